Source: an optimization exercise on an open RTL-to-GDS flow (aim: small area, a short achievable clock period and few clock cycles per item). Production flows keep margins and buffers that such runs may drop. RTL that was checked went through simulation tests only; none was proved equivalent to the original. Runs are listed by start time; runs that overlapped did not see each other's results, and the first one shown may already differ from the original design. The series may have gaps, and a smaller design here may also do less where the tests do not look. The RTL of runs 2, 3 and 8 was laid out without a check of its function.

--- design/flow/run.sh ---
#!/bin/bash
# synth_recipe.tcl (not shown) runs the flow's synth.tcl, then flattens the netlist and writes it again
# the make line also repeats each setting of config.mk as NAME=value (left out here)
make -C /OpenROAD-flow-scripts/flow DESIGN_CONFIG=/design/flow/config.mk WORK_HOME=/design/flow/orfs CLKGATE_MAP_FILE= SYNTH_SCRIPT=/design/flow/synth_recipe.tcl finish
--- design/flow/config.mk ---
export PLATFORM = sky130hd
export DESIGN_NAME = pid_unit
export DESIGN_NICKNAME = pid_unit
export VERILOG_FILES = /design/flow/design.v
export SDC_FILE = /design/flow/constraint.sdc
export NUM_CORES = 4
export LEC_CHECK = 0
export CAP_MARGIN = 20
export CORE_MARGIN = 2
export CORE_UTILIZATION = 40
export SLEW_MARGIN = 20
--- design/flow/design.v ---
module pid_unit (
    input  wire        clk,
    input  wire        rst,
    input  wire        cmd_valid,
    output wire        cmd_ready,
    input  wire [3:0]  cmd_op,
    input  wire [31:0] cmd_data,
    input  wire [31:0] cmd_now,
    output reg  [31:0] kp,
    output reg  [31:0] ki,
    output reg  [31:0] kd,
    output reg  [31:0] maxi,
    output reg         dir_neg,
    output reg  [31:0] sgain,
    output reg  [31:0] i_acc,
    output reg  [31:0] prev_err,
    output reg  [31:0] prev_time,
    output reg  [31:0] servo_out,
    output reg         tb_valid,
    output reg         dt_zero,
    output reg  [1:0]  cmd_status
);
    localparam [31:0] KP_INIT     = 32'd52429;    
    localparam [31:0] KI_INIT     = 32'd0;
    localparam [31:0] KD_INIT     = 32'd26214;    
    localparam [31:0] MAXI_INIT   = 32'd327680;   
    localparam        DIRNEG_INIT = 1'b1;
    localparam [31:0] SGAIN_INIT  = 32'd65536;    
    localparam signed [49:0] LIM = 50'sd3276800;  
    localparam [3:0] OP_NOP = 4'h0, OP_RESET = 4'h1, OP_UPDATE = 4'h2,
                     OP_WR_KP = 4'h3, OP_WR_KI = 4'h4, OP_WR_KD = 4'h5,
                     OP_WR_MAXI = 4'h6, OP_WR_DIR = 4'h7, OP_WR_SGAIN = 4'h8;
    localparam [1:0] ST_OK = 2'd0, ST_RANGE = 2'd1, ST_ILLEGAL = 2'd2;
    localparam [1:0] S_IDLE = 2'd0, S_MUL = 2'd1, S_DIV = 2'd2, S_FIN = 2'd3;
    reg [1:0] state;
    assign cmd_ready = (state == S_IDLE);
    wire accept = cmd_valid && cmd_ready;
    reg signed [31:0] e_r;      
    reg signed [32:0] de_r;     
    reg        [31:0] dt_r;     
    reg        [31:0] now_r;
    wire signed [31:0] tgt    = cmd_data;
    wire signed [31:0] e_new  = (tgt == 32'sh80000000) ? 32'sh7FFFFFFF : -tgt;
    wire signed [32:0] de_new = {e_new[31], e_new} - {prev_err[31], prev_err};
    wire signed [63:0] p_prod = $signed(kp) * e_r;
    wire signed [63:0] i_prod = $signed(ki) * e_r;
    wire signed [64:0] d_prod = $signed(kd) * de_r;
    wire signed [47:0] p_val  = (p_prod + (p_prod[63] ? 64'sd65535 : 64'sd0)) >>> 16;
    wire signed [47:0] i_inc  = (i_prod + (i_prod[63] ? 64'sd65535 : 64'sd0)) >>> 16;
    wire signed [48:0] i_sum  = $signed(i_inc) + $signed(i_acc);
    wire signed [48:0] maxi_s = {17'd0, maxi};
    wire signed [31:0] i_clamped =
        (i_sum >  maxi_s) ?  maxi :
        (i_sum < -maxi_s) ? -maxi : i_sum[31:0];
    wire        d_neg_w = d_prod[64];
    wire [64:0] d_mag   = d_neg_w ? -d_prod : d_prod;
    reg signed [47:0] p_r;
    reg signed [31:0] inew_r;
    reg               d_neg_r;
    localparam NUM_W = 47;
    reg [NUM_W-1:0] quo_r;      
    reg [32:0]      rem_r;
    reg [5:0]       cnt_r;
    wire [32:0] rem_shift = {rem_r[31:0], quo_r[NUM_W-1]};
    wire        q_bit     = (rem_shift >= {1'b0, dt_r});
    wire [32:0] rem_next  = q_bit ? (rem_shift - {1'b0, dt_r}) : rem_shift;
    wire signed [49:0] d_val  = d_neg_r ? -$signed({3'b000, quo_r}) : $signed({3'b000, quo_r});
    wire signed [49:0] sum    = p_r + inew_r + d_val;
    wire signed [49:0] raw    = dir_neg ? -sum : sum;
    wire signed [31:0] srv    = (raw >  LIM) ? LIM[31:0] :
                                (raw < -LIM) ? -LIM[31:0] : raw[31:0];
    always @(posedge clk) begin
        if (rst) begin
            state      <= S_IDLE;
            kp         <= KP_INIT;
            ki         <= KI_INIT;
            kd         <= KD_INIT;
            maxi       <= MAXI_INIT;
            dir_neg    <= DIRNEG_INIT;
            sgain      <= SGAIN_INIT;
            i_acc      <= 32'd0;
            prev_err   <= 32'd0;
            prev_time  <= 32'd0;
            servo_out  <= 32'd0;
            tb_valid   <= 1'b0;
            dt_zero    <= 1'b0;
            cmd_status <= ST_OK;
        end else begin
            case (state)
            S_IDLE: begin
                if (accept) begin
                    cmd_status <= ST_OK;
                    case (cmd_op)
                    OP_NOP: ;
                    OP_RESET: begin
                        i_acc     <= 32'd0;
                        prev_err  <= 32'd0;
                        prev_time <= cmd_now;
                        servo_out <= 32'd0;
                        dt_zero   <= 1'b0;
                        tb_valid  <= 1'b1;
                    end
                    OP_UPDATE: begin
                        e_r   <= e_new;
                        de_r  <= de_new;
                        dt_r  <= cmd_now - prev_time;
                        now_r <= cmd_now;
                        state <= S_MUL;
                    end
                    OP_WR_KP: kp <= cmd_data;
                    OP_WR_KI: ki <= cmd_data;
                    OP_WR_KD: kd <= cmd_data;
                    OP_WR_MAXI: begin
                        if (cmd_data[31]) cmd_status <= ST_RANGE;
                        else              maxi       <= cmd_data;
                    end
                    OP_WR_DIR: begin
                        if (cmd_data[31:1] != 31'd0) cmd_status <= ST_RANGE;
                        else                         dir_neg    <= cmd_data[0];
                    end
                    OP_WR_SGAIN: sgain <= cmd_data;
                    default: cmd_status <= ST_ILLEGAL;
                    endcase
                end
            end
            S_MUL: begin
                p_r     <= p_val;
                inew_r  <= i_clamped;
                d_neg_r <= d_neg_w;
                quo_r   <= d_mag[62:16];
                rem_r   <= 33'd0;
                cnt_r   <= NUM_W[5:0];
                state   <= (dt_r == 32'd0) ? S_FIN : S_DIV;
                if (dt_r == 32'd0) quo_r <= {NUM_W{1'b0}};
            end
            S_DIV: begin
                rem_r <= rem_next;
                quo_r <= {quo_r[NUM_W-2:0], q_bit};
                cnt_r <= cnt_r - 6'd1;
                if (cnt_r == 6'd1) state <= S_FIN;
            end
            S_FIN: begin
                i_acc     <= inew_r;
                prev_err  <= e_r;
                prev_time <= now_r;
                servo_out <= srv;
                dt_zero   <= (dt_r == 32'd0);
                state     <= S_IDLE;
            end
            endcase
        end
    end
endmodule
--- design/flow/constraint.sdc ---
create_clock -name core_clock -period 17.5 [get_ports {clk}]
set_input_delay 3.5000 -clock core_clock [delete_from_list [all_inputs] [get_ports {clk}]]
set_output_delay 3.5000 -clock core_clock [all_outputs]
set_load 0.01 [all_outputs]
==> results of run 1 <==
-- tightest hold or removal path: cells and delay by family (launching register included) --
kind | cells | cell delay (ps)
compound gates | 1 | 50
simple gates | 1 | 50
flops | 1 | 310
-- how the worst max path moves through the flow --
stage	to	slack [ps]	cells past startpoint
2_1_floorplan	inew_r[18]$_DFFE_PP_	890	78
3_3_place_gp	inew_r[22]$_DFFE_PP_	250	75
5_1_grt	inew_r[12]$_DFFE_PP_	20	73
6_report	inew_r[30]$_DFFE_PP_	920	75
3_5_place_dp	inew_r[22]$_DFFE_PP_	-130	74
4_1_cts	inew_r[22]$_DFFE_PP_	120	73
-- synth_stat cells (134+ instances only) --
library cell               number
sky130_fd_sc_hd__inv_1       3751
sky130_fd_sc_hd__fa_1        3330
sky130_fd_sc_hd__nand2_1     2915
sky130_fd_sc_hd__and2_1       909
sky130_fd_sc_hd__clkbuf_1     864
sky130_fd_sc_hd__ha_1         858
sky130_fd_sc_hd__a21oi_1      563
sky130_fd_sc_hd__nor2_1       397
sky130_fd_sc_hd__xnor2_1      373
sky130_fd_sc_hd__edfxtp_1     295
sky130_fd_sc_hd__dfxtp_1      294
sky130_fd_sc_hd__o21ai_0      269
sky130_fd_sc_hd__nand3_1      228
sky130_fd_sc_hd__xor2_1       227
sky130_fd_sc_hd__a21o_1       175
sky130_fd_sc_hd__nor3_1       169
sky130_fd_sc_hd__nand2b_1     134
-- logic make-up (layout without fill, tap and decap cells) --
group | after synthesis | in the layout
mux | 88 | 88
fa+ha+maj | 4189 | 4189
compound gates | 1720 | 1720
simple gates | 5274 | 5274
other cells | 1 | 12
buf+inv | 4638 | 4669
xor+xnor | 602 | 602
flops | 589 | 589
-- what timing repair did --
action	in CTS	in global routing
cloned	0	1
pin swaps	0	8
setup buffers	0	7
resized for setup	2	43
endpoints found under the setup margin	30	32
-- per-stage QoR --
stage          cell area (µm²)  hold slack (ps)  setup slack (ps)  TNS, ps
4_1_cts                 164000              455               121        0
2_1_floorplan           152000              471               886        0
3_3_place_gp            162000              440               254        0
5_1_grt                 164000              473              15.5        0
3_5_place_dp            162000              441              -131    -1020
6_report                164000              455               915        0
-- sequential cells by signal, summed over array words and instances, names as in the netlist --
name / flops
p_r: 48
quo_r: 47
de_r: 33
dt_r: 32
e_r: 32
i_acc: 32
inew_r: 32
kd: 32
ki: 32
kp: 32
now_r: 32
prev_err: 32
prev_time: 32
rem_r: 32
servo_out: 32
sgain: 32
maxi: 31
cnt_r: 6
cmd_status: 2
state: 2
d_neg_r: 1
dir_neg: 1
dt_zero: 1
tb_valid: 1
-- metal layers --
layer / up-vias / share of wire / GRT usage
met5: - / 0.00054 / 0.00328
met4: 14 / 0.052 / 0.113
met3: 820 / 0.076 / 0.0381
met2: 4220 / 0.46 / 0.423
li1: 51700 / - / -
met1: 60300 / 0.41 / 0.348
-- final cells by class --
cell class              instances  area [µm²]  area share
diodes                         11        27.5    0.000168
clock buffers                  83        1780      0.0108
clock inverters                33         340     0.00207
inverters                    3755       14100      0.0859
multi-input cells           11900      120000       0.730
flip-flops and latches        589       14800      0.0899
well taps                    5016        6280      0.0382
repair buffers                798        7140      0.0435
==> impl_metrics.env, run 1 <==
export IMPL_status="no timing/DRC/antenna violations"
export IMPL_synthSimpleGateAreaFrac=0.162
export IMPL_dpl_hpwl_um=399000
export IMPL_synth_compound_area_share=0.0745
export IMPL_tritoncts_clock_tree="built"
export IMPL_h_tree_levels=2
export IMPL_gp_congestion=0.982
export IMPL_placement_rows=226
export IMPL_route_detailed_drc=0
export IMPL_regToRegEndpoint="inew_r[30]$_DFFE_PP_"
export IMPL_critical_path_max_stage_delay_ps=550
export IMPL_initial_antenna_violation_count=27
export IMPL_layoutNonFillerInstCount=22200
export IMPL_number_of_enable_type_register_cells_in_the_synthesized_netlist=295
export IMPL_max_cap_violations=0
export IMPL_synth_cell_area_um2=152000
export IMPL_worstReg2RegStart="e_r[9]$_DFFE_PP_"
export IMPL_max_clock_path_buffers=3
export IMPL_synthesis_yosys_warnings=1
export IMPL_i_o_pins=365
export IMPL_yosys_reg_bits=589
export IMPL_timing_critical_path_slowest_stage_cell="sky130_fd_sc_hd__fa_1"
export IMPL_clkTransAtPathRegs_ps=70
export IMPL_cp_arrival_ps=17120
export IMPL_clock_latency_of_the_later_clocked_register_in_the_worst_skew_pair_ps=780
export IMPL_core_area_um2=378000
export IMPL_vias_per_cell=5.28
export IMPL_dieArea_um2=384000
export IMPL_drt_pass_1_iters=6
export IMPL_setup_worst_path_start_class="flip-flop"
export IMPL_hold_end="sgain[1]$_SDFFE_PP0P_"
export IMPL_combinational_family_with_the_most_area_after_synthesis="adder cells"
export IMPL_most_common_cell_after_layout_fill_and_taps_aside="sky130_fd_sc_hd__inv_1"
export IMPL_area_growth_syn_to_layout_pct=8.28
export IMPL_fillers=37300
export IMPL_hp_start="sgain[1]$_SDFFE_PP0P_"
export IMPL_post_route_util=0.434
export IMPL_final_period_utilization=0.948
export IMPL_reg2reg_depth=75
export IMPL_post_place_cells=22000
export IMPL_crit_start="e_r[9]$_DFFE_PP_"
export IMPL_highest_count_cells_in_the_layout_ignoring_fill_and_taps="sky130_fd_sc_hd__inv_1, sky130_fd_sc_hd__fa_1, sky130_fd_sc_hd__nand2_1"
export IMPL_netlist_cell_type_count=111
export IMPL_netlist_top_cells_area="sky130_fd_sc_hd__fa_1, sky130_fd_sc_hd__inv_1, sky130_fd_sc_hd__nand2_1"
export IMPL_unrepaired_setup_endpoints_after_global_routing="false"
export IMPL_crit_fanout=20
export IMPL_num_vias=117000
export IMPL_worstSetupEndpointType="flip-flop"
export IMPL_finalHoldViolations=0
export IMPL_postSynthCellCount=17100
export IMPL_min_path_type="flip-flop to flip-flop"
export IMPL_maxSlewViolCount=0
export IMPL_critPathKind="flip-flop to flip-flop"
export IMPL_cell_accounting_for_the_most_synthesized_area="sky130_fd_sc_hd__fa_1"
export IMPL_yosysTopAreaCellShare=0.440
export IMPL_finalSetupViolations=0
export IMPL_synthAdderAreaFrac=0.510
export IMPL_antenna_violating_nets_post_route=0
export IMPL_buffer_ports_inserted=363
export IMPL_initial_utilization=0.401
export IMPL_postSynth_topFlopCell="sky130_fd_sc_hd__edfxtp_1"
export IMPL_gr_total_overflow=0
export IMPL_synth_mux_area_fraction=0.00587
export IMPL_die_w_um=620
export IMPL_clkSinkCount=589
export IMPL_grt_usage=0.261
export IMPL_async_flop_share=0
export IMPL_pin_count_of_the_biggest_net_entering_global_routing=150
export IMPL_max_slew_worst_pin_slew_ps=1230
export IMPL_layout_net_count=21300
export IMPL_die_h_um=620
export IMPL_count_of_buffering_cells_on_the_critical_path_with_inverters_included=7
export IMPL_slew_headroom=0.171
export IMPL_post_route_min_period_ps=16580
export IMPL_crit_path_leading_delay_family="compound AO/OA/AOI/OAI gates"
export IMPL_hold_buffers=0
export IMPL_critPathRequiredTime_ps=18030
export IMPL_dr_first_iter_drc_count=9347
export IMPL_routedWlPerCell_um=22.3
export IMPL_min_path_cells=2
export IMPL_syn_mean_instance_area_um2=8.87
export IMPL_cp_common_cell="sky130_fd_sc_hd__fa_1"
export IMPL_first_global_vias=122000
export IMPL_worst_clock_skew_ps=99.3
export IMPL_layout_drive_gt1_share=0.0411
export IMPL_post_synth_xor_area_fraction=0.0349
export IMPL_numCtsBuffers=61
export IMPL_fmax_ghz=0.0603
export IMPL_routed_wirelength_um=493000
export IMPL_ys_seq_area_frac=0.0972
export IMPL_clock_tree_root_cell="sky130_fd_sc_hd__clkbuf_16"
export IMPL_reg2reg_setup_slack_ps=920
export IMPL_wire_length_of_the_first_global_routing_pass_um=760000
Testbench counts, summed over its fixed seeds: cycles 78,141, items 1,600.
Power of run 1 is not shown: the default activity estimate is doubtful for this run.
==> run 2, diff against run 1 <==
==> design/flow/design.v (replaced) <==
module pid_unit (
    input  wire        clk,
    input  wire        rst,
    input  wire        cmd_valid,
    output wire        cmd_ready,
    input  wire [3:0]  cmd_op,
    input  wire [31:0] cmd_data,
    input  wire [31:0] cmd_now,
    output reg  [31:0] kp,
    output reg  [31:0] ki,
    output reg  [31:0] kd,
    output reg  [31:0] maxi,
    output reg         dir_neg,
    output reg  [31:0] sgain,
    output reg  [31:0] i_acc,
    output reg  [31:0] prev_err,
    output reg  [31:0] prev_time,
    output reg  [31:0] servo_out,
    output reg         tb_valid,
    output reg         dt_zero,
    output reg  [1:0]  cmd_status
);
    localparam [31:0] KP_INIT     = 32'd52429;    
    localparam [31:0] KI_INIT     = 32'd0;
    localparam [31:0] KD_INIT     = 32'd26214;    
    localparam [31:0] MAXI_INIT   = 32'd327680;   
    localparam        DIRNEG_INIT = 1'b1;
    localparam [31:0] SGAIN_INIT  = 32'd65536;    
    localparam [3:0] OP_NOP = 4'h0, OP_RESET = 4'h1, OP_UPDATE = 4'h2,
                     OP_WR_KP = 4'h3, OP_WR_KI = 4'h4, OP_WR_KD = 4'h5,
                     OP_WR_MAXI = 4'h6, OP_WR_DIR = 4'h7, OP_WR_SGAIN = 4'h8;
    localparam [1:0] ST_OK = 2'd0, ST_RANGE = 2'd1, ST_ILLEGAL = 2'd2;
    localparam [2:0] M_IDLE = 3'd0, M_D = 3'd1, M_I = 3'd2, M_P = 3'd3,
                     M_DONE = 3'd4;
    localparam [1:0] V_IDLE = 2'd0, V_WAIT = 2'd1, V_DIV = 2'd2, V_DONE = 2'd3;
    reg        rdy;
    assign cmd_ready = rdy;
    wire accept = cmd_valid && rdy;
    wire acc_upd = accept && (cmd_op == OP_UPDATE);
    reg signed [32:0] s_r;      
    reg        [31:0] dt_r;     
    wire        tgt_min = (cmd_data == 32'h80000000);
    wire [31:0] e_new   = tgt_min ? 32'h7FFFFFFF : (32'd0 - cmd_data);
    wire [32:0] s_new   = {cmd_data[31], cmd_data} + {prev_err[31], prev_err}
                          + {32'd0, tgt_min};
    reg [2:0]  mst;
    reg [1:0]  mdig;            
    reg        mfirst;
    reg signed [64:0] acc;
    wire [31:0] g_sel = (mst == M_D) ? kd : (mst == M_I) ? ki : kp;
    wire signed [32:0] m_sel = (mst == M_D) ? s_r : {prev_err[31], prev_err};
    wire        m_neg = g_sel[31] ^ m_sel[32];
    wire [31:0] g_eff = g_sel ^ {32{m_neg}};
    function [1:0] start_dig(input [31:0] g);
        begin
            if (g[31:9] == {23{g[31]}})       start_dig = 2'd0;
            else if (g[31:19] == {13{g[31]}}) start_dig = 2'd1;
            else if (g[31:29] == {3{g[31]}})  start_dig = 2'd2;
            else                              start_dig = 2'd3;
        end
    endfunction
    reg [9:0] dbits;
    always @(*) begin
        case (mdig)
        2'd0: dbits = g_eff[9:0];
        2'd1: dbits = g_eff[19:10];
        2'd2: dbits = g_eff[29:20];
        default: dbits = {{8{g_eff[31]}}, g_eff[31:30]};
        endcase
    end
    wire        dsign = mfirst & dbits[9];
    wire signed [11:0] dval = $signed({dsign, dsign, dbits})
                              + $signed({11'd0, m_neg & (mdig == 2'd0)});
    wire signed [44:0] pp = dval * m_sel;
    wire signed [64:0] acc_sh = mfirst ? 65'sd0 : (acc <<< 10);
    wire signed [64:0] acc_nx = acc_sh + pp;
    reg        neg_i, neg_p, neg_d;
    wire [47:0] mag16   = acc[63:16];
    wire signed [49:0] i_inc = neg_i ? -$signed({2'b00, mag16}) : $signed({2'b00, mag16});
    wire signed [49:0] i_sum = i_inc + $signed({{18{i_acc[31]}}, i_acc});
    wire signed [49:0] maxi_s = $signed({18'd0, maxi});
    wire [31:0] i_clamped = (i_sum > maxi_s)  ? maxi :
                            (i_sum < -maxi_s) ? (32'd0 - maxi) : i_sum[31:0];
    reg [1:0]  vst;
    reg [31:0] rem_r;
    reg [47:0] quo_r;
    reg [4:0]  vcnt;
    function [5:0] lzc48(input [47:0] x);
        integer k;
        reg found;
        begin
            lzc48 = 6'd48;
            found = 1'b0;
            for (k = 47; k >= 0; k = k - 1)
                if (!found && x[k]) begin
                    lzc48 = 47 - k;
                    found = 1'b1;
                end
        end
    endfunction
    function [5:0] bitlen32(input [31:0] x);
        integer k;
        reg found;
        begin
            bitlen32 = 6'd0;
            found = 1'b0;
            for (k = 31; k >= 0; k = k - 1)
                if (!found && x[k]) begin
                    bitlen32 = k + 1;
                    found = 1'b1;
                end
        end
    endfunction
    wire [5:0] n_lz  = lzc48(mag16);
    wire [5:0] dt_bl = bitlen32(dt_r);
    wire signed [7:0] q_bits = 8'sd49 - $signed({2'b00, n_lz}) - $signed({2'b00, dt_bl});
    reg  [4:0] k_steps;
    always @(*) begin
        if (q_bits <= 0) k_steps = 5'd0;
        else k_steps = (q_bits + 8'sd2) / 8'sd3;
    end
    wire [4:0]  j_skip = 5'd16 - k_steps;
    wire [79:0] norm0 = {32'd0, mag16};
    wire [79:0] norm1 = j_skip[0] ? (norm0 << 3)  : norm0;
    wire [79:0] norm2 = j_skip[1] ? (norm1 << 6)  : norm1;
    wire [79:0] norm3 = j_skip[2] ? (norm2 << 12) : norm2;
    wire [79:0] norm4 = j_skip[3] ? (norm3 << 24) : norm3;
    wire [32:0] r1s = {rem_r, quo_r[47]};
    wire [33:0] d1  = {1'b0, r1s} - {2'b00, dt_r};
    wire        q1  = ~d1[33];
    wire [31:0] r1  = q1 ? d1[31:0] : r1s[31:0];
    wire [32:0] r2s = {r1, quo_r[46]};
    wire [33:0] d2  = {1'b0, r2s} - {2'b00, dt_r};
    wire        q2  = ~d2[33];
    wire [31:0] r2  = q2 ? d2[31:0] : r2s[31:0];
    wire [32:0] r3s = {r2, quo_r[45]};
    wire [33:0] d3  = {1'b0, r3s} - {2'b00, dt_r};
    wire        q3  = ~d3[33];
    wire [31:0] r3  = q3 ? d3[31:0] : r3s[31:0];
    localparam signed [49:0] LIM = 50'sd3276800;
    wire        na = neg_p ^ dir_neg;
    wire        nb = dir_neg;
    wire        nc = neg_d ^ dir_neg;
    wire [49:0] ta = {2'b00, mag16} ^ {50{na}};
    wire [49:0] tb = {{18{i_acc[31]}}, i_acc} ^ {50{nb}};
    wire [49:0] tc = {2'b00, quo_r} ^ {50{nc}};
    wire signed [49:0] raw = ta + tb + tc + {48'd0, na} + {48'd0, nb} + {48'd0, nc};
    wire [31:0] srv = (raw >  LIM) ? LIM[31:0] :
                      (raw < -LIM) ? -LIM[31:0] : raw[31:0];
    wire fin = (mst == M_DONE) && (vst == V_DONE);
    always @(posedge clk) begin
        if (rst) begin
            rdy        <= 1'b1;
            mst        <= M_IDLE;
            vst        <= V_IDLE;
            kp         <= KP_INIT;
            ki         <= KI_INIT;
            kd         <= KD_INIT;
            maxi       <= MAXI_INIT;
            dir_neg    <= DIRNEG_INIT;
            sgain      <= SGAIN_INIT;
            i_acc      <= 32'd0;
            prev_err   <= 32'd0;
            prev_time  <= 32'd0;
            servo_out  <= 32'd0;
            tb_valid   <= 1'b0;
            dt_zero    <= 1'b0;
            cmd_status <= ST_OK;
        end else begin
            if (accept) begin
                cmd_status <= ST_OK;
                case (cmd_op)
                OP_NOP: ;
                OP_RESET: begin
                    i_acc     <= 32'd0;
                    prev_err  <= 32'd0;
                    prev_time <= cmd_now;
                    servo_out <= 32'd0;
                    dt_zero   <= 1'b0;
                    tb_valid  <= 1'b1;
                end
                OP_UPDATE: begin
                    s_r       <= s_new;
                    dt_r      <= cmd_now - prev_time;
                    dt_zero   <= (cmd_now == prev_time);
                    prev_err  <= e_new;
                    prev_time <= cmd_now;
                    rdy       <= 1'b0;
                    mst       <= M_D;
                    vst       <= V_WAIT;
                    mfirst    <= 1'b1;
                    mdig      <= start_dig(kd);
                end
                OP_WR_KP: kp <= cmd_data;
                OP_WR_KI: ki <= cmd_data;
                OP_WR_KD: kd <= cmd_data;
                OP_WR_MAXI: begin
                    if (cmd_data[31]) cmd_status <= ST_RANGE;
                    else              maxi       <= cmd_data;
                end
                OP_WR_DIR: begin
                    if (cmd_data[31:1] != 31'd0) cmd_status <= ST_RANGE;
                    else                         dir_neg    <= cmd_data[0];
                end
                OP_WR_SGAIN: sgain <= cmd_data;
                default: cmd_status <= ST_ILLEGAL;
                endcase
            end
            if (mst == M_D || mst == M_I || mst == M_P) begin
                acc    <= acc_nx;
                mfirst <= 1'b0;
                if (mdig != 2'd0) begin
                    mdig <= mdig - 2'd1;
                end else begin
                    mfirst <= 1'b1;
                    case (mst)
                    M_D: begin
                        neg_d <= kd[31] ^ ~s_r[32];
                        mst   <= M_I;
                        mdig  <= start_dig(ki);
                    end
                    M_I: begin
                        neg_i <= m_neg;
                        mst   <= M_P;
                        mdig  <= start_dig(kp);
                    end
                    default: begin
                        neg_p <= m_neg;
                        mst   <= M_DONE;
                    end
                    endcase
                end
            end
            if (mst == M_P && mfirst) i_acc <= i_clamped;
            case (vst)
            V_WAIT: begin
                if (mst == M_I && mfirst) begin
                    rem_r <= norm4[79:48];
                    quo_r <= norm4[47:0];
                    vcnt  <= k_steps;
                    if (dt_r == 32'd0 || k_steps == 5'd0) begin
                        quo_r <= 48'd0;
                        vst   <= V_DONE;
                    end else begin
                        vst   <= V_DIV;
                    end
                end
            end
            V_DIV: begin
                rem_r <= r3;
                quo_r <= {quo_r[44:0], q1, q2, q3};
                vcnt  <= vcnt - 5'd1;
                if (vcnt == 5'd1) vst <= V_DONE;
            end
            default: ;
            endcase
            if (fin) begin
                servo_out <= srv;
                mst       <= M_IDLE;
                vst       <= V_IDLE;
                rdy       <= 1'b1;
            end
        end
    end
endmodule
==> run 2 against run 1 <==
Effect of this change: sequential share of layout area grew 8.6 points; synthesized area decreased by 58%; still clean on timing, DRC and antenna; via count is 52% lower; critical path depth decreased by 31; first-iteration DRC count is 48% lower; flip-flop and latch count is 71 lower; core utilization rose by 2.2 points.
==> impl_metrics.env, run 2 <==
export IMPL_vias_per_cell=5.76
export IMPL_antenna_violating_nets_post_route=0
export IMPL_first_global_vias=56000
export IMPL_dr_first_iter_drc_count=4824
export IMPL_reg2reg_setup_slack_ps=3540
export IMPL_clkTransAtPathRegs_ps=70
export IMPL_area_growth_syn_to_layout_pct=13.1
export IMPL_timing_critical_path_slowest_stage_cell="sky130_fd_sc_hd__nor4_1"
export IMPL_hp_start="servo_out[26]$_SDFFE_PP0P_"
export IMPL_postSynthCellCount=7475
export IMPL_dpl_cell_area_um2=68900
export IMPL_most_common_cell_after_layout_fill_and_taps_aside="sky130_fd_sc_hd__nand2_1"
export IMPL_tritoncts_clock_tree="built"
export IMPL_layout_drive_gt1_share=0.0579
export IMPL_min_path_type="flip-flop to flip-flop"
export IMPL_min_path_cells=2
export IMPL_status="no timing/DRC/antenna violations"
export IMPL_fin_area_um2=71400
export IMPL_initial_utilization=0.404
export IMPL_maxSlewViolCount=0
export IMPL_gp_congestion=0.977
export IMPL_setup_ws_ps=3540
export IMPL_syn_mean_instance_area_um2=8.44
export IMPL_async_flop_share=0
export IMPL_cp_arrival_ps=14350
export IMPL_cts_resized=0
export IMPL_die_h_um=401
export IMPL_number_of_enable_type_register_cells_in_the_synthesized_netlist=220
export IMPL_routedWlPerCell_um=22.9
export IMPL_yosysTopAreaCellShare=0.165
export IMPL_yosys_reg_bits=518
export IMPL_buffer_ports_inserted=363
export IMPL_reg2reg_depth=44
export IMPL_critPathRequiredTime_ps=17890
export IMPL_post_place_cells=9650
export IMPL_max_slew_worst_pin_slew_ps=1100
export IMPL_dieArea_um2=161000
export IMPL_slew_headroom=0.266
export IMPL_dpl_hpwl_um=176000
export IMPL_netlist_cell_type_count=118
export IMPL_cp_common_cell="sky130_fd_sc_hd__fa_1"
export IMPL_synthesis_yosys_warnings=1
export IMPL_synthMostInstantiatedCell="sky130_fd_sc_hd__nand2_1"
export IMPL_netlist_top_cells_count="sky130_fd_sc_hd__nand2_1, sky130_fd_sc_hd__inv_1, sky130_fd_sc_hd__ha_1"
export IMPL_worst_clock_skew_ps=88.5
export IMPL_crit_fanout=71
export IMPL_hold_end="servo_out[26]$_SDFFE_PP0P_"
export IMPL_critPathKind="flip-flop to flip-flop"
export IMPL_clock_latency_of_the_later_clocked_register_in_the_worst_skew_pair_ps=730
export IMPL_core_area_um2=156000
export IMPL_cell_accounting_for_the_most_synthesized_area="sky130_fd_sc_hd__fa_1"
export IMPL_layout_net_count=8814
export IMPL_finalSetupViolations=0
export IMPL_post_cts_buffers=0
export IMPL_postSynth_topFlopCell="sky130_fd_sc_hd__dfxtp_1"
export IMPL_post_route_min_period_ps=13960
export IMPL_reg_top3="acc (64), quo_r (48), s_r (33)"
export IMPL_netlist_top_cells_area="sky130_fd_sc_hd__fa_1, sky130_fd_sc_hd__ha_1, sky130_fd_sc_hd__edfxtp_1"
export IMPL_route_detailed_drc=0
export IMPL_routed_wirelength_um=224000
export IMPL_numCtsBuffers=72
export IMPL_finalHoldViolations=0
export IMPL_ys_seq_area_frac=0.199
export IMPL_critical_path_max_stage_delay_ps=840
export IMPL_gr_total_overflow=0
export IMPL_initial_antenna_violation_count=8
export IMPL_hold_buffers=0
export IMPL_layoutNonFillerInstCount=9782
export IMPL_pin_count_of_the_biggest_net_entering_global_routing=96
export IMPL_register_with_the_highest_flop_count="acc"
export IMPL_wire_length_of_the_first_global_routing_pass_um=341000
export IMPL_die_w_um=401
export IMPL_max_clock_path_buffers=3
export IMPL_worstSetupEndpointType="flip-flop"
export IMPL_h_tree_levels=3
export IMPL_synth_cell_area_um2=63100
export IMPL_fmax_ghz=0.0717
export IMPL_dpl_worst_slack_ps=3750
export IMPL_worstReg2RegStart="mst[0]$_SDFF_PP0_"
export IMPL_unrepaired_setup_endpoints_after_global_routing="false"
export IMPL_max_cap_violations=0
export IMPL_clock_tree_root_cell="sky130_fd_sc_hd__clkbuf_16"
export IMPL_placement_rows=145
export IMPL_regToRegEndpoint="acc[62]$_DFFE_PP_"
export IMPL_largest_reg_flops=64
export IMPL_setup_worst_path_start_class="flip-flop"
export IMPL_drt_pass_1_iters=8
export IMPL_grt_usage=0.272
export IMPL_final_period_utilization=0.797
export IMPL_finalSetupTns_ps=0
export IMPL_num_vias=56400
export IMPL_i_o_pins=365
export IMPL_highest_count_cells_in_the_layout_ignoring_fill_and_taps="sky130_fd_sc_hd__nand2_1, sky130_fd_sc_hd__inv_1, sky130_fd_sc_hd__ha_1"
export IMPL_clkSinkCount=518
## run 2: changes by cell type after synthesis, sizes merged, moves of 75 or more
cell	previous run	this run
nor2	397	485
nand2	2915	1248
inv	3751	596
clkbuf	865	302
fa	3330	519
and2	910	44
ha	858	557
xor2	227	139
edfxtp	295	220
nand3	229	128
## run 2: area by class of cell
class                      instances  area (µm²)
fill                           15400       85000
multi-input combinational       6003       47100
sequential                       518       12600
timing repair buffer             474        4480
tap                             2058        2570
inverter                         598        2250
clock buffer                      95        2010
clock inverter                    35         455
antenna                            1        2.50
## run 2: worst max-delay path by stage
stage | from | slack, ps | depth (start not counted) | end
2_1_floorplan | mst[0]$_SDFF_PP0_ | 5400 | 45 | acc[62]$_DFFE_PP_
3_3_place_gp | mst[0]$_SDFF_PP0_ | 3990 | 44 | acc[62]$_DFFE_PP_
3_5_place_dp | mst[0]$_SDFF_PP0_ | 3750 | 44 | acc[62]$_DFFE_PP_
4_1_cts | mst[0]$_SDFF_PP0_ | 3600 | 44 | acc[62]$_DFFE_PP_
5_1_grt | mst[0]$_SDFF_PP0_ | 2560 | 44 | acc[62]$_DFFE_PP_
6_report | mst[0]$_SDFF_PP0_ | 3540 | 44 | acc[62]$_DFFE_PP_
## run 2: metrics by stage
step	hold WS (ps)	utilization
after floorplan	475	-
after global placement	442	0.441
after detailed placement	450	0.441
after CTS	459	0.456
after global routing	468	0.457
final	456	0.457
## run 2: critical path: cells and delay by family, from the launching register on
kind                       cells  cell delay, ps
AOI/OAI and AO/OA             15            4940
xor gates and xnor gates       4             930
adders and majority gates      8            3690
buffers and inverters          7            1180
DFF                            1             460
and+or+nand+nor               10            2380
## run 2: routing by layer
layer / wire length [µm] / global-route usage
met5: 0 / 0
met4: 11000 / 0.120
met3: 16600 / 0.0469
met2: 103000 / 0.447
met1: 93500 / 0.352
## run 2: kinds of logic (layout without fill, tap and decap cells)
group	after synthesis	count (layout)	synth area share
adders and majority gates	1076	1076	0.275
AOI/OAI and AO/OA	1559	1559	0.159
DFF	518	518	0.199
muxes	213	213	0.0438
other	1	2	0.0000594
and+or+nand+nor	2622	2622	0.190
buffers and inverters	954	1202	0.0589
xor gates and xnor gates	532	532	0.0747
Power of run 2 is not shown: the default activity estimate is doubtful for this run.
==> run 3, diff against run 2 <==
==> design/flow/design.v (replaced) <==
module pid_in (
    input  wire [31:0] tgt,
    input  wire [31:0] now,
    input  wire [31:0] prev_err,
    input  wire [31:0] prev_time,
    output wire [31:0] e_new,       
    output wire [32:0] s_new,       
    output wire [31:0] dt_new,
    output wire        dt_is0
);
    wire        tgt_min = (tgt == 32'h80000000);
    assign e_new  = tgt_min ? 32'h7FFFFFFF : (32'd0 - tgt);
    wire [32:0] s_min = {prev_err[31], prev_err} + 33'h1_8000_0001;
    wire [32:0] s_add = {tgt[31], tgt} + {prev_err[31], prev_err};
    assign s_new  = tgt_min ? s_min : s_add;
    assign dt_new = now - prev_time;
    assign dt_is0 = (now == prev_time);
endmodule
module pid_booth_dec (
    input  wire [10:0] c,
    input  wire        flip,        
    output wire [4:0]  one,
    output wire [4:0]  two,
    output wire [4:0]  neg
);
    genvar i;
    generate
        for (i = 0; i < 5; i = i + 1) begin : g
            assign one[i] = c[2*i+1] ^ c[2*i];
            assign two[i] = (c[2*i+2] & ~c[2*i+1] & ~c[2*i]) |
                            (~c[2*i+2] & c[2*i+1] & c[2*i]);
            assign neg[i] = c[2*i+2] ^ flip;
        end
    endgenerate
endmodule
module pid_mul (
    input  wire [4:0]  one,
    input  wire [4:0]  two,
    input  wire [4:0]  neg,
    input  wire [32:0] m,
    input  wire        first,
    input  wire [64:0] acc,
    output wire [64:0] acc_nx
);
    wire [34:0] m1 = {{2{m[32]}}, m};
    wire [34:0] m2 = {m[32], m, 1'b0};
    reg  [44:0] rows [0:4];
    reg  [44:0] negs;
    integer bi;
    always @(*) begin
        negs = 45'd0;
        for (bi = 0; bi < 5; bi = bi + 1) begin : booth
            reg [34:0] sel;
            sel = ({35{one[bi]}} & m1) | ({35{two[bi]}} & m2);
            sel = sel ^ {35{neg[bi]}};
            rows[bi] = {{10{sel[34]}}, sel} << (2*bi);
            negs[2*bi] = neg[bi];
        end
    end
    wire [64:0] acc_sh = first ? 65'd0 : {acc[54:0], 10'd0};
    assign acc_nx = acc_sh + {{20{rows[0][44]}}, rows[0]} + {{20{rows[1][44]}}, rows[1]}
                  + {{20{rows[2][44]}}, rows[2]} + {{20{rows[3][44]}}, rows[3]}
                  + {{20{rows[4][44]}}, rows[4]} + {20'd0, negs};
endmodule
module pid_ifin (
    input  wire [47:0] mag,         
    input  wire        neg,
    input  wire [31:0] i_acc,
    input  wire [31:0] maxi,
    output wire [31:0] i_new
);
    wire [49:0] i_sum  = {{18{i_acc[31]}}, i_acc} + ({2'b00, mag} ^ {50{neg}})
                         + {49'd0, neg};
    wire        i_ovf  = (i_sum[49:31] != {19{i_sum[49]}});
    wire [32:0] i_lo   = {i_sum[31], i_sum[31:0]};
    wire [32:0] i_hi_d = {1'b0, maxi} - i_lo;        
    wire [32:0] i_lo_d = i_lo + {1'b0, maxi};        
    wire        i_gt   = i_ovf ? ~i_sum[49] : i_hi_d[32];
    wire        i_lt   = i_ovf ?  i_sum[49] : i_lo_d[32];
    assign i_new = i_gt ? maxi : i_lt ? (32'd0 - maxi) : i_sum[31:0];
endmodule
module pid_norm (
    input  wire [47:0] n,           
    input  wire [4:0]  d_lz,        
    output wire [79:0] rq,          
    output wire [3:0]  k_steps      
);
    function [6:0] lzc64(input [63:0] x);
        reg [31:0] a;
        reg [15:0] b;
        reg [7:0]  c;
        reg [3:0]  d;
        reg [1:0]  e;
        begin
            lzc64[6] = (x == 64'd0);
            lzc64[5] = (x[63:32] == 32'd0);
            a = lzc64[5] ? x[31:0] : x[63:32];
            lzc64[4] = (a[31:16] == 16'd0);
            b = lzc64[4] ? a[15:0] : a[31:16];
            lzc64[3] = (b[15:8] == 8'd0);
            c = lzc64[3] ? b[7:0] : b[15:8];
            lzc64[2] = (c[7:4] == 4'd0);
            d = lzc64[2] ? c[3:0] : c[7:4];
            lzc64[1] = (d[3:2] == 2'd0);
            e = lzc64[1] ? d[1:0] : d[3:2];
            lzc64[0] = ~e[1];
            if (lzc64[6]) lzc64[5:0] = 6'd0;
        end
    endfunction
    wire [6:0] n_lz = lzc64({16'd0, n}) - 7'd16;      
    wire signed [7:0] q_bits = $signed({3'b000, d_lz}) + 8'sd17 - $signed({1'b0, n_lz});
    assign k_steps = (q_bits <= 0) ? 4'd0 : q_bits[5:2] + {3'd0, |q_bits[1:0]};
    wire [3:0]  j_skip = 4'd12 - k_steps;
    wire [79:0] norm0 = {32'd0, n};
    wire [79:0] norm1 = j_skip[0] ? (norm0 << 4)  : norm0;
    wire [79:0] norm2 = j_skip[1] ? (norm1 << 8)  : norm1;
    wire [79:0] norm3 = j_skip[2] ? (norm2 << 16) : norm2;
    assign rq = j_skip[3] ? (norm3 << 32) : norm3;
endmodule
module pid_div (
    input  wire [31:0] rem,
    input  wire [3:0]  bits,
    input  wire [31:0] d,
    input  wire [33:0] d3,
    output wire [31:0] rem_nx,
    output wire [3:0]  q
);
    function [33:0] step4(input [31:0] r, input [1:0] b, input [31:0] dd,
                          input [33:0] dd3);
        reg [33:0] x;
        reg [34:0] t1, t2, t3;
        begin
            x  = {r, b};
            t1 = {1'b0, x} - {3'b000, dd};
            t2 = {1'b0, x} - {2'b00, dd, 1'b0};
            t3 = {1'b0, x} - {1'b0, dd3};
            if (!t3[34])      step4 = {2'd3, t3[31:0]};
            else if (!t2[34]) step4 = {2'd2, t2[31:0]};
            else if (!t1[34]) step4 = {2'd1, t1[31:0]};
            else              step4 = {2'd0, x[31:0]};
        end
    endfunction
    wire [33:0] st1 = step4(rem,        bits[3:2], d, d3);
    wire [33:0] st2 = step4(st1[31:0],  bits[1:0], d, d3);
    assign rem_nx = st2[31:0];
    assign q      = {st1[33:32], st2[33:32]};
endmodule
module pid_fin (
    input  wire [47:0] pmag,
    input  wire        pneg,
    input  wire [31:0] inew,
    input  wire [47:0] dmag,
    input  wire        dneg,
    input  wire        dir_neg,
    output wire [31:0] srv
);
    localparam signed [49:0] LIM = 50'sd3276800;
    wire        na = pneg ^ dir_neg;
    wire        nb = dir_neg;
    wire        nc = dneg ^ dir_neg;
    wire [49:0] ta = {2'b00, pmag} ^ {50{na}};
    wire [49:0] tb = {{18{inew[31]}}, inew} ^ {50{nb}};
    wire [49:0] tc = {2'b00, dmag} ^ {50{nc}};
    wire signed [49:0] raw = ta + tb + tc + {48'd0, na} + {48'd0, nb} + {48'd0, nc};
    assign srv = (raw >  LIM) ? LIM[31:0] :
                 (raw < -LIM) ? -LIM[31:0] : raw[31:0];
endmodule
module pid_unit (
    input  wire        clk,
    input  wire        rst,
    input  wire        cmd_valid,
    output wire        cmd_ready,
    input  wire [3:0]  cmd_op,
    input  wire [31:0] cmd_data,
    input  wire [31:0] cmd_now,
    output reg  [31:0] kp,
    output reg  [31:0] ki,
    output reg  [31:0] kd,
    output reg  [31:0] maxi,
    output reg         dir_neg,
    output reg  [31:0] sgain,
    output reg  [31:0] i_acc,
    output reg  [31:0] prev_err,
    output reg  [31:0] prev_time,
    output reg  [31:0] servo_out,
    output reg         tb_valid,
    output reg         dt_zero,
    output reg  [1:0]  cmd_status
);
    localparam [31:0] KP_INIT     = 32'd52429;    
    localparam [31:0] KI_INIT     = 32'd0;
    localparam [31:0] KD_INIT     = 32'd26214;    
    localparam [31:0] MAXI_INIT   = 32'd327680;   
    localparam        DIRNEG_INIT = 1'b1;
    localparam [31:0] SGAIN_INIT  = 32'd65536;    
    localparam [3:0] OP_NOP = 4'h0, OP_RESET = 4'h1, OP_UPDATE = 4'h2,
                     OP_WR_KP = 4'h3, OP_WR_KI = 4'h4, OP_WR_KD = 4'h5,
                     OP_WR_MAXI = 4'h6, OP_WR_DIR = 4'h7, OP_WR_SGAIN = 4'h8;
    localparam [1:0] ST_OK = 2'd0, ST_RANGE = 2'd1, ST_ILLEGAL = 2'd2;
    reg        rdy;
    assign cmd_ready = rdy;
    wire accept = cmd_valid && rdy;
    reg [32:0] mul_m;       
    reg [31:0] dt_r;        
    reg [33:0] d3_r;        
    reg [4:0]  dlz_r;       
    wire [31:0] e_new, dt_new;
    wire [32:0] s_new;
    wire        dt_is0;
    pid_in u_in (.tgt(cmd_data), .now(cmd_now), .prev_err(prev_err),
                 .prev_time(prev_time), .e_new(e_new), .s_new(s_new),
                 .dt_new(dt_new), .dt_is0(dt_is0));
    reg        m_d, m_i, m_p, m_done;    
    reg [3:0]  dsel;                     
    reg        mfirst;
    reg [64:0] acc;
    reg [4:0]  b_one, b_two, b_neg;      
    reg        d_flip;                   
    reg        neg_i, neg_p, neg_d;      
    function [3:0] start_dig(input [31:0] g);
        begin
            if (g[31:9] == {23{g[31]}})       start_dig = 4'b0001;
            else if (g[31:19] == {13{g[31]}}) start_dig = 4'b0010;
            else if (g[31:29] == {3{g[31]}})  start_dig = 4'b0100;
            else                              start_dig = 4'b1000;
        end
    endfunction
    function [10:0] chunk(input [31:0] g, input [3:0] sel);
        reg [39:0] x;
        begin
            x = {{8{g[31]}}, g};
            chunk = ({11{sel[0]}} & {x[9:0], 1'b0}) |
                    ({11{sel[1]}} & x[19:9]) |
                    ({11{sel[2]}} & x[29:19]) |
                    ({11{sel[3]}} & x[39:29]);
        end
    endfunction
    wire        last_dig = dsel[0];
    wire [3:0]  kd_start = start_dig(kd);
    wire [3:0]  ki_start = start_dig(ki);
    wire [3:0]  kp_start = start_dig(kp);
    wire        nx_d = accept;                          
    wire        nx_i = m_d & last_dig;
    wire        nx_p = m_i & last_dig;
    wire [31:0] nx_g = nx_d ? kd : nx_i ? ki : nx_p ? kp :
                       m_d ? kd : m_i ? ki : kp;
    wire [3:0]  nx_sel = nx_d ? kd_start : nx_i ? ki_start : nx_p ? kp_start :
                         (dsel >> 1);
    wire        nx_flip = nx_g[31] ^ prev_err[31];
    wire [10:0] nx_chunk = chunk(nx_g, nx_sel);
    wire [4:0]  nx_one, nx_two, nx_neg;
    pid_booth_dec u_bd (.c(nx_chunk), .flip(nx_flip & ~nx_d & ~(m_d & ~last_dig)),
                        .one(nx_one), .two(nx_two), .neg(nx_neg));
    wire [4:0]  use_neg = b_neg ^ {5{d_flip & m_d}};
    wire [64:0] acc_nx;
    pid_mul u_mul (.one(b_one), .two(b_two), .neg(use_neg), .m(mul_m),
                   .first(mfirst), .acc(acc), .acc_nx(acc_nx));
    wire [47:0] mag16 = acc[63:16];
    wire [31:0] i_clamped;
    pid_ifin u_ifin (.mag(mag16), .neg(neg_i), .i_acc(i_acc), .maxi(maxi),
                     .i_new(i_clamped));
    reg        v_wait, v_div, v_done;
    reg [31:0] rem_r;
    reg [47:0] quo_r;
    reg [3:0]  vcnt;
    wire [79:0] norm_rq;
    wire [3:0]  k_steps;
    pid_norm u_norm (.n(mag16), .d_lz(dlz_r), .rq(norm_rq), .k_steps(k_steps));
    wire [31:0] rem_nx;
    wire [3:0]  q4;
    pid_div u_div (.rem(rem_r), .bits(quo_r[47:44]), .d(dt_r), .d3(d3_r),
                   .rem_nx(rem_nx), .q(q4));
    function [4:0] lzc32(input [31:0] x);
        integer k;
        begin
            lzc32 = 5'd0;
            for (k = 0; k < 32; k = k + 1)
                if (x[k]) lzc32 = 5'd31 - k[4:0];
        end
    endfunction
    wire [31:0] srv;
    pid_fin u_fin (.pmag(mag16), .pneg(neg_p), .inew(i_acc), .dmag(quo_r),
                   .dneg(neg_d), .dir_neg(dir_neg), .srv(srv));
    wire fin = m_done && v_done;
    always @(posedge clk) begin
        if (rst) begin
            rdy        <= 1'b1;
            m_d        <= 1'b0;
            m_i        <= 1'b0;
            m_p        <= 1'b0;
            m_done     <= 1'b0;
            v_wait     <= 1'b0;
            v_div      <= 1'b0;
            v_done     <= 1'b0;
            kp         <= KP_INIT;
            ki         <= KI_INIT;
            kd         <= KD_INIT;
            maxi       <= MAXI_INIT;
            dir_neg    <= DIRNEG_INIT;
            sgain      <= SGAIN_INIT;
            i_acc      <= 32'd0;
            prev_err   <= 32'd0;
            prev_time  <= 32'd0;
            servo_out  <= 32'd0;
            tb_valid   <= 1'b0;
            dt_zero    <= 1'b0;
            cmd_status <= ST_OK;
        end else begin
            if (accept) begin
                cmd_status <= ST_OK;
                case (cmd_op)
                OP_NOP: ;
                OP_RESET: begin
                    i_acc     <= 32'd0;
                    prev_err  <= 32'd0;
                    prev_time <= cmd_now;
                    servo_out <= 32'd0;
                    dt_zero   <= 1'b0;
                    tb_valid  <= 1'b1;
                end
                OP_UPDATE: begin
                    mul_m     <= s_new;
                    d_flip    <= kd[31] ^ s_new[32];
                    dt_r      <= dt_new;
                    dt_zero   <= dt_is0;
                    prev_err  <= e_new;
                    prev_time <= cmd_now;
                    rdy       <= 1'b0;
                    m_d       <= 1'b1;
                    v_wait    <= 1'b1;
                    mfirst    <= 1'b1;
                    dsel      <= kd_start;
                    b_one     <= nx_one;
                    b_two     <= nx_two;
                    b_neg     <= nx_neg;
                end
                OP_WR_KP: kp <= cmd_data;
                OP_WR_KI: ki <= cmd_data;
                OP_WR_KD: kd <= cmd_data;
                OP_WR_MAXI: begin
                    if (cmd_data[31]) cmd_status <= ST_RANGE;
                    else              maxi       <= cmd_data;
                end
                OP_WR_DIR: begin
                    if (cmd_data[31:1] != 31'd0) cmd_status <= ST_RANGE;
                    else                         dir_neg    <= cmd_data[0];
                end
                OP_WR_SGAIN: sgain <= cmd_data;
                default: cmd_status <= ST_ILLEGAL;
                endcase
            end
            d3_r  <= {2'b00, dt_r} + {1'b0, dt_r, 1'b0};
            dlz_r <= lzc32(dt_r);
            if (m_d || m_i || m_p) begin
                acc    <= acc_nx;
                mfirst <= last_dig;
                dsel   <= nx_sel;
                b_one  <= nx_one;
                b_two  <= nx_two;
                b_neg  <= nx_neg;
                if (last_dig) begin
                    m_d    <= 1'b0;
                    m_i    <= m_d;
                    m_p    <= m_i;
                    m_done <= m_p;
                    if (m_d) begin
                        neg_d <= kd[31] ^ ~mul_m[32];
                        mul_m <= {prev_err[31], prev_err};
                        neg_i <= ki[31] ^ prev_err[31];
                    end
                    if (m_i) neg_p <= kp[31] ^ prev_err[31];
                end
            end
            if (m_p && mfirst) i_acc <= i_clamped;
            if (v_wait && m_i && mfirst) begin
                rem_r  <= norm_rq[79:48];
                quo_r  <= norm_rq[47:0];
                vcnt   <= k_steps;
                v_wait <= 1'b0;
                if (dt_r == 32'd0 || k_steps == 4'd0) begin
                    quo_r  <= 48'd0;
                    v_done <= 1'b1;
                end else begin
                    v_div  <= 1'b1;
                end
            end
            if (v_div) begin
                rem_r <= rem_nx;
                quo_r <= {quo_r[43:0], q4};
                vcnt  <= vcnt - 4'd1;
                if (vcnt == 4'd1) begin
                    v_div  <= 1'b0;
                    v_done <= 1'b1;
                end
            end
            if (fin) begin
                servo_out <= srv;
                m_done    <= 1'b0;
                v_done    <= 1'b0;
                rdy       <= 1'b1;
            end
        end
    end
endmodule
--- a/design/flow/config.mk
+++ b/design/flow/config.mk
@@ -10,2 +10,3 @@
 export CORE_UTILIZATION = 40
 export SLEW_MARGIN = 20
+export SYNTH_HIERARCHICAL = 1
==> run 3 against run 2 <==
Effect of this change: cell count up 15%; synthesized cell count up 18%; critical endpoint is now rem_r[24]$_DFFE_PP_; highest routed layer unchanged; largest cell class unchanged; maximum frequency up 41%.
==> impl_metrics.env, run 3 <==
export IMPL_routed_wirelength_um=286000
export IMPL_initial_utilization=0.404
export IMPL_max_slew_worst_pin_slew_ps=1150
export IMPL_die_w_um=424
export IMPL_die_h_um=424
export IMPL_worst_clock_skew_ps=48.0
export IMPL_fillers=17400
export IMPL_clock_latency_of_the_later_clocked_register_in_the_worst_skew_pair_ps=730
export IMPL_highest_count_cells_in_the_layout_ignoring_fill_and_taps="sky130_fd_sc_hd__nand2_1, sky130_fd_sc_hd__a21oi_1, sky130_fd_sc_hd__ha_1"
export IMPL_clock_tree_root_cell="sky130_fd_sc_hd__clkbuf_16"
export IMPL_postSynthCellCount=8800
export IMPL_numCtsBuffers=75
export IMPL_fmax_ghz=0.101
export IMPL_syn_mean_instance_area_um2=8.00
export IMPL_most_common_cell_after_layout_fill_and_taps_aside="sky130_fd_sc_hd__nand2_1"
export IMPL_num_vias=68700
export IMPL_first_global_vias=66100
export IMPL_routedWlPerCell_um=25.4
export IMPL_reg2reg_depth=26
export IMPL_core_area_um2=174000
export IMPL_pin_count_of_the_biggest_net_entering_global_routing=91
export IMPL_vias_per_cell=6.11
export IMPL_drt_pass_1_iters=6
export IMPL_unrepaired_setup_endpoints_after_global_routing="false"
export IMPL_gr_total_overflow=0
export IMPL_route_detailed_drc=0
export IMPL_dieArea_um2=179000
export IMPL_status="no timing/DRC/antenna violations"
export IMPL_critPathKind="flip-flop to flip-flop"
export IMPL_slew_headroom=0.230
export IMPL_max_clock_path_buffers=3
export IMPL_tritoncts_clock_tree="built"
export IMPL_final_period_utilization=0.566
export IMPL_clkSinkCount=576
export IMPL_placement_rows=153
export IMPL_area_growth_syn_to_layout_pct=11.7
export IMPL_post_cts_buffers=0
export IMPL_finalSetupViolations=0
export IMPL_initial_antenna_violation_count=1
export IMPL_reg2reg_setup_slack_ps=7590
export IMPL_maxSlewViolCount=0
export IMPL_critPathRequiredTime_ps=17970
export IMPL_dr_first_iter_drc_count=7222
export IMPL_grt_usage=0.309
export IMPL_wire_length_of_the_first_global_routing_pass_um=427000
export IMPL_finalHoldViolations=0
export IMPL_finalSetupTns_ps=0
export IMPL_reg_top3="acc (64), quo_r (48), d3_r (34)"
export IMPL_i_o_pins=365
export IMPL_setup_worst_path_start_class="flip-flop"
export IMPL_min_path_cells=2
export IMPL_cts_resized=0
export IMPL_max_cap_violations=0
export IMPL_layout_net_count=9805
export IMPL_register_with_the_highest_flop_count="acc"
export IMPL_clkTransAtPathRegs_ps=60
export IMPL_cp_arrival_ps=10380
export IMPL_layout_drive_gt1_share=0.0609
export IMPL_synth_cell_area_um2=70400
export IMPL_min_path_type="flip-flop to flip-flop"
export IMPL_antenna_violating_nets_post_route=0
export IMPL_hold_buffers=0
export IMPL_gp_congestion=0.995
export IMPL_dpl_hpwl_um=222000
export IMPL_crit_fanout=54
export IMPL_h_tree_levels=3
export IMPL_buffer_ports_inserted=363
export IMPL_post_route_min_period_ps=9910
export IMPL_worstSetupEndpointType="flip-flop"
export IMPL_synthesis_yosys_warnings=11
export IMPL_largest_reg_flops=64
[run 3: cell type report]
cell class	count	area [µm²]	area share
diodes	3	7.51	0.0000955
clock buffers	96	2060	0.0261
clock inverters	42	583	0.00742
inverters	593	2230	0.0284
multi-input cells	7131	52000	0.662
flip-flops and latches	576	14300	0.182
well taps	2325	2910	0.0370
repair buffers	479	4510	0.0573
[run 3: critical path: stages (launching register included)]
cell and delay [ps]:
sky130_fd_sc_hd__edfxtp_1 670, sky130_fd_sc_hd__nor4_2 420, sky130_fd_sc_hd__nand4_1 760, sky130_fd_sc_hd__or3_4 690, sky130_fd_sc_hd__a211o_1 310, sky130_fd_sc_hd__nor4b_4 430
sky130_fd_sc_hd__o21ai_2 100, sky130_fd_sc_hd__a311oi_2 290, sky130_fd_sc_hd__and2_1 170, sky130_fd_sc_hd__ha_1 220, sky130_fd_sc_hd__inv_1 60, sky130_fd_sc_hd__ha_1 160
sky130_fd_sc_hd__inv_1 60, sky130_fd_sc_hd__fa_1 460, sky130_fd_sc_hd__xnor2_1 300, sky130_fd_sc_hd__nor3_2 120, sky130_fd_sc_hd__nand3b_1 120, sky130_fd_sc_hd__nand3_1 450
sky130_fd_sc_hd__nor2_8 630, sky130_fd_sc_hd__inv_4 350, sky130_fd_sc_hd__ha_2 420, sky130_fd_sc_hd__buf_4 530, sky130_fd_sc_hd__inv_2 520, sky130_fd_sc_hd__mux4_2 630
sky130_fd_sc_hd__mux2i_1 240, sky130_fd_sc_hd__o22ai_1 160, sky130_fd_sc_hd__mux2_2 290
[run 3: layer usage]
layer,track usage,part of all wire,up-vias
met1,0.402,0.42,33600
met3,0.0336,0.065,555
met2,0.501,0.46,2839
met4,0.169,0.062,0
met5,0,0,-
li1,-,-,31700
[run 3: through the flow]
step	hold WS (ps)	util	instances	setup WS [ps]	area, µm²
2_1_floorplan	464	-	8806	9410	70400
3_3_place_gp	440	0.436	11100	7750	76000
3_5_place_dp	447	0.436	11100	7690	76000
4_1_cts	455	0.451	11200	7660	78600
5_1_grt	473	0.451	11200	6990	78600
6_report	452	0.451	11200	7590	78600
[run 3: path summary, 6_finish.rpt]
path,to,startpoint
setup / recovery,rem_r[24]$_DFFE_PP_,acc[55]$_DFFE_PP_
hold / removal,sgain[4]$_SDFFE_PP0P_,sgain[4]$_SDFFE_PP0P_
setup reg to reg,rem_r[24]$_DFFE_PP_,acc[55]$_DFFE_PP_
hold reg to reg,sgain[4]$_SDFFE_PP0P_,sgain[4]$_SDFFE_PP0P_
Power of run 3 is not shown: the default activity estimate is doubtful for this run.
==> run 4, diff against run 3 <==
--- a/design/flow/design.v
+++ b/design/flow/design.v
@@ -45,5 +45,5 @@
     wire [34:0] m1 = {{2{m[32]}}, m};
     wire [34:0] m2 = {m[32], m, 1'b0};
-    reg  [44:0] rows [0:4];
+    reg  [64:0] rows [0:4];
     reg  [44:0] negs;
     integer bi;
@@ -54,29 +54,37 @@
             sel = ({35{one[bi]}} & m1) | ({35{two[bi]}} & m2);
             sel = sel ^ {35{neg[bi]}};
-            rows[bi] = {{10{sel[34]}}, sel} << (2*bi);
+            rows[bi] = {30'd0, ~sel[34], sel[33:0]} << (2*bi);
             negs[2*bi] = neg[bi];
         end
     end
+    localparam [64:0] SEXT = 65'd0 - (65'd1 << 34) - (65'd1 << 36) - (65'd1 << 38)
+                           - (65'd1 << 40) - (65'd1 << 42);
     wire [64:0] acc_sh = first ? 65'd0 : {acc[54:0], 10'd0};
-    assign acc_nx = acc_sh + {{20{rows[0][44]}}, rows[0]} + {{20{rows[1][44]}}, rows[1]}
-                  + {{20{rows[2][44]}}, rows[2]} + {{20{rows[3][44]}}, rows[3]}
-                  + {{20{rows[4][44]}}, rows[4]} + {20'd0, negs};
+    assign acc_nx = acc_sh + rows[0] + rows[1] + rows[2] + rows[3] + rows[4]
+                  + {20'd0, negs} + SEXT;
 endmodule
-module pid_ifin (
-    input  wire [47:0] mag,         
-    input  wire        neg,
-    input  wire [31:0] i_acc,
-    input  wire [31:0] maxi,
-    output wire [31:0] i_new
+module pid_sum (
+    input  wire [47:0] mag,
+    input  wire        a_neg,
+    input  wire [31:0] b,
+    input  wire        b_neg,
+    input  wire [47:0] c,
+    input  wire        c_en,
+    input  wire        c_neg,
+    input  wire [31:0] bound,       
+    output wire [31:0] y
 );
-    wire [49:0] i_sum  = {{18{i_acc[31]}}, i_acc} + ({2'b00, mag} ^ {50{neg}})
-                         + {49'd0, neg};
-    wire        i_ovf  = (i_sum[49:31] != {19{i_sum[49]}});
-    wire [32:0] i_lo   = {i_sum[31], i_sum[31:0]};
-    wire [32:0] i_hi_d = {1'b0, maxi} - i_lo;        
-    wire [32:0] i_lo_d = i_lo + {1'b0, maxi};        
-    wire        i_gt   = i_ovf ? ~i_sum[49] : i_hi_d[32];
-    wire        i_lt   = i_ovf ?  i_sum[49] : i_lo_d[32];
-    assign i_new = i_gt ? maxi : i_lt ? (32'd0 - maxi) : i_sum[31:0];
+    wire        cn = c_en & c_neg;
+    wire [49:0] ta = {2'b00, mag} ^ {50{a_neg}};
+    wire [49:0] tb = {{18{b[31]}}, b} ^ {50{b_neg}};
+    wire [49:0] tc = ({2'b00, c} & {50{c_en}}) ^ {50{cn}};
+    wire [49:0] raw = ta + tb + tc + {48'd0, a_neg} + {48'd0, b_neg} + {48'd0, cn};
+    wire        ovf  = (raw[49:31] != {19{raw[49]}});
+    wire [32:0] lo   = {raw[31], raw[31:0]};
+    wire [32:0] hi_d = {1'b0, bound} - lo;           
+    wire [32:0] lo_d = lo + {1'b0, bound};           
+    wire        gt   = ovf ? ~raw[49] : hi_d[32];
+    wire        lt   = ovf ?  raw[49] : lo_d[32];
+    assign y = gt ? bound : lt ? (32'd0 - bound) : raw[31:0];
 endmodule
 module pid_norm (
@@ -146,24 +154,4 @@
     assign q      = {st1[33:32], st2[33:32]};
 endmodule
-module pid_fin (
-    input  wire [47:0] pmag,
-    input  wire        pneg,
-    input  wire [31:0] inew,
-    input  wire [47:0] dmag,
-    input  wire        dneg,
-    input  wire        dir_neg,
-    output wire [31:0] srv
-);
-    localparam signed [49:0] LIM = 50'sd3276800;
-    wire        na = pneg ^ dir_neg;
-    wire        nb = dir_neg;
-    wire        nc = dneg ^ dir_neg;
-    wire [49:0] ta = {2'b00, pmag} ^ {50{na}};
-    wire [49:0] tb = {{18{inew[31]}}, inew} ^ {50{nb}};
-    wire [49:0] tc = {2'b00, dmag} ^ {50{nc}};
-    wire signed [49:0] raw = ta + tb + tc + {48'd0, na} + {48'd0, nb} + {48'd0, nc};
-    assign srv = (raw >  LIM) ? LIM[31:0] :
-                 (raw < -LIM) ? -LIM[31:0] : raw[31:0];
-endmodule
 module pid_unit (
     input  wire        clk,
@@ -257,7 +245,10 @@
                    .first(mfirst), .acc(acc), .acc_nx(acc_nx));
     wire [47:0] mag16 = acc[63:16];
-    wire [31:0] i_clamped;
-    pid_ifin u_ifin (.mag(mag16), .neg(neg_i), .i_acc(i_acc), .maxi(maxi),
-                     .i_new(i_clamped));
+    localparam [31:0] LIM = 32'd3276800;    
+    wire [31:0] sum_y;
+    pid_sum u_sum (.mag(mag16), .a_neg(m_done ? neg_p ^ dir_neg : neg_i),
+                   .b(i_acc), .b_neg(m_done & dir_neg),
+                   .c(quo_r), .c_en(m_done), .c_neg(neg_d ^ dir_neg),
+                   .bound(m_done ? LIM : maxi), .y(sum_y));
     reg        v_wait, v_div, v_done;
     reg [31:0] rem_r;
@@ -279,7 +270,4 @@
         end
     endfunction
-    wire [31:0] srv;
-    pid_fin u_fin (.pmag(mag16), .pneg(neg_p), .inew(i_acc), .dmag(quo_r),
-                   .dneg(neg_d), .dir_neg(dir_neg), .srv(srv));
     wire fin = m_done && v_done;
     always @(posedge clk) begin
@@ -372,5 +360,5 @@
                 end
             end
-            if (m_p && mfirst) i_acc <= i_clamped;
+            if (m_p && mfirst) i_acc <= sum_y;
             if (v_wait && m_i && mfirst) begin
                 rem_r  <= norm_rq[79:48];
@@ -395,5 +383,5 @@
             end
             if (fin) begin
-                servo_out <= srv;
+                servo_out <= sum_y;
                 m_done    <= 1'b0;
                 v_done    <= 1'b0;
==> run 4 against run 3 <==
Effect of this change: critical path type unchanged; core utilization is 0.11 points lower; non-clock buffer count down 14; synthesized area fell by 7.5%; critical path depth increased by 1; cell count is 8.7% lower; routed wire length fell by 14%; cell area decreased by 7.2%; count of clock-buffer cells in the layout grew 5.
==> impl_metrics.env, run 4 <==
export IMPL_status="no timing/DRC/antenna violations"
export IMPL_clock_latency_of_the_later_clocked_register_in_the_worst_skew_pair_ps=710
export IMPL_syn_mean_instance_area_um2=8.16
export IMPL_finalSetupViolations=0
export IMPL_gr_total_overflow=0
export IMPL_post_cts_buffers=0
export IMPL_antenna_violating_nets_post_route=0
export IMPL_die_w_um=407
export IMPL_register_with_the_highest_flop_count="acc"
export IMPL_tritoncts_clock_tree="built"
export IMPL_vias_per_cell=5.99
export IMPL_n_antenna_cell=0
export IMPL_initial_antenna_violation_count=6
export IMPL_clkSinkCount=576
export IMPL_drt_pass_1_iters=6
export IMPL_highest_count_cells_in_the_layout_ignoring_fill_and_taps="sky130_fd_sc_hd__nand2_1, sky130_fd_sc_hd__a21oi_1, sky130_fd_sc_hd__ha_1"
export IMPL_h_tree_levels=3
export IMPL_timing_critical_path_slowest_stage_cell="sky130_fd_sc_hd__nand4_1"
export IMPL_worst_clock_skew_ps=64.0
export IMPL_die_h_um=407
export IMPL_crit_fanout=54
export IMPL_reg_top3="acc (64), quo_r (48), d3_r (34)"
export IMPL_dieArea_um2=166000
export IMPL_most_common_cell_after_layout_fill_and_taps_aside="sky130_fd_sc_hd__nand2_1"
export IMPL_gp_congestion=0.985
export IMPL_layout_net_count=8971
export IMPL_postSynthCellCount=7983
export IMPL_area_growth_syn_to_layout_pct=12.1
export IMPL_post_route_min_period_ps=9900
export IMPL_final_period_utilization=0.566
export IMPL_slew_headroom=0.281
export IMPL_finalHoldViolations=0
export IMPL_synth_cell_area_um2=65100
export IMPL_pin_count_of_the_biggest_net_entering_global_routing=112
export IMPL_cp_arrival_ps=10320
export IMPL_max_clock_path_buffers=3
export IMPL_hold_buffers=0
export IMPL_worstSetupEndpointType="flip-flop"
export IMPL_routedWlPerCell_um=23.9
export IMPL_min_path_type="flip-flop to flip-flop"
export IMPL_grt_usage=0.284
export IMPL_largest_reg_flops=64
export IMPL_clkTransAtPathRegs_ps=60
export IMPL_critical_path_max_stage_delay_ps=750
export IMPL_layout_drive_gt1_share=0.0608
export IMPL_synthesis_yosys_warnings=11
export IMPL_max_cap_violations=0
export IMPL_unrepaired_setup_endpoints_after_global_routing="false"
export IMPL_num_vias=61500
export IMPL_wire_length_of_the_first_global_routing_pass_um=368000
export IMPL_fmax_ghz=0.101
export IMPL_max_slew_worst_pin_slew_ps=1080
export IMPL_buffer_ports_inserted=363
export IMPL_routed_wirelength_um=245000
export IMPL_cts_resized=0
export IMPL_clock_tree_root_cell="sky130_fd_sc_hd__clkbuf_16"
export IMPL_critPathKind="flip-flop to flip-flop"
export IMPL_route_detailed_drc=0
export IMPL_count_of_buffering_cells_on_the_critical_path_with_inverters_included=5
export IMPL_maxSlewViolCount=0
export IMPL_initial_utilization=0.401
export IMPL_core_area_um2=162000
export IMPL_i_o_pins=365
export IMPL_post_route_util=0.450
export IMPL_setup_worst_path_start_class="flip-flop"
export IMPL_finalSetupTns_ps=0
export IMPL_numCtsBuffers=73
export IMPL_dpl_hpwl_um=193000
export IMPL_placement_rows=148
export IMPL_crit_path_leading_delay_family="simple AND/OR/NAND/NOR gates"
export IMPL_dr_first_iter_drc_count=5508
export IMPL_first_global_vias=59600
export IMPL_critPathRequiredTime_ps=17920
## run 4: layout make-up
cell class,count,area [µm²]
Clock inverter,29,379
Inverter,424,1600
Tap cell,2175,2720
Fill cell,16200,89300
Multi-Input combinational cell,6497,47400
Clock buffer,101,2110
Timing Repair Buffer,465,4420
Sequential cell,576,14300
## run 4: worst paths after layout
kind	start	endpoint	slack, ps	cells past startpoint
worst max-delay path	acc[52]$_DFFE_PP_	rem_r[19]$_DFFE_PP_	7600	27
worst min-delay path	sgain[9]$_SDFFE_PP0P_	sgain[9]$_SDFFE_PP0P_	450	2
worst max register to register	acc[52]$_DFFE_PP_	rem_r[19]$_DFFE_PP_	7600	27
worst min register to register	sgain[9]$_SDFFE_PP0P_	sgain[9]$_SDFFE_PP0P_	450	2
## run 4: worst min-delay path, stage by stage, from the launching register on
cell                      delay [ps]
sky130_fd_sc_hd__dfxtp_1         300
sky130_fd_sc_hd__nand2_1          50
sky130_fd_sc_hd__a21oi_1          50
## run 4: metrics by stage
step,instance area [µm²],instances,setup WS [ps],hold WS [ps]
CTS,72900,10300,7700,453
floorplan,65100,7989,9550,464
global placement,70400,10100,7840,433
global route,73000,10300,7000,476
finish,73000,10300,7600,454
detailed placement,70400,10100,7790,443
## run 4: layer usage
metal,vias up,track usage,share of wire
li1,28900,-,-
met1,29800,0.350,0.40
met2,2317,0.478,0.47
met3,517,0.0478,0.068
met4,6,0.140,0.056
met5,-,0,0.00016
Testbench counts for the RTL of run 4, summed over its fixed seeds: cycles 13,832, items 1,600.
Power of run 4 is not shown: the default activity estimate is doubtful for this run.
==> run 5, diff against run 4 <==
--- a/design/flow/design.v
+++ b/design/flow/design.v
@@ -11,7 +11,24 @@
     wire        tgt_min = (tgt == 32'h80000000);
     assign e_new  = tgt_min ? 32'h7FFFFFFF : (32'd0 - tgt);
-    wire [32:0] s_min = {prev_err[31], prev_err} + 33'h1_8000_0001;
-    wire [32:0] s_add = {tgt[31], tgt} + {prev_err[31], prev_err};
-    assign s_new  = tgt_min ? s_min : s_add;
+    wire [32:0] a = {tgt[31], tgt[31:1], tgt[0] | tgt_min};
+    wire [32:0] b = {prev_err[31], prev_err};
+    wire [32:0] g0 = a & b, p0 = a ^ b;
+    reg  [32:0] g, p, gn, pn;
+    integer k, lv;
+    always @(*) begin
+        g = g0; p = p0;
+        for (lv = 1; lv < 64; lv = lv * 2) begin
+            for (k = 0; k < 33; k = k + 1) begin
+                if (k >= lv) begin
+                    gn[k] = g[k] | (p[k] & g[k-lv]);
+                    pn[k] = p[k] & p[k-lv];
+                end else begin
+                    gn[k] = g[k]; pn[k] = p[k];
+                end
+            end
+            g = gn; p = pn;
+        end
+    end
+    assign s_new = p0 ^ {g[31:0], 1'b0};
     assign dt_new = now - prev_time;
     assign dt_is0 = (now == prev_time);
@@ -90,5 +107,5 @@
 module pid_norm (
     input  wire [47:0] n,           
-    input  wire [4:0]  d_lz,        
+    input  wire [4:0]  d_bl,        
     output wire [79:0] rq,          
     output wire [3:0]  k_steps      
@@ -116,8 +133,8 @@
         end
     endfunction
-    wire [6:0] n_lz = lzc64({16'd0, n}) - 7'd16;      
-    wire signed [7:0] q_bits = $signed({3'b000, d_lz}) + 8'sd17 - $signed({1'b0, n_lz});
-    assign k_steps = (q_bits <= 0) ? 4'd0 : q_bits[5:2] + {3'd0, |q_bits[1:0]};
-    wire [3:0]  j_skip = 4'd12 - k_steps;
+    wire [6:0] n_lz  = lzc64({16'd0, n}) - 7'd16;      
+    wire [6:0] zsum  = n_lz + {2'b00, d_bl};
+    wire [3:0] j_skip = zsum[5:2];
+    assign k_steps = zsum[6] || (zsum[5:4] == 2'b11) ? 4'd0 : 4'd12 - j_skip;
     wire [79:0] norm0 = {32'd0, n};
     wire [79:0] norm1 = j_skip[0] ? (norm0 << 4)  : norm0;
@@ -189,8 +206,8 @@
     assign cmd_ready = rdy;
     wire accept = cmd_valid && rdy;
-    reg [32:0] mul_m;       
+    reg [32:0] s_r;         
     reg [31:0] dt_r;        
     reg [33:0] d3_r;        
-    reg [4:0]  dlz_r;       
+    reg [4:0]  dbl_r;       
     wire [31:0] e_new, dt_new;
     wire [32:0] s_new;
@@ -204,6 +221,6 @@
     reg [64:0] acc;
     reg [4:0]  b_one, b_two, b_neg;      
-    reg        d_flip;                   
-    reg        neg_i, neg_p, neg_d;      
+    reg        neg_d;                    
+    reg        sa_neg, sb_neg, sc_en, sc_neg, s_fin;    
     function [3:0] start_dig(input [31:0] g);
         begin
@@ -240,5 +257,7 @@
     pid_booth_dec u_bd (.c(nx_chunk), .flip(nx_flip & ~nx_d & ~(m_d & ~last_dig)),
                         .one(nx_one), .two(nx_two), .neg(nx_neg));
-    wire [4:0]  use_neg = b_neg ^ {5{d_flip & m_d}};
+    wire        d_flip  = m_d & (kd[31] ^ s_r[32]);
+    wire [4:0]  use_neg = b_neg ^ {5{d_flip}};
+    wire [32:0] mul_m   = m_d ? s_r : {prev_err[31], prev_err};
     wire [64:0] acc_nx;
     pid_mul u_mul (.one(b_one), .two(b_two), .neg(use_neg), .m(mul_m),
@@ -247,8 +266,7 @@
     localparam [31:0] LIM = 32'd3276800;    
     wire [31:0] sum_y;
-    pid_sum u_sum (.mag(mag16), .a_neg(m_done ? neg_p ^ dir_neg : neg_i),
-                   .b(i_acc), .b_neg(m_done & dir_neg),
-                   .c(quo_r), .c_en(m_done), .c_neg(neg_d ^ dir_neg),
-                   .bound(m_done ? LIM : maxi), .y(sum_y));
+    pid_sum u_sum (.mag(mag16), .a_neg(sa_neg), .b(i_acc), .b_neg(sb_neg),
+                   .c(quo_r), .c_en(sc_en), .c_neg(sc_neg),
+                   .bound(s_fin ? LIM : maxi), .y(sum_y));
     reg        v_wait, v_div, v_done;
     reg [31:0] rem_r;
@@ -257,5 +275,5 @@
     wire [79:0] norm_rq;
     wire [3:0]  k_steps;
-    pid_norm u_norm (.n(mag16), .d_lz(dlz_r), .rq(norm_rq), .k_steps(k_steps));
+    pid_norm u_norm (.n(mag16), .d_bl(dbl_r), .rq(norm_rq), .k_steps(k_steps));
     wire [31:0] rem_nx;
     wire [3:0]  q4;
@@ -308,7 +326,4 @@
                 end
                 OP_UPDATE: begin
-                    mul_m     <= s_new;
-                    d_flip    <= kd[31] ^ s_new[32];
-                    dt_r      <= dt_new;
                     dt_zero   <= dt_is0;
                     prev_err  <= e_new;
@@ -317,9 +332,4 @@
                     m_d       <= 1'b1;
                     v_wait    <= 1'b1;
-                    mfirst    <= 1'b1;
-                    dsel      <= kd_start;
-                    b_one     <= nx_one;
-                    b_two     <= nx_two;
-                    b_neg     <= nx_neg;
                 end
                 OP_WR_KP: kp <= cmd_data;
@@ -338,47 +348,19 @@
                 endcase
             end
-            d3_r  <= {2'b00, dt_r} + {1'b0, dt_r, 1'b0};
-            dlz_r <= lzc32(dt_r);
-            if (m_d || m_i || m_p) begin
-                acc    <= acc_nx;
-                mfirst <= last_dig;
-                dsel   <= nx_sel;
-                b_one  <= nx_one;
-                b_two  <= nx_two;
-                b_neg  <= nx_neg;
-                if (last_dig) begin
-                    m_d    <= 1'b0;
-                    m_i    <= m_d;
-                    m_p    <= m_i;
-                    m_done <= m_p;
-                    if (m_d) begin
-                        neg_d <= kd[31] ^ ~mul_m[32];
-                        mul_m <= {prev_err[31], prev_err};
-                        neg_i <= ki[31] ^ prev_err[31];
-                    end
-                    if (m_i) neg_p <= kp[31] ^ prev_err[31];
-                end
+            if ((m_d || m_i || m_p) && last_dig) begin
+                m_d    <= 1'b0;
+                m_i    <= m_d;
+                m_p    <= m_i;
+                m_done <= m_p;
             end
             if (m_p && mfirst) i_acc <= sum_y;
             if (v_wait && m_i && mfirst) begin
-                rem_r  <= norm_rq[79:48];
-                quo_r  <= norm_rq[47:0];
-                vcnt   <= k_steps;
                 v_wait <= 1'b0;
-                if (dt_r == 32'd0 || k_steps == 4'd0) begin
-                    quo_r  <= 48'd0;
-                    v_done <= 1'b1;
-                end else begin
-                    v_div  <= 1'b1;
-                end
+                if (dt_r == 32'd0 || k_steps == 4'd0) v_done <= 1'b1;
+                else                                  v_div  <= 1'b1;
             end
-            if (v_div) begin
-                rem_r <= rem_nx;
-                quo_r <= {quo_r[43:0], q4};
-                vcnt  <= vcnt - 4'd1;
-                if (vcnt == 4'd1) begin
-                    v_div  <= 1'b0;
-                    v_done <= 1'b1;
-                end
+            if (v_div && vcnt == 4'd1) begin
+                v_div  <= 1'b0;
+                v_done <= 1'b1;
             end
             if (fin) begin
@@ -390,3 +372,49 @@
         end
     end
+    wire upd_acc = accept && (cmd_op == OP_UPDATE);
+    always @(posedge clk) begin
+        if (upd_acc) begin
+            s_r    <= s_new;
+            dt_r   <= dt_new;
+            mfirst <= 1'b1;
+            dsel   <= kd_start;
+            b_one  <= nx_one;
+            b_two  <= nx_two;
+            b_neg  <= nx_neg;
+        end
+        d3_r  <= {2'b00, dt_r} + {1'b0, dt_r, 1'b0};
+        dbl_r <= 5'd31 - lzc32(dt_r);
+        if (m_d || m_i || m_p) begin
+            acc    <= acc_nx;
+            mfirst <= last_dig;
+            dsel   <= nx_sel;
+            b_one  <= nx_one;
+            b_two  <= nx_two;
+            b_neg  <= nx_neg;
+            if (last_dig && m_d) begin
+                neg_d  <= kd[31] ^ ~s_r[32];
+                sa_neg <= ki[31] ^ prev_err[31];
+                sb_neg <= 1'b0;
+                sc_en  <= 1'b0;
+                s_fin  <= 1'b0;
+            end
+            if (last_dig && m_p) begin
+                sa_neg <= kp[31] ^ prev_err[31] ^ dir_neg;
+                sb_neg <= dir_neg;
+                sc_en  <= 1'b1;
+                sc_neg <= neg_d ^ dir_neg;
+                s_fin  <= 1'b1;
+            end
+        end
+        if (v_wait && m_i && mfirst) begin
+            rem_r <= norm_rq[79:48];
+            quo_r <= (dt_r == 32'd0 || k_steps == 4'd0) ? 48'd0 : norm_rq[47:0];
+            vcnt  <= k_steps;
+        end
+        if (v_div) begin
+            rem_r <= rem_nx;
+            quo_r <= {quo_r[43:0], q4};
+            vcnt  <= vcnt - 4'd1;
+        end
+    end
 endmodule
==> design/flow/flow/run.sh (new file) <==
#!/bin/bash
set -euo pipefail
bash standard.sh SETUP_SLACK_MARGIN=10.5 finish > make.log 2>&1
==> design/flow/standard.sh (new file) <==
#!/bin/bash
# synth_recipe.tcl (not shown) runs the flow's synth.tcl, then flattens the netlist and writes it again
# the make line also repeats each setting of config.mk as NAME=value (left out here)
make -C /OpenROAD-flow-scripts/flow DESIGN_CONFIG=/design/flow/config.mk WORK_HOME=/design/flow/orfs CLKGATE_MAP_FILE= SYNTH_SCRIPT=/design/flow/synth_recipe.tcl "${@:-finish}"
removed: design/flow/run.sh
==> run 5 against run 4 <==
Effect of this change: still clean; critical path depth decreased by 2; count of clock-buffer cells in the layout decreased by 4; hold slack got worse by 8.0 ps; register-to-register slack improved by 3000 ps; global-route usage increased by 3.4 points; worst setup slack improved by 3000 ps; sequential share of layout area decreased by 1.5 points; core utilization increased by 3.1 points; maximum frequency increased by 43%; via count increased by 3.7%; non-clock buffer count increased by 237; synthesized area decreased by 1.1%; critical endpoint is now i_acc[19]$_SDFFE_PP0P_.
==> impl_metrics.env, run 5 <==
export IMPL_reg_top3="acc (64), quo_r (48), d3_r (34)"
export IMPL_reg2reg_depth=25
export IMPL_core_area_um2=160000
export IMPL_num_vias=63800
export IMPL_worst_clock_skew_ps=61.3
export IMPL_hold_end="tb_valid$_SDFFE_PP0P_"
export IMPL_dpl_hpwl_um=207000
export IMPL_finalSetupTns_ps=0
export IMPL_synth_cell_area_um2=64400
export IMPL_fmax_ghz=0.144
export IMPL_clock_latency_of_the_later_clocked_register_in_the_worst_skew_pair_ps=730
export IMPL_max_clock_path_buffers=3
export IMPL_synthesis_yosys_warnings=12
export IMPL_initial_utilization=0.402
export IMPL_regToRegEndpoint="i_acc[19]$_SDFFE_PP0P_"
export IMPL_routedWlPerCell_um=25.9
export IMPL_i_o_pins=365
export IMPL_routed_wirelength_um=272000
export IMPL_grt_usage=0.317
export IMPL_hold_buffers=0
export IMPL_dpl_worst_slack_ps=8710
export IMPL_die_h_um=405
export IMPL_status="no timing/DRC/antenna violations"
export IMPL_numCtsBuffers=75
export IMPL_final_period_utilization=0.397
export IMPL_first_global_vias=60500
export IMPL_setup_ws_ps=10550
export IMPL_setup_worst_path_start_class="flip-flop"
export IMPL_hp_start="tb_valid$_SDFFE_PP0P_"
export IMPL_cp_arrival_ps=7490
export IMPL_dpl_cell_area_um2=70000
export IMPL_antenna_violating_nets_post_route=0
export IMPL_clkTransAtPathRegs_ps=70
export IMPL_die_w_um=405
export IMPL_crit_fanout=13
export IMPL_fillers=15600
export IMPL_max_slew_worst_pin_slew_ps=1120
export IMPL_register_with_the_highest_flop_count="acc"
export IMPL_h_tree_levels=3
export IMPL_fin_area_um2=77000
export IMPL_finalSetupViolations=0
export IMPL_slew_headroom=0.251
export IMPL_layout_net_count=9184
export IMPL_dr_first_iter_drc_count=6552
export IMPL_drt_pass_1_iters=8
export IMPL_dieArea_um2=164000
export IMPL_highest_count_cells_in_the_layout_ignoring_fill_and_taps="sky130_fd_sc_hd__nand2_1, sky130_fd_sc_hd__a21oi_1, sky130_fd_sc_hd__ha_1"
export IMPL_layout_drive_gt1_share=0.119
export IMPL_vias_per_cell=6.09
export IMPL_clkSinkCount=577
export IMPL_max_cap_violations=0
export IMPL_worstSetupEndpointType="flip-flop"
export IMPL_placement_rows=147
export IMPL_clock_tree_root_cell="sky130_fd_sc_hd__clkbuf_16"
export IMPL_critPathRequiredTime_ps=18050
export IMPL_gp_congestion=1.02
export IMPL_route_detailed_drc=0
export IMPL_pin_count_of_the_biggest_net_entering_global_routing=107
export IMPL_post_route_min_period_ps=6950
export IMPL_maxSlewViolCount=0
export IMPL_gr_total_overflow=0
export IMPL_tritoncts_clock_tree="built"
export IMPL_min_path_cells=2
export IMPL_reg2reg_setup_slack_ps=10550
export IMPL_buffer_ports_inserted=363
export IMPL_largest_reg_flops=64
export IMPL_most_common_cell_after_layout_fill_and_taps_aside="sky130_fd_sc_hd__nand2_1"
export IMPL_area_growth_syn_to_layout_pct=19.7
export IMPL_worstReg2RegStart="sc_neg$_DFFE_PP_"
export IMPL_postSynthCellCount=7901
export IMPL_finalHoldViolations=0
export IMPL_critPathKind="flip-flop to flip-flop"
export IMPL_initial_antenna_violation_count=12
export IMPL_unrepaired_setup_endpoints_after_global_routing="true"
export IMPL_crit_start="sc_neg$_DFFE_PP_"
export IMPL_syn_mean_instance_area_um2=8.15
export IMPL_wire_length_of_the_first_global_routing_pass_um=396000
export IMPL_min_path_type="flip-flop to flip-flop"
-- run 5: changes by cell type in the layout (fill, tap and decap cells not counted), moves of 34 or more --
cell	previous run	this run
sky130_fd_sc_hd__dfxtp_1	298	336
sky130_fd_sc_hd__ha_4	0	39
sky130_fd_sc_hd__mux2i_1	69	141
sky130_fd_sc_hd__edfxtp_1	276	238
sky130_fd_sc_hd__a31oi_1	90	50
sky130_fd_sc_hd__nor2_1	433	367
sky130_fd_sc_hd__mux4_2	34	0
sky130_fd_sc_hd__a21oi_1	730	664
sky130_fd_sc_hd__ha_1	675	616
sky130_fd_sc_hd__buf_4	101	286
sky130_fd_sc_hd__mux2_2	40	83
-- run 5: per-stage QoR --
stage | util | std cells | hold slack [ps]
global route | 0.481 | 10500 | 474
floorplan | - | 7907 | 464
detailed placement | 0.437 | 10100 | 439
CTS | 0.465 | 10300 | 448
finish | 0.481 | 10500 | 446
global placement | 0.436 | 10100 | 438
-- run 5: cell type report --
class                      count  area [µm²]  share of cell area
clock inverter                43         642             0.00833
timing repair buffer         702        6640              0.0862
clock buffer                  97        2140              0.0278
multi-input combinational   6454       49300               0.640
tap                         2160        2700              0.0351
antenna                        3        7.51           0.0000974
sequential                   577       13900               0.181
inverter                     444        1690              0.0219
-- run 5: worst max-delay path: stages, from the launching register on --
cell and delay (ps):
sky130_fd_sc_hd__edfxtp_1 380, sky130_fd_sc_hd__buf_6 160, sky130_fd_sc_hd__buf_12 160, sky130_fd_sc_hd__xor2_1 140, sky130_fd_sc_hd__and2_1 200, sky130_fd_sc_hd__fa_1 510, sky130_fd_sc_hd__ha_1 330, sky130_fd_sc_hd__ha_4 330
sky130_fd_sc_hd__nand4_1 260, sky130_fd_sc_hd__a2111oi_4 470, sky130_fd_sc_hd__a221oi_4 190, sky130_fd_sc_hd__o221ai_4 290, sky130_fd_sc_hd__buf_4 190, sky130_fd_sc_hd__xor2_4 330, sky130_fd_sc_hd__ha_1 380, sky130_fd_sc_hd__nand4_1 150
sky130_fd_sc_hd__nor4_2 80, sky130_fd_sc_hd__a221oi_2 290, sky130_fd_sc_hd__o21ai_1 100, sky130_fd_sc_hd__or3_4 440, sky130_fd_sc_hd__xnor2_4 340, sky130_fd_sc_hd__nor3_4 130, sky130_fd_sc_hd__or4_1 570, sky130_fd_sc_hd__o2111a_1 180
sky130_fd_sc_hd__nand2_1 80, sky130_fd_sc_hd__a21oi_1 60
-- run 5: how the worst max path moves through the flow --
stage | cells past startpoint | slack (ps) | to
after floorplan | 34 | 10590 | i_acc[7]$_SDFFE_PP0P_
after global placement | 18 | 8730 | s_r[18]$_DFFE_PP_
after detailed placement | 26 | 8710 | rem_r[11]$_DFFE_PP_
after CTS | 28 | 10440 | i_acc[19]$_SDFFE_PP0P_
after global routing | 26 | 10400 | i_acc[19]$_SDFFE_PP0P_
final | 25 | 10550 | i_acc[19]$_SDFFE_PP0P_
-- run 5: layer usage --
layer | vias to the layer above | track usage | part of all wire
met3 | 545 | 0.0500 | 0.075
met1 | 31100 | 0.426 | 0.43
met2 | 2895 | 0.502 | 0.45
li1 | 29200 | - | -
met5 | - | 0 | 0.00014
met4 | 6 | 0.138 | 0.047
-- run 5: repair_timing --
| action | in CTS | in global routing |
|---|---|---|
| pin swaps | 44 | 109 |
| resized for setup | 213 | 273 |
| cloned | 8 | 6 |
| setup buffers | 67 | 145 |
| setup endpoints to repair | 181 | 192 |
Testbench counts for the RTL of run 5, summed over its fixed seeds: cycles 13,832, items 1,600.
Power of run 5 is not shown: the default activity estimate is doubtful for this run.
==> run 6, diff against run 5 <==
==> design/flow/flow/run.sh (replaced) <==
#!/bin/bash
set -euo pipefail
bash standard.sh SETUP_SLACK_MARGIN=11.7 finish > make.log 2>&1
==> run 6 against run 5 <==
Effect of this change: non-clock buffer count rose by 382; worst setup slack got worse by 150 ps; register-to-register slack got worse by 150 ps; routed wire length rose by 8.8%; via count rose by 5.4%; sequential share of layout area fell by 1.9 points; first-iteration DRC count rose by 8.2%; synthesized area did not move; still clean on timing, DRC and antenna.
==> impl_metrics.env, run 6 <==
export IMPL_status="no timing/DRC/antenna violations"
export IMPL_dieArea_um2=164000
export IMPL_post_route_min_period_ps=7100
export IMPL_crit_fanout=7
export IMPL_finalHoldViolations=0
export IMPL_core_area_um2=160000
export IMPL_clock_tree_root_cell="sky130_fd_sc_hd__clkbuf_16"
export IMPL_cp_common_cell="sky130_fd_sc_hd__o211ai_1"
export IMPL_gp_congestion=1.04
export IMPL_fillers=14500
export IMPL_routedWlPerCell_um=27.2
export IMPL_slew_headroom=0.0615
export IMPL_route_detailed_drc=0
export IMPL_layout_drive_gt1_share=0.224
export IMPL_final_period_utilization=0.405
export IMPL_register_with_the_highest_flop_count="acc"
export IMPL_clkTransAtPathRegs_ps=60
export IMPL_pin_count_of_the_biggest_net_entering_global_routing=111
export IMPL_largest_reg_flops=64
export IMPL_gr_total_overflow=0
export IMPL_synth_cell_area_um2=64400
export IMPL_layoutNonFillerInstCount=10900
export IMPL_tritoncts_clock_tree="built"
export IMPL_finalSetupTns_ps=0
export IMPL_most_common_cell_after_layout_fill_and_taps_aside="sky130_fd_sc_hd__nand2_1"
export IMPL_worstReg2RegStart="sc_neg$_DFFE_PP_"
export IMPL_wire_length_of_the_first_global_routing_pass_um=426000
export IMPL_register_area_um2=13900
export IMPL_hold_worst_slack_ps=452
export IMPL_grt_usage=0.344
export IMPL_num_vias=67300
export IMPL_clock_latency_of_the_later_clocked_register_in_the_worst_skew_pair_ps=750
export IMPL_hp_start="tb_valid$_SDFFE_PP0P_"
export IMPL_finalSetupViolations=0
export IMPL_worst_clock_skew_ps=58.2
export IMPL_drt_pass_1_iters=8
export IMPL_antenna_violating_nets_post_route=0
export IMPL_i_o_pins=365
export IMPL_timing_critical_path_slowest_stage_cell="sky130_fd_sc_hd__fa_1"
export IMPL_numCtsBuffers=75
export IMPL_initial_utilization=0.402
export IMPL_die_h_um=405
export IMPL_first_global_vias=64700
export IMPL_area_growth_syn_to_layout_pct=34.0
export IMPL_die_w_um=405
export IMPL_worstSetupEndpointType="flip-flop"
export IMPL_min_path_type="flip-flop to flip-flop"
export IMPL_hold_buffers=0
export IMPL_h_tree_levels=3
export IMPL_reg_top3="acc (64), quo_r (48), d3_r (34)"
export IMPL_routed_wirelength_um=296000
export IMPL_post_place_cells=10100
export IMPL_max_slew_worst_pin_slew_ps=1410
export IMPL_unrepaired_setup_endpoints_after_global_routing="true"
export IMPL_dr_first_iter_drc_count=7086
export IMPL_crit_start="sc_neg$_DFFE_PP_"
export IMPL_cp_arrival_ps=7710
export IMPL_initial_antenna_violation_count=16
export IMPL_critPathKind="flip-flop to flip-flop"
export IMPL_syn_mean_instance_area_um2=8.15
export IMPL_critical_path_max_stage_delay_ps=480
export IMPL_synthesis_yosys_warnings=12
export IMPL_highest_count_cells_in_the_layout_ignoring_fill_and_taps="sky130_fd_sc_hd__nand2_1, sky130_fd_sc_hd__a21oi_1, sky130_fd_sc_hd__ha_1"
export IMPL_postSynthCellCount=7901
export IMPL_multi_input_area_um2=54100
export IMPL_placement_rows=147
export IMPL_max_clock_path_buffers=3
export IMPL_fmax_ghz=0.141
export IMPL_buffer_ports_inserted=363
export IMPL_vias_per_cell=6.18
export IMPL_critPathRequiredTime_ps=18120
export IMPL_maxSlewViolCount=0
export IMPL_post_route_util=0.538
export IMPL_max_cap_violations=0
export IMPL_clkSinkCount=577
export IMPL_setup_worst_path_start_class="flip-flop"
export IMPL_layout_net_count=9579
export IMPL_dpl_hpwl_um=209000
-- run 6: timing repair --
item,CTS,global route
endpoints found under the setup margin,409,282
hold endpoints to repair,0,0
resized for setup,956,562
setup buffers,431,165
gates cloned,41,6
pin swaps,342,287
-- run 6: metrics by stage --
stage	worst slack [ps]	instance area, µm²
floorplan	11010	65600
global placement	8720	70600
detailed placement	8640	70600
CTS	10650	82400
global route	10230	86200
finish	10400	86200
-- run 6: worst max-delay path, delay by kind of cell (launching register included) --
family                     cells  cell delay, ps
AOI/OAI and AO/OA             10            2270
xor gates and xnor gates       3             480
adders and majority gates      4            1530
buffers and inverters          7            1060
DFF                            1             450
and+or+nand+nor                6            1210
-- run 6: per-layer routing --
layer / global-route usage / routed length, µm / vias up / share of wire
li1: - / - / 30000 / -
met2: 0.538 / 131000 / 3557 / 0.44
met3: 0.0865 / 29600 / 940 / 0.10
met5: 0.0137 / 147 / - / 0.00050
met1: 0.428 / 115000 / 32700 / 0.39
met4: 0.200 / 20200 / 14 / 0.068
-- run 6: path summary, 6_finish.rpt --
check                                to  slack (ps)  depth (start not counted)
min reg2reg       tb_valid$_SDFFE_PP0P_         450                          2
max          servo_out[16]$_SDFFE_PP0P_       10400                         30
min               tb_valid$_SDFFE_PP0P_         450                          2
max reg2reg  servo_out[16]$_SDFFE_PP0P_       10400                         30
-- run 6: cell type report --
| cell class | instances | share of cell area |
|---|---|---|
| multi-input combinational | 6465 | 0.628 |
| clock buffer | 103 | 0.0248 |
| clock inverter | 33 | 0.00443 |
| sequential | 577 | 0.162 |
| tap | 2160 | 0.0313 |
| timing repair buffer | 1084 | 0.129 |
| timing repair inverter | 2 | 0.000319 |
| inverter | 444 | 0.0203 |
| antenna | 9 | 0.000261 |
Power of run 6 is not shown: the default activity estimate is doubtful for this run.
==> run 7, diff against run 6 <==
==> design/flow/flow/run.sh (replaced) <==
#!/bin/bash
set -euo pipefail
bash standard.sh SETUP_SLACK_MARGIN=9.8 finish > make.log 2>&1
==> run 7 against run 6 <==
Effect of this change: first-iteration DRC count decreased by 9.6%; count of clock-buffer cells in the layout shrank 6; clock skew is essentially flat; cell area fell by 14%; via count is 6.8% lower; hold slack got worse by 6.6 ps; routed wire length is 10% lower; core utilization fell by 7.7 points; largest cell class unchanged; maximum frequency decreased by 5.7%.
==> impl_metrics.env, run 7 <==
export IMPL_gp_congestion=1.02
export IMPL_gr_total_overflow=0
export IMPL_layout_net_count=9002
export IMPL_critPathKind="input pin to flip-flop"
export IMPL_wire_length_of_the_first_global_routing_pass_um=392000
export IMPL_clock_tree_root_cell="sky130_fd_sc_hd__clkbuf_16"
export IMPL_fillers=15800
export IMPL_clkSinkCount=577
export IMPL_dpl_hpwl_um=207000
export IMPL_min_path_type="flip-flop to flip-flop"
export IMPL_drt_pass_1_iters=9
export IMPL_crit_start="cmd_data[22]"
export IMPL_initial_utilization=0.402
export IMPL_worstReg2RegStart="rem_r[14]$_DFFE_PP_"
export IMPL_reg_top3="acc (64), quo_r (48), d3_r (34)"
export IMPL_pin_count_of_the_biggest_net_entering_global_routing=107
export IMPL_final_period_utilization=0.430
export IMPL_core_area_um2=160000
export IMPL_buffer_ports_inserted=363
export IMPL_dr_first_iter_drc_count=6403
export IMPL_post_route_min_period_ps=7530
export IMPL_setup_worst_path_start_class="input pin"
export IMPL_synthesis_yosys_warnings=12
export IMPL_layout_drive_gt1_share=0.0749
export IMPL_die_w_um=405
export IMPL_i_o_pins=365
export IMPL_crit_path_leading_delay_family="simple AND/OR/NAND/NOR gates"
export IMPL_maxSlewViolCount=0
export IMPL_register_with_the_highest_flop_count="acc"
export IMPL_slew_headroom=0.248
export IMPL_cp_arrival_ps=8000
export IMPL_max_slew_worst_pin_slew_ps=1130
export IMPL_synth_cell_area_um2=64400
export IMPL_h_tree_levels=3
export IMPL_hold_buffers=0
export IMPL_most_common_cell_after_layout_fill_and_taps_aside="sky130_fd_sc_hd__nand2_1"
export IMPL_numCtsBuffers=75
export IMPL_clock_latency_of_the_later_clocked_register_in_the_worst_skew_pair_ps=730
export IMPL_finalHoldViolations=0
export IMPL_timing_critical_path_slowest_stage_cell="sky130_fd_sc_hd__clkdlybuf4s50_1"
export IMPL_area_growth_syn_to_layout_pct=14.7
export IMPL_grt_usage=0.313
export IMPL_placement_rows=147
export IMPL_postSynthCellCount=7901
export IMPL_critical_path_max_stage_delay_ps=830
export IMPL_crit_fanout=9
export IMPL_status="no timing/DRC/antenna violations"
export IMPL_dieArea_um2=164000
export IMPL_die_h_um=405
export IMPL_antenna_violating_nets_post_route=0
export IMPL_worstSetupEndpointType="flip-flop"
export IMPL_unrepaired_setup_endpoints_after_global_routing="false"
export IMPL_tritoncts_clock_tree="built"
export IMPL_cp_common_cell="sky130_fd_sc_hd__a211oi_1"
export IMPL_worst_clock_skew_ps=58.6
export IMPL_critPathRequiredTime_ps=17970
export IMPL_highest_count_cells_in_the_layout_ignoring_fill_and_taps="sky130_fd_sc_hd__nand2_1, sky130_fd_sc_hd__a21oi_1, sky130_fd_sc_hd__ha_1"
export IMPL_hp_start="tb_valid$_SDFFE_PP0P_"
export IMPL_count_of_buffering_cells_on_the_critical_path_with_inverters_included=1
export IMPL_clkTransAtPathRegs_ps=60
export IMPL_finalSetupViolations=0
export IMPL_route_detailed_drc=0
export IMPL_max_cap_violations=0
export IMPL_routedWlPerCell_um=25.8
export IMPL_first_global_vias=59700
export IMPL_fmax_ghz=0.133
export IMPL_max_clock_path_buffers=3
export IMPL_finalSetupTns_ps=0
export IMPL_vias_per_cell=6.08
export IMPL_num_vias=62600
export IMPL_syn_mean_instance_area_um2=8.15
export IMPL_routed_wirelength_um=265000
export IMPL_worstPathCellList="clkdlybuf4s50_1, nor4_1, nor2b_1, and4_1, nand3_1, nand2_1, ha_1, fa_1, a211oi_1, nor2_1, o21ai_1, a211oi_1, and3b_1, a31oi_1, o21ai_0, xnor2_1"
export IMPL_initial_antenna_violation_count=15
export IMPL_largest_reg_flops=64
==> run 7: worst paths after layout <==
path                           endpoint  slack (ps)  cells after the start
hold reg to reg   tb_valid$_SDFFE_PP0P_         450                      2
setup reg to reg    rem_r[11]$_DFFE_PP_        9990                     23
setup / recovery      s_r[28]$_DFFE_PP_        9970                     16
hold / removal    tb_valid$_SDFFE_PP0P_         450                      2
==> run 7: what timing repair did <==
item                                    4_1_cts  5_1_grt
gates cloned                                  1        2
endpoints found under the setup margin      111      153
pin swaps                                     6       13
gates resized for setup                      39      107
setup buffers                                10       31
==> run 7: cell type report <==
class / count / area [µm²] / area share
antenna: 4 / 10.0 / 0.000136
clock buffer: 97 / 2140 / 0.0290
clock inverter: 43 / 642 / 0.00869
inverter: 444 / 1680 / 0.0228
multi-input combinational: 6449 / 47700 / 0.646
sequential: 577 / 13900 / 0.189
tap: 2160 / 2700 / 0.0366
timing repair buffer: 525 / 5010 / 0.0678
==> run 7: through the flow <==
step | worst slack, ps | instances | hold WS, ps | instance area, µm² | util
floorplan | 10590 | 7907 | 464 | 64400 | -
global placement | 8730 | 10100 | 438 | 69900 | 0.436
detailed placement | 8710 | 10100 | 439 | 70000 | 0.437
CTS | 9720 | 10300 | 448 | 73000 | 0.456
global route | 9780 | 10300 | 474 | 73800 | 0.461
finish | 9970 | 10300 | 446 | 73800 | 0.461
==> run 7: tightest hold or removal path: cells and delay by family, from the launching register on <==
family	cells	cell delay, ps
flip-flops	1	310
AO/OA/AOI/OAI	1	50
buffers and inverters	1	40
==> run 7: layer usage <==
metal  GRT usage  vias up  wire length [µm]
li1            -    28900                 -
met1       0.424    30500            115000
met2       0.496     2702            119000
met3      0.0482      540             19200
met4       0.133        8             12800
met5           0        -                41
Power of run 7 is not shown: the default activity estimate is doubtful for this run.
==> run 8, diff against run 7 <==
--- a/design/flow/design.v
+++ b/design/flow/design.v
@@ -6,6 +6,5 @@
     output wire [31:0] e_new,       
     output wire [32:0] s_new,       
-    output wire [31:0] dt_new,
-    output wire        dt_is0
+    output wire [31:0] dt_new
 );
     wire        tgt_min = (tgt == 32'h80000000);
@@ -32,5 +31,4 @@
     assign s_new = p0 ^ {g[31:0], 1'b0};
     assign dt_new = now - prev_time;
-    assign dt_is0 = (now == prev_time);
 endmodule
 module pid_booth_dec (
@@ -97,11 +95,10 @@
     wire [49:0] tc = ({2'b00, c} & {50{c_en}}) ^ {50{cn}};
     wire [49:0] raw = ta + tb + tc + {48'd0, a_neg} + {48'd0, b_neg} + {48'd0, cn};
-    wire        ovf  = (raw[49:31] != {19{raw[49]}});
-    wire [32:0] lo   = {raw[31], raw[31:0]};
-    wire [32:0] hi_d = {1'b0, bound} - lo;           
-    wire [32:0] lo_d = lo + {1'b0, bound};           
-    wire        gt   = ovf ? ~raw[49] : hi_d[32];
-    wire        lt   = ovf ?  raw[49] : lo_d[32];
-    assign y = gt ? bound : lt ? (32'd0 - bound) : raw[31:0];
+    wire        sgn  = raw[49];
+    wire        ovf  = (raw[49:31] != {19{sgn}});
+    wire [32:0] mg   = {1'b0, raw[31:0] ^ {32{sgn}}};
+    wire [32:0] ex   = mg + {1'b1, ~bound} + {32'd0, sgn};    
+    wire        over = ovf | ~ex[32];
+    assign y = over ? (bound ^ {32{sgn}}) + {31'd0, sgn} : raw[31:0];
 endmodule
 module pid_norm (
@@ -212,8 +209,7 @@
     wire [31:0] e_new, dt_new;
     wire [32:0] s_new;
-    wire        dt_is0;
     pid_in u_in (.tgt(cmd_data), .now(cmd_now), .prev_err(prev_err),
                  .prev_time(prev_time), .e_new(e_new), .s_new(s_new),
-                 .dt_new(dt_new), .dt_is0(dt_is0));
+                 .dt_new(dt_new));
     reg        m_d, m_i, m_p, m_done;    
     reg [3:0]  dsel;                     
@@ -288,4 +284,5 @@
         end
     endfunction
+    wire dt_is0 = (dt_r == 32'd0);
     wire fin = m_done && v_done;
     always @(posedge clk) begin
@@ -326,5 +323,4 @@
                 end
                 OP_UPDATE: begin
-                    dt_zero   <= dt_is0;
                     prev_err  <= e_new;
                     prev_time <= cmd_now;
@@ -357,5 +353,5 @@
             if (v_wait && m_i && mfirst) begin
                 v_wait <= 1'b0;
-                if (dt_r == 32'd0 || k_steps == 4'd0) v_done <= 1'b1;
+                if (dt_is0 || k_steps == 4'd0) v_done <= 1'b1;
                 else                                  v_div  <= 1'b1;
             end
@@ -366,4 +362,5 @@
             if (fin) begin
                 servo_out <= sum_y;
+                dt_zero   <= dt_is0;
                 m_done    <= 1'b0;
                 v_done    <= 1'b0;
@@ -409,5 +406,5 @@
         if (v_wait && m_i && mfirst) begin
             rem_r <= norm_rq[79:48];
-            quo_r <= (dt_r == 32'd0 || k_steps == 4'd0) ? 48'd0 : norm_rq[47:0];
+            quo_r <= (dt_is0 || k_steps == 4'd0) ? 48'd0 : norm_rq[47:0];
             vcnt  <= k_steps;
         end
==> design/flow/flow/run.sh (replaced) <==
#!/bin/bash
set -euo pipefail
bash standard.sh SETUP_SLACK_MARGIN=10.5 finish > make.log 2>&1
==> run 8 against run 7 <==
Effect of this change: still clean; first-iteration DRC count shrank 9.0%; via count shrank 1.4%; cell count shrank 0.62%; flip-flop and latch count is the same; non-clock buffer count grew 186; register-to-register slack gained 430 ps; hold slack gained 7.8 ps; clock skew shrank 26 ps; sequential share of layout area shrank 0.69 points; synthesized cell count shrank 2.0%; routed wire length shrank 4.2%.
==> impl_metrics.env, run 8 <==
export IMPL_most_common_cell_after_layout_fill_and_taps_aside="sky130_fd_sc_hd__nand2_1"
export IMPL_fillers=15200
export IMPL_num_vias=61800
export IMPL_die_h_um=403
export IMPL_route_detailed_drc=0
export IMPL_post_route_min_period_ps=7080
export IMPL_initial_utilization=0.402
export IMPL_max_cap_violations=0
export IMPL_clkTransAtPathRegs_ps=60
export IMPL_tritoncts_clock_tree="built"
export IMPL_hp_start="tb_valid$_SDFFE_PP0P_"
export IMPL_maxSlewViolCount=0
export IMPL_numCtsBuffers=76
export IMPL_highest_count_cells_in_the_layout_ignoring_fill_and_taps="sky130_fd_sc_hd__nand2_1, sky130_fd_sc_hd__a21oi_1, sky130_fd_sc_hd__ha_1"
export IMPL_worstSetupEndpointType="flip-flop"
export IMPL_max_clock_path_buffers=3
export IMPL_core_area_um2=158000
export IMPL_clock_tree_root_cell="sky130_fd_sc_hd__clkbuf_16"
export IMPL_gp_congestion=1.05
export IMPL_postSynthCellCount=7741
export IMPL_dr_first_iter_drc_count=5824
export IMPL_min_path_type="flip-flop to flip-flop"
export IMPL_first_global_vias=59400
export IMPL_unrepaired_setup_endpoints_after_global_routing="true"
export IMPL_critical_path_max_stage_delay_ps=480
export IMPL_register_with_the_highest_flop_count="acc"
export IMPL_routedWlPerCell_um=24.8
export IMPL_post_place_cells=9854
export IMPL_multi_input_area_um2=49100
export IMPL_cp_arrival_ps=7700
export IMPL_h_tree_levels=3
export IMPL_max_slew_worst_pin_slew_ps=1180
export IMPL_min_path_cells=2
export IMPL_critPathRequiredTime_ps=18120
export IMPL_clkSinkCount=577
export IMPL_layoutNonFillerInstCount=10200
export IMPL_worst_clock_skew_ps=32.3
export IMPL_i_o_pins=365
export IMPL_clock_latency_of_the_later_clocked_register_in_the_worst_skew_pair_ps=700
export IMPL_placement_rows=146
export IMPL_synth_cell_area_um2=63600
export IMPL_setup_worst_path_start_class="flip-flop"
export IMPL_buffer_ports_inserted=363
export IMPL_wire_length_of_the_first_global_routing_pass_um=374000
export IMPL_pin_count_of_the_biggest_net_entering_global_routing=134
export IMPL_reg2reg_depth=33
export IMPL_drt_pass_1_iters=6
export IMPL_vias_per_cell=6.04
export IMPL_layout_drive_gt1_share=0.132
export IMPL_routed_wirelength_um=254000
export IMPL_status="no timing/DRC/antenna violations"
export IMPL_largest_reg_flops=64
export IMPL_initial_antenna_violation_count=8
export IMPL_timing_critical_path_slowest_stage_cell="sky130_fd_sc_hd__fa_1"
export IMPL_grt_usage=0.297
export IMPL_final_period_utilization=0.404
export IMPL_hold_end="tb_valid$_SDFFE_PP0P_"
export IMPL_crit_fanout=13
export IMPL_syn_mean_instance_area_um2=8.21
export IMPL_layout_net_count=8997
export IMPL_gr_total_overflow=0
export IMPL_reg2reg_setup_slack_ps=10420
export IMPL_reg_top3="acc (64), quo_r (48), d3_r (34)"
export IMPL_register_area_um2=13900
export IMPL_finalSetupTns_ps=0
export IMPL_critPathKind="flip-flop to flip-flop"
export IMPL_dpl_hpwl_um=190000
export IMPL_dieArea_um2=162000
export IMPL_area_growth_syn_to_layout_pct=20.5
export IMPL_finalHoldViolations=0
export IMPL_fmax_ghz=0.141
export IMPL_worstReg2RegStart="sc_neg$_DFFE_PP_"
export IMPL_die_w_um=403
export IMPL_finalSetupViolations=0
export IMPL_antenna_violating_nets_post_route=0
export IMPL_synthesis_yosys_warnings=12
export IMPL_regToRegEndpoint="i_acc[25]$_SDFFE_PP0P_"
export IMPL_slew_headroom=0.215
## run 8: worst max-delay path by stage
stage / startpoint / end
after floorplan: sb_neg$_SDFFCE_PN0P_ / i_acc[23]$_SDFFE_PP0P_
after global placement: sc_en$_SDFFCE_PP1P_ / i_acc[27]$_SDFFE_PP0P_
after detailed placement: sc_en$_SDFFCE_PP1P_ / i_acc[27]$_SDFFE_PP0P_
after CTS: dt_r[11]$_DFFE_PP_ / rem_r[27]$_DFFE_PP_
after global routing: sc_neg$_DFFE_PP_ / i_acc[11]$_SDFFE_PP0P_
final: sc_neg$_DFFE_PP_ / i_acc[25]$_SDFFE_PP0P_
## run 8: worst max-delay path: cells and delay by family, from the launching register on
kind | cells | cell delay (ps)
flops | 1 | 420
simple gates | 8 | 1280
compound gates | 11 | 2180
buf+inv | 7 | 1110
fa+ha+maj | 4 | 1420
xor+xnor | 2 | 310
mux | 1 | 250
## run 8: routing by layer
layer,wire length [µm],vias to the layer above,global-route usage
met2,118000,2558,0.496
met1,104000,30000,0.378
met3,17000,568,0.0391
met4,14700,2,0.147
li1,-,28600,-
met5,12,-,0
## run 8: repair_timing
action | 4_1_cts | 5_1_grt
setup buffers | 95 | 127
gates resized for setup | 265 | 335
endpoints found under the setup margin | 190 | 154
hold buffers | 0 | 0
gates cloned | 9 | 10
hold endpoints to repair | 0 | 0
pin swaps | 54 | 106
## run 8: stage by stage
stage                     setup WS [ps]  area [µm²]  hold slack, ps   util
after global placement             8600       69000             434  0.436
after CTS                         10470       73800             455  0.467
after detailed placement           8410       69000             439  0.436
after floorplan                   10530       63700             464      -
after global routing              10210       76600             472  0.484
final                             10420       76600             453  0.484
## run 8: final cells by class
class / instances / area share
Multi-Input combinational cell: 6369 / 0.640
Sequential cell: 577 / 0.182
Timing Repair Buffer: 711 / 0.0911
Tap cell: 2072 / 0.0338
Clock buffer: 96 / 0.0274
Inverter: 365 / 0.0189
Clock inverter: 42 / 0.00630
Timing Repair inverter: 1 / 0.000114
Antenna cell: 2 / 0.0000653
Power of run 8 is not shown: the default activity estimate is doubtful for this run.
==> run 9, diff against run 8 <==
--- a/design/flow/design.v
+++ b/design/flow/design.v
@@ -95,10 +95,11 @@
     wire [49:0] tc = ({2'b00, c} & {50{c_en}}) ^ {50{cn}};
     wire [49:0] raw = ta + tb + tc + {48'd0, a_neg} + {48'd0, b_neg} + {48'd0, cn};
-    wire        sgn  = raw[49];
-    wire        ovf  = (raw[49:31] != {19{sgn}});
-    wire [32:0] mg   = {1'b0, raw[31:0] ^ {32{sgn}}};
-    wire [32:0] ex   = mg + {1'b1, ~bound} + {32'd0, sgn};    
-    wire        over = ovf | ~ex[32];
-    assign y = over ? (bound ^ {32{sgn}}) + {31'd0, sgn} : raw[31:0];
+    wire        ovf  = (raw[49:31] != {19{raw[49]}});
+    wire [32:0] lo   = {raw[31], raw[31:0]};
+    wire [32:0] hi_d = {1'b0, bound} - lo;           
+    wire [32:0] lo_d = lo + {1'b0, bound};           
+    wire        gt   = ovf ? ~raw[49] : hi_d[32];
+    wire        lt   = ovf ?  raw[49] : lo_d[32];
+    assign y = gt ? bound : lt ? (32'd0 - bound) : raw[31:0];
 endmodule
 module pid_norm (
--- a/design/flow/config.mk
+++ b/design/flow/config.mk
@@ -8,5 +8,5 @@
 export CAP_MARGIN = 20
 export CORE_MARGIN = 2
-export CORE_UTILIZATION = 40
+export CORE_UTILIZATION = 50
 export SLEW_MARGIN = 20
 export SYNTH_HIERARCHICAL = 1
==> run 9 against run 8 <==
Effect of this change: count of clock-buffer cells in the layout increased by 7; worst setup slack improved by 150 ps; hold slack improved by 2.4 ps; cell area decreased by 3.0%; register-to-register slack improved by 190 ps; cell count decreased by 3.3%; critical endpoint is now s_r[20]$_DFFE_PP_; largest cell class unchanged.
==> impl_metrics.env, run 9 <==
export IMPL_setup_worst_path_start_class="input pin"
export IMPL_gp_congestion=1.03
export IMPL_most_common_cell_after_layout_fill_and_taps_aside="sky130_fd_sc_hd__nand2_1"
export IMPL_gr_total_overflow=0
export IMPL_unrepaired_setup_endpoints_after_global_routing="true"
export IMPL_clock_latency_of_the_later_clocked_register_in_the_worst_skew_pair_ps=710
export IMPL_routedWlPerCell_um=26.6
export IMPL_register_with_the_highest_flop_count="acc"
export IMPL_hold_buffers=0
export IMPL_finalSetupViolations=0
export IMPL_clkTransAtPathRegs_ps=60
export IMPL_max_clock_path_buffers=3
export IMPL_fillers=11800
export IMPL_cp_arrival_ps=7330
export IMPL_initial_antenna_violation_count=12
export IMPL_min_path_type="flip-flop to flip-flop"
export IMPL_layout_drive_gt1_share=0.0993
export IMPL_vias_per_cell=6.39
export IMPL_dieArea_um2=131000
export IMPL_layout_net_count=9094
export IMPL_setup_ws_ps=10570
export IMPL_initial_utilization=0.504
export IMPL_route_detailed_drc=0
export IMPL_tritoncts_clock_tree="built"
export IMPL_area_growth_syn_to_layout_pct=15.9
export IMPL_worstSetupEndpointType="flip-flop"
export IMPL_first_global_vias=59200
export IMPL_synth_cell_area_um2=64100
export IMPL_largest_reg_flops=64
export IMPL_dr_first_iter_drc_count=7303
export IMPL_max_slew_worst_pin_slew_ps=1160
export IMPL_pin_count_of_the_biggest_net_entering_global_routing=128
export IMPL_buffer_ports_inserted=363
export IMPL_status="no timing/DRC/antenna violations"
export IMPL_placement_rows=131
export IMPL_multi_input_area_um2=48100
export IMPL_slew_headroom=0.215
export IMPL_i_o_pins=365
export IMPL_critPathRequiredTime_ps=17900
export IMPL_worst_clock_skew_ps=61.3
export IMPL_finalHoldViolations=0
export IMPL_max_cap_violations=0
export IMPL_num_vias=63300
export IMPL_register_area_um2=13900
export IMPL_final_period_utilization=0.396
export IMPL_critPathKind="input pin to flip-flop"
export IMPL_reg_top3="acc (64), quo_r (48), d3_r (34)"
export IMPL_crit_fanout=10
export IMPL_synthesis_yosys_warnings=12
export IMPL_highest_count_cells_in_the_layout_ignoring_fill_and_taps="sky130_fd_sc_hd__nand2_1, sky130_fd_sc_hd__a21oi_1, sky130_fd_sc_hd__ha_1"
export IMPL_drt_pass_1_iters=9
export IMPL_dpl_hpwl_um=201000
export IMPL_h_tree_levels=3
export IMPL_clkSinkCount=577
export IMPL_postSynthCellCount=7915
export IMPL_post_route_min_period_ps=6930
export IMPL_grt_usage=0.386
export IMPL_routed_wirelength_um=264000
export IMPL_syn_mean_instance_area_um2=8.10
export IMPL_clock_tree_root_cell="sky130_fd_sc_hd__clkbuf_16"
export IMPL_numCtsBuffers=71
export IMPL_maxSlewViolCount=0
export IMPL_die_h_um=362
export IMPL_fmax_ghz=0.144
export IMPL_dpl_worst_slack_ps=8720
export IMPL_core_area_um2=127000
export IMPL_die_w_um=362
export IMPL_antenna_violating_nets_post_route=0
export IMPL_finalSetupTns_ps=0
export IMPL_wire_length_of_the_first_global_routing_pass_um=385000
## run 9: cell count changes in the layout (fill, tap and decap cells not counted), sizes merged, moves of 28 or more
cell   previous run  this run
buf             338       253
inv             353       427
nor2            341       398
and2             91        58
ha              638       671
o21ai           367       397
xor2            289       261
## run 9: metal layers
layer  wire [µm]  track usage  vias up
li1            -            -    28900
met1      108000        0.508    30500
met2      113000        0.586     3206
met3       25600       0.0882      658
met4       16800        0.208        6
met5          41            0        -
## run 9: what timing repair did
item,CTS,global route
setup buffers,45,91
gates resized for setup,162,188
pin swaps,32,57
cloned,9,4
endpoints found under the setup margin,207,179
## run 9: critical path, cell delays in order
cell and delay (ps):
sky130_fd_sc_hd__clkdlybuf4s15_1 630, sky130_fd_sc_hd__inv_1 190, sky130_fd_sc_hd__ha_1 290, sky130_fd_sc_hd__nand2_1 100, sky130_fd_sc_hd__or2_4 170, sky130_fd_sc_hd__nor2_8 50
sky130_fd_sc_hd__nand3_4 80, sky130_fd_sc_hd__buf_12 120, sky130_fd_sc_hd__nand2_1 80, sky130_fd_sc_hd__ha_4 190, sky130_fd_sc_hd__fa_2 340, sky130_fd_sc_hd__a21oi_1 230
sky130_fd_sc_hd__o2bb2ai_2 140, sky130_fd_sc_hd__o221ai_4 260, sky130_fd_sc_hd__o21bai_4 100, sky130_fd_sc_hd__buf_4 150, sky130_fd_sc_hd__a211oi_1 410, sky130_fd_sc_hd__o21bai_1 130
sky130_fd_sc_hd__xor2_1 150
## run 9: worst paths after layout
check	from	to	slack, ps	depth (start not counted)
hold reg to reg	sgain[11]$_SDFFE_PP0P_	sgain[11]$_SDFFE_PP0P_	460	2
setup / recovery	cmd_data[0]	s_r[20]$_DFFE_PP_	10570	19
hold / removal	sgain[11]$_SDFFE_PP0P_	sgain[11]$_SDFFE_PP0P_	460	2
setup reg to reg	quo_r[46]$_DFFE_PP_	rem_r[31]$_DFFE_PP_	10610	29
## run 9: layout make-up
cell class                      count  area share
Timing Repair inverter              1   0.0000673
Clock buffer                      103      0.0277
Inverter                          429      0.0219
Multi-Input combinational cell   6462       0.647
Antenna cell                       10    0.000337
Clock inverter                     29     0.00540
Sequential cell                   577       0.188
Timing Repair Buffer              623      0.0816
Tap cell                         1662      0.0280
## run 9: per-stage QoR
step | util | std cells | hold slack, ps | area, µm²
detailed placement | 0.541 | 9605 | 448 | 69000
global placement | 0.541 | 9605 | 439 | 69000
finish | 0.584 | 9896 | 456 | 74400
global route | 0.584 | 9890 | 468 | 74300
CTS | 0.570 | 9791 | 458 | 72700
floorplan | - | 7921 | 464 | 64200
Testbench counts for the RTL of run 9, summed over its fixed seeds: cycles 13,832, items 1,600.
Power of run 9 is not shown: the default activity estimate is doubtful for this run.
==> run 10, diff against run 9 <==
==> design/flow/flow/run.sh (replaced) <==
#!/bin/bash
set -euo pipefail
bash standard.sh SETUP_SLACK_MARGIN=10.8 finish > make.log 2>&1
==> run 10 against run 9 <==
Effect of this change: still clean; count of clock-buffer cells in the layout unchanged; maximum frequency is 1.8% higher; die area stayed put; first-iteration DRC count is 8.7% higher; critical path depth increased by 16; hold slack barely moved; cell area grew 5.2%; non-clock buffer count rose by 185; routed wire length up 6.5%; critical endpoint is now servo_out[23]$_SDFFE_PP0P_.
==> impl_metrics.env, run 10 <==
export IMPL_status="no timing/DRC/antenna violations"
export IMPL_clkTransAtPathRegs_ps=60
export IMPL_critPathCapture="servo_out[23]$_SDFFE_PP0P_"
export IMPL_wire_length_of_the_first_global_routing_pass_um=402000
export IMPL_setup_ws_ps=10690
export IMPL_post_place_cells=9597
export IMPL_drt_pass_1_iters=6
export IMPL_max_cap_violations=0
export IMPL_post_route_min_period_ps=6810
export IMPL_vias_per_cell=6.50
export IMPL_fmax_ghz=0.147
export IMPL_core_area_um2=127000
export IMPL_syn_mean_instance_area_um2=8.10
export IMPL_routedWlPerCell_um=27.8
export IMPL_h_tree_levels=3
export IMPL_cp_arrival_ps=7330
export IMPL_maxSlewViolCount=0
export IMPL_layout_drive_gt1_share=0.149
export IMPL_slew_headroom=0.209
export IMPL_tritoncts_clock_tree="built"
export IMPL_antenna_violating_nets_post_route=0
export IMPL_worstSetupEndpointType="flip-flop"
export IMPL_max_clock_path_buffers=3
export IMPL_clock_latency_of_the_later_clocked_register_in_the_worst_skew_pair_ps=720
export IMPL_die_w_um=362
export IMPL_finalSetupTns_ps=0
export IMPL_timing_critical_path_slowest_stage_cell="sky130_fd_sc_hd__fa_1"
export IMPL_routed_wirelength_um=281000
export IMPL_layout_net_count=9285
export IMPL_dpl_hpwl_um=208000
export IMPL_critPathKind="flip-flop to flip-flop"
export IMPL_placement_rows=131
export IMPL_setup_worst_path_start_class="flip-flop"
export IMPL_dr_first_iter_drc_count=7940
export IMPL_buffer_ports_inserted=363
export IMPL_pin_count_of_the_biggest_net_entering_global_routing=126
export IMPL_worst_clock_skew_ps=44.2
export IMPL_num_vias=65600
export IMPL_postSynthCellCount=7915
export IMPL_clkSinkCount=577
export IMPL_min_path_type="flip-flop to flip-flop"
export IMPL_worstReg2RegStart="sc_neg$_DFFE_PP_"
export IMPL_final_period_utilization=0.389
export IMPL_synth_cell_area_um2=64100
export IMPL_numCtsBuffers=75
export IMPL_register_with_the_highest_flop_count="acc"
export IMPL_finalHoldViolations=0
export IMPL_gp_congestion=1.03
export IMPL_crit_fanout=7
export IMPL_regToRegEndpoint="servo_out[23]$_SDFFE_PP0P_"
export IMPL_gr_total_overflow=0
export IMPL_dpl_worst_slack_ps=8300
export IMPL_reg_top3="acc (64), quo_r (48), d3_r (34)"
export IMPL_critPathRequiredTime_ps=18030
export IMPL_post_route_util=0.614
export IMPL_reg2reg_setup_slack_ps=10690
export IMPL_i_o_pins=365
export IMPL_largest_reg_flops=64
export IMPL_route_detailed_drc=0
export IMPL_finalSetupViolations=0
export IMPL_unrepaired_setup_endpoints_after_global_routing="true"
export IMPL_layoutNonFillerInstCount=10100
export IMPL_most_common_cell_after_layout_fill_and_taps_aside="sky130_fd_sc_hd__nand2_1"
export IMPL_dieArea_um2=131000
export IMPL_synthesis_yosys_warnings=12
export IMPL_initial_antenna_violation_count=8
export IMPL_reg2reg_depth=35
export IMPL_area_growth_syn_to_layout_pct=22.0
export IMPL_crit_start="sc_neg$_DFFE_PP_"
export IMPL_initial_utilization=0.504
export IMPL_clock_tree_root_cell="sky130_fd_sc_hd__clkbuf_16"
export IMPL_max_slew_worst_pin_slew_ps=1190
export IMPL_die_h_um=362
export IMPL_critical_path_max_stage_delay_ps=500
export IMPL_grt_usage=0.405
export IMPL_highest_count_cells_in_the_layout_ignoring_fill_and_taps="sky130_fd_sc_hd__nand2_1, sky130_fd_sc_hd__a21oi_1, sky130_fd_sc_hd__ha_1"
export IMPL_first_global_vias=60900
run 10: changes by cell type in the layout (fill, tap and decap cells not counted), sizes merged, moves of 3 or more:
cell	previous run	this run
clkbuf	108	115
bufinv	4	7
clkinv	19	22
diode	10	4
clkinvlp	9	12
nand2	1070	1073
buf	253	430
run 10: cell type report:
cell class / count / area [µm²]
multi-input combinational: 6465 / 50100
fill: 11200 / 49100
sequential: 577 / 13900
timing repair buffer: 808 / 7820
clock buffer: 103 / 2100
tap: 1662 / 2080
inverter: 429 / 1670
clock inverter: 37 / 524
antenna: 4 / 10.0
run 10: how the worst min path moves through the flow:
stage / start / to / slack (ps) / cells after the start
global placement: cmd_status[1]$_SDFFE_PP0P_ / cmd_status[1]$_SDFFE_PP0P_ / 440 / 2
floorplan: v_wait$_SDFFE_PP0P_ / v_wait$_SDFFE_PP0P_ / 460 / 2
global route: sgain[10]$_SDFFE_PP0P_ / sgain[10]$_SDFFE_PP0P_ / 470 / 2
CTS: sgain[19]$_SDFFE_PP0P_ / sgain[19]$_SDFFE_PP0P_ / 460 / 2
detailed placement: sgain[19]$_SDFFE_PP0P_ / sgain[19]$_SDFFE_PP0P_ / 450 / 2
finish: sgain[13]$_SDFFE_PP0P_ / sgain[13]$_SDFFE_PP0P_ / 460 / 2
run 10: metrics by stage:
step / hold WS, ps / cell area (µm²)
after CTS: 456 / 74600
after floorplan: 464 / 64200
final: 455 / 78200
after global routing: 475 / 78200
after detailed placement: 448 / 68900
after global placement: 439 / 68900
run 10: layer usage:
metal  GRT usage  vias up  share of wire
met5           0        -        0.00026
met4       0.227        6          0.072
met3      0.0924      834           0.10
met2       0.631     3707           0.44
met1       0.515    31700           0.38
li1            -    29300              -
run 10: timing repair:
item                                   4_1_cts  5_1_grt
endpoints found under the hold margin        0        0
resized for setup                          403      364
setup endpoints to repair                  212      181
pin swaps                                   89      161
setup buffers                              102      215
hold buffers                                 0        0
gates cloned                                12       15
run 10: worst max-delay path: cells and delay by family, from the launching register on:
kind / cells / cell delay, ps
compound gates: 10 / 1900
xor+xnor: 3 / 360
fa+ha+maj: 4 / 1440
buf+inv: 8 / 1110
flops: 1 / 410
simple gates: 10 / 1440
Power of run 10 is not shown: the default activity estimate is doubtful for this run.
==> run 11, diff against run 10 <==
==> design/flow/flow/run.sh (replaced) <==
#!/bin/bash
set -euo pipefail
bash standard.sh "BUFFER_PORTS_ARGS=-buffer_cell sky130_fd_sc_hd__buf_2" \
    SETUP_SLACK_MARGIN=10.5 finish > make.log 2>&1
==> run 11 against run 10 <==
Effect of this change: flip-flop and latch count is the same; hold slack lost 2.6 ps; cell area shrank 6.7%; synthesized cell count is the same; non-clock buffer count shrank 208; clock skew grew 24 ps; first-iteration DRC count shrank 14%; synthesized area is the same.
==> impl_metrics.env, run 11 <==
export IMPL_die_w_um=362
export IMPL_route_detailed_drc=0
export IMPL_gp_congestion=1.02
export IMPL_synthesis_yosys_warnings=12
export IMPL_routed_wirelength_um=264000
export IMPL_largest_reg_flops=64
export IMPL_routedLengthMet1_um=107000
export IMPL_finalHoldViolations=0
export IMPL_critPathCapture="servo_out[31]$_SDFFE_PP0P_"
export IMPL_synth_cell_area_um2=64100
export IMPL_num_vias=63200
export IMPL_worstReg2RegStart="sc_neg$_DFFE_PP_"
export IMPL_placement_rows=131
export IMPL_fmax_ghz=0.145
export IMPL_register_with_the_highest_flop_count="acc"
export IMPL_drt_pass_1_iters=6
export IMPL_slew_headroom=0.275
export IMPL_clock_tree_root_cell="sky130_fd_sc_hd__clkbuf_16"
export IMPL_setup_worst_path_start_class="flip-flop"
export IMPL_numCtsBuffers=74
export IMPL_crit_start="sc_neg$_DFFE_PP_"
export IMPL_routedWlPerCell_um=26.7
export IMPL_area_growth_syn_to_layout_pct=13.8
export IMPL_maxSlewViolCount=0
export IMPL_dpl_cell_area_um2=67000
export IMPL_regToRegEndpoint="servo_out[31]$_SDFFE_PP0P_"
export IMPL_crit_fanout=25
export IMPL_tritoncts_clock_tree="built"
export IMPL_layout_drive_gt1_share=0.148
export IMPL_most_common_cell_after_layout_fill_and_taps_aside="sky130_fd_sc_hd__nand2_1"
export IMPL_unrepaired_setup_endpoints_after_global_routing="true"
export IMPL_pin_count_of_the_biggest_net_entering_global_routing=163
export IMPL_status="no timing/DRC/antenna violations"
export IMPL_h_tree_levels=3
export IMPL_postSynthCellCount=7915
export IMPL_vias_per_cell=6.40
export IMPL_critPathKind="flip-flop to flip-flop"
export IMPL_post_place_cells=9588
export IMPL_max_slew_worst_pin_slew_ps=1090
export IMPL_reg2reg_setup_slack_ps=10590
export IMPL_buffer_ports_inserted=363
export IMPL_worstSetupEndpointType="flip-flop"
export IMPL_wire_length_of_the_first_global_routing_pass_um=383000
export IMPL_reg2reg_depth=32
export IMPL_grt_usage=0.384
export IMPL_gr_total_overflow=0
export IMPL_layoutNonFillerInstCount=9878
export IMPL_max_cap_violations=0
export IMPL_highest_signal_layer="met5"
export IMPL_clkSinkCount=577
export IMPL_initial_utilization=0.504
export IMPL_core_area_um2=127000
export IMPL_post_route_min_period_ps=6910
export IMPL_initial_antenna_violation_count=18
export IMPL_reg_top3="acc (64), quo_r (48), d3_r (34)"
export IMPL_clkTransAtPathRegs_ps=60
export IMPL_cp_common_cell="sky130_fd_sc_hd__buf_4"
export IMPL_min_path_type="flip-flop to flip-flop"
export IMPL_layout_net_count=9072
export IMPL_worst_clock_skew_ps=68.2
export IMPL_highest_count_cells_in_the_layout_ignoring_fill_and_taps="sky130_fd_sc_hd__nand2_1, sky130_fd_sc_hd__a21oi_1, sky130_fd_sc_hd__ha_1"
export IMPL_clock_latency_of_the_later_clocked_register_in_the_worst_skew_pair_ps=720
export IMPL_dieArea_um2=131000
export IMPL_route_met3_wl_um=26600
export IMPL_syn_mean_instance_area_um2=8.10
export IMPL_dr_first_iter_drc_count=6832
export IMPL_cp_arrival_ps=7520
export IMPL_dpl_hpwl_um=200000
export IMPL_finalSetupTns_ps=0
export IMPL_routed_met2_length_um=115000
export IMPL_hold_buffers=0
export IMPL_i_o_pins=365
export IMPL_timing_critical_path_slowest_stage_cell="sky130_fd_sc_hd__fa_1"
export IMPL_post_route_util=0.573
export IMPL_critical_path_max_stage_delay_ps=540
export IMPL_finalSetupViolations=0
export IMPL_final_period_utilization=0.395
export IMPL_critPathRequiredTime_ps=18110
export IMPL_fin_area_um2=73000
export IMPL_first_global_vias=58500
export IMPL_fillers=11900
export IMPL_antenna_violating_nets_post_route=0
export IMPL_max_clock_path_buffers=3
export IMPL_die_h_um=362
[run 11: how the worst min path moves through the flow]
stage / start / end / cells past startpoint
CTS: sgain[13]$_SDFFE_PP0P_ / sgain[13]$_SDFFE_PP0P_ / 2
floorplan: v_wait$_SDFFE_PP0P_ / v_wait$_SDFFE_PP0P_ / 2
global placement: sgain[22]$_SDFFE_PP0P_ / sgain[22]$_SDFFE_PP0P_ / 2
global route: sgain[23]$_SDFFE_PP0P_ / sgain[23]$_SDFFE_PP0P_ / 2
detailed placement: sgain[13]$_SDFFE_PP0P_ / sgain[13]$_SDFFE_PP0P_ / 2
finish: sgain[15]$_SDFFE_PP0P_ / sgain[15]$_SDFFE_PP0P_ / 2
[run 11: final cells by class]
cell class / count / area, µm² / area share
clock inverter: 21 / 337 / 0.00461
timing repair buffer: 600 / 4030 / 0.0552
tap: 1662 / 2080 / 0.0285
antenna: 12 / 30.0 / 0.000411
inverter: 429 / 1630 / 0.0223
clock buffer: 116 / 2240 / 0.0306
sequential: 577 / 13900 / 0.191
multi-input combinational: 6461 / 48700 / 0.668
[run 11: layer usage]
| layer | track usage | vias to the layer above |
|---|---|---|
| met5 | 0 | - |
| met4 | 0.180 | 10 |
| met3 | 0.0867 | 611 |
| met2 | 0.594 | 3140 |
| met1 | 0.508 | 30600 |
| li1 | - | 28900 |
[run 11: stage by stage]
step / setup slack, ps / hold WS, ps
global route: 10400 / 468
detailed placement: 8760 / 446
finish: 10590 / 453
CTS: 10500 / 454
floorplan: 10680 / 464
global placement: 8750 / 440
[run 11: what timing repair did]
action | CTS | global route
gates resized for setup | 168 | 276
gates cloned | 4 | 7
pin swaps | 40 | 93
setup endpoints to repair | 170 | 167
setup buffers | 52 | 78
[run 11: worst max-delay path: cells and delay by family (launching register included)]
| kind | cells | cell delay [ps] |
|---|---|---|
| DFF | 1 | 410 |
| xor gates and xnor gates | 3 | 560 |
| and+or+nand+nor | 11 | 1910 |
| buffers and inverters | 6 | 1010 |
| adders and majority gates | 4 | 1420 |
| AOI/OAI and AO/OA | 8 | 1470 |
Power of run 11 is not shown: the default activity estimate is doubtful for this run.
==> run 12, diff against run 11 <==
--- a/design/flow/config.mk
+++ b/design/flow/config.mk
@@ -9,4 +9,5 @@
 export CORE_MARGIN = 2
 export CORE_UTILIZATION = 50
+export CTS_BUF_LIST = sky130_fd_sc_hd__clkbuf_8
 export SLEW_MARGIN = 20
 export SYNTH_HIERARCHICAL = 1
==> run 12 against run 11 <==
Effect of this change: die area is the same; synthesized cell count unchanged; critical path type unchanged; critical path depth is 3 lower; via count is 0.36% lower; largest cell class unchanged; first-iteration DRC count shrank 1.3%; worst setup slack lost 56 ps; non-clock buffer count shrank 31; sequential share of layout area grew 0.14 points; critical endpoint is now i_acc[19]$_SDFFE_PP0P_.
==> impl_metrics.env, run 12 <==
export IMPL_final_period_utilization=0.398
export IMPL_most_common_cell_after_layout_fill_and_taps_aside="sky130_fd_sc_hd__nand2_1"
export IMPL_status="no timing/DRC/antenna violations"
export IMPL_finalHoldViolations=0
export IMPL_dr_first_iter_drc_count=6743
export IMPL_max_slew_worst_pin_slew_ps=1130
export IMPL_initial_antenna_violation_count=18
export IMPL_fillers=12000
export IMPL_max_clock_path_buffers=3
export IMPL_clock_latency_of_the_later_clocked_register_in_the_worst_skew_pair_ps=920
export IMPL_regToRegEndpoint="i_acc[19]$_SDFFE_PP0P_"
export IMPL_initial_utilization=0.504
export IMPL_grt_usage=0.384
export IMPL_critPathCapture="i_acc[19]$_SDFFE_PP0P_"
export IMPL_cp_arrival_ps=7750
export IMPL_routed_wirelength_um=263000
export IMPL_area_growth_syn_to_layout_pct=13.0
export IMPL_placement_rows=131
export IMPL_post_route_util=0.569
export IMPL_dieArea_um2=131000
export IMPL_critPathKind="flip-flop to flip-flop"
export IMPL_unrepaired_setup_endpoints_after_global_routing="true"
export IMPL_slew_headroom=0.249
export IMPL_post_route_min_period_ps=6960
export IMPL_min_path_cells=2
export IMPL_die_w_um=362
export IMPL_route_detailed_drc=0
export IMPL_highest_count_cells_in_the_layout_ignoring_fill_and_taps="sky130_fd_sc_hd__nand2_1, sky130_fd_sc_hd__a21oi_1, sky130_fd_sc_hd__ha_1"
export IMPL_timing_critical_path_slowest_stage_cell="sky130_fd_sc_hd__or4_4"
export IMPL_min_path_type="flip-flop to flip-flop"
export IMPL_maxSlewViolCount=0
export IMPL_numCtsBuffers=112
export IMPL_reg2reg_depth=29
export IMPL_synth_cell_area_um2=64100
export IMPL_cp_common_cell="sky130_fd_sc_hd__buf_4"
export IMPL_crit_fanout=13
export IMPL_hold_worst_slack_ps=453
export IMPL_routedWlPerCell_um=26.5
export IMPL_tritoncts_clock_tree="built"
export IMPL_dpl_cell_area_um2=67000
export IMPL_critical_path_max_stage_delay_ps=550
export IMPL_worstReg2RegStart="sc_neg$_DFFE_PP_"
export IMPL_gp_congestion=1.02
export IMPL_antenna_violating_nets_post_route=0
export IMPL_finalSetupViolations=0
export IMPL_worst_clock_skew_ps=76.3
export IMPL_core_area_um2=127000
export IMPL_setup_worst_path_start_class="flip-flop"
export IMPL_wire_length_of_the_first_global_routing_pass_um=383000
export IMPL_fmax_ghz=0.144
export IMPL_h_tree_levels=3
export IMPL_synthesis_yosys_warnings=12
export IMPL_gr_total_overflow=0
export IMPL_dpl_hpwl_um=200000
export IMPL_crit_start="sc_neg$_DFFE_PP_"
export IMPL_finalSetupTns_ps=0
export IMPL_num_vias=63000
export IMPL_layout_drive_gt1_share=0.148
export IMPL_fin_area_um2=72500
export IMPL_clkSinkCount=577
export IMPL_hold_buffers=0
export IMPL_drt_pass_1_iters=8
export IMPL_max_cap_violations=0
export IMPL_syn_mean_instance_area_um2=8.10
export IMPL_clkTransAtPathRegs_ps=60
export IMPL_hp_start="sgain[15]$_SDFFE_PP0P_"
export IMPL_vias_per_cell=6.35
export IMPL_reg2reg_setup_slack_ps=10540
export IMPL_reg_top3="acc (64), quo_r (48), d3_r (34)"
export IMPL_first_global_vias=58500
export IMPL_largest_reg_flops=64
export IMPL_clock_tree_root_cell="sky130_fd_sc_hd__clkbuf_8"
export IMPL_i_o_pins=365
export IMPL_layout_net_count=9079
export IMPL_pin_count_of_the_biggest_net_entering_global_routing=163
export IMPL_buffer_ports_inserted=363
export IMPL_die_h_um=362
export IMPL_critPathRequiredTime_ps=18290
export IMPL_worstSetupEndpointType="flip-flop"
export IMPL_postSynthCellCount=7915
export IMPL_register_with_the_highest_flop_count="acc"
-- run 12: worst min-delay path by stage --
stage	endpoint	slack, ps
after floorplan	v_wait$_SDFFE_PP0P_	460
after global placement	sgain[22]$_SDFFE_PP0P_	440
after detailed placement	sgain[13]$_SDFFE_PP0P_	450
after CTS	sgain[18]$_SDFFE_PP0P_	450
after global routing	sgain[13]$_SDFFE_PP0P_	470
final	sgain[15]$_SDFFE_PP0P_	450
-- run 12: metrics by stage --
step | instances | setup slack, ps
finish | 9923 | 10540
global route | 9916 | 10400
CTS | 9839 | 10470
detailed placement | 9588 | 8760
global placement | 9587 | 8750
floorplan | 7921 | 10680
-- run 12: critical path: cells and delay by family (launching register included) --
family / cells / cell delay (ps)
AOI/OAI and AO/OA: 11 / 2530
adders and majority gates: 4 / 1300
and+or+nand+nor: 5 / 1110
buffers and inverters: 6 / 1090
xor gates and xnor gates: 3 / 390
DFF: 1 / 380
-- run 12: routing by layer --
layer | share of wire | vias up | global-route usage | routed length (µm)
met5 | 0.00015 | - | 0 | 39
met3 | 0.097 | 599 | 0.0891 | 25600
met4 | 0.055 | 6 | 0.185 | 14500
met2 | 0.44 | 3121 | 0.589 | 115000
li1 | - | 28900 | - | -
met1 | 0.41 | 30300 | 0.508 | 108000
-- run 12: repair_timing --
item	in CTS	in global routing
pin swaps	26	70
endpoints found under the setup margin	169	159
cloned	4	7
gates resized for setup	159	250
setup buffers	36	63
-- run 12: final cells by class --
class	count	area, µm²	area share
Sequential cell	577	13900	0.192
Multi-Input combinational cell	6461	48600	0.670
Tap cell	1662	2080	0.0287
Inverter	429	1630	0.0224
Clock inverter	75	589	0.00813
Antenna cell	14	35.0	0.000483
Timing Repair Buffer	569	3770	0.0521
Clock buffer	136	1870	0.0258
Power of run 12 is not shown: the default activity estimate is doubtful for this run.

re-timing with driven ports:
No port has a modelled driver above. Below, the same layouts with a new extraction and two added sets of constraints. Step 1 assumes that a clkbuf_16 drives the clock port and a buf_2 every other input. Step 2 moves the port delays by t, midway between the first and last clock arrival at a register: inputs arrive t later, outputs are due t later. That takes back most of the time a late clock gives input paths. Three values: no drivers, after step 1, after step 2; two values: the first two.
run	shift t [ns]	slack for setup (ns)	worst slew at a driven data input, ns	pins driven straight from the clock port
run 1	0.835	0.915 / 0.915 / 0.915	0.10	1
run 2	0.771	3.545 / 3.545 / 3.545	0.09	1
run 3	0.791	7.587 / 7.587 / 7.587	0.11	1
run 4	0.758	7.603 / 7.603 / 7.603	0.10	1
run 5	0.779	10.555 / 10.555 / 9.856	0.10	1
run 6	0.801	10.404 / 10.404 / 10.404	0.16	1
run 7	0.774	9.973 / 9.994 / 9.247	0.09	1
run 8	0.771	10.424 / 10.424 / 9.923	0.06	1
run 9	0.757	10.573 / 10.608 / 9.871	0.17	1
run 10	0.783	10.694 / 10.694 / 10.098	0.16	1
run 11	0.774	10.595 / 10.595 / 9.940	0.15	1
run 12	0.960	10.538 / 10.538 / 9.800	0.17	1
After both steps setup and hold are still met in every run listed. For run 12, which loses most, drivers alone change the setup slack by 0.000 ns; drivers and shift together by -0.738 ns.
